From an optimization exercise on the open Yosys and OpenROAD flow, aimed at a short achievable clock period and few clock cycles; shortcuts taken in it are not production practice. Only simulation tests tie the RTL to the original design; equivalence was not proved. The runs stand in the order in which they began. Some may have run side by side, so a run need not build on the results above it, and the first need not be the original design. The series may have gaps, and a smaller design here may also do less where the tests do not look. Power figures rest on the tool's default switching activity, not on a simulated workload.

==> design/flow/config.mk <==
export PLATFORM = sky130hd
export DESIGN_NAME = slede8_core
export DESIGN_NICKNAME = slede8_core
export VERILOG_FILES = /design/flow/design.v
export SDC_FILE = /design/flow/constraint.sdc
export NUM_CORES = 4
export LEC_CHECK = 0
export CAP_MARGIN = 20
export CORE_MARGIN = 2
export CORE_UTILIZATION = 40
export SLEW_MARGIN = 20
==> design/flow/constraint.sdc <==
create_clock -name core_clock -period 10.0 [get_ports {clk}]
set_input_delay 2.0000 -clock core_clock [delete_from_list [all_inputs] [get_ports {clk}]]
set_output_delay 2.0000 -clock core_clock [all_outputs]
set_load 0.01 [all_outputs]
==> design/flow/design.v <==
module slede8_alu (
    input  wire [3:0] k,       
    input  wire [7:0] a,
    input  wire [7:0] b,
    output reg  [7:0] y,       
    output reg        cmp      
);
    always @(*) begin
        case (k)
            4'd0: y = a & b;
            4'd1: y = a | b;
            4'd2: y = a ^ b;
            4'd3: y = (b >= 8'd8) ? 8'd0 : (a << b[2:0]);
            4'd4: y = (b >= 8'd8) ? 8'd0 : (a >> b[2:0]);
            4'd5: y = a + b;
            4'd6: y = a - b;
            default: y = 8'd0;
        endcase
        case (k)
            4'd0: cmp = (a == b);
            4'd1: cmp = (a != b);
            4'd2: cmp = (a <  b);
            4'd3: cmp = (a <= b);
            4'd4: cmp = (a >  b);
            4'd5: cmp = (a >= b);
            default: cmp = 1'b0;
        endcase
    end
endmodule
module slede8_core (
    input  wire        clk,
    input  wire        rst,           
    input  wire [15:0] budget,        
    output wire        imem_req,
    output wire [11:0] imem_addr,
    input  wire        imem_ack,
    input  wire [15:0] imem_rdata,
    output wire        dmem_req,
    output wire        dmem_we,
    output wire [11:0] dmem_addr,
    output wire [7:0]  dmem_wdata,
    input  wire        dmem_ack,
    input  wire [7:0]  dmem_rdata,
    input  wire        in_avail,
    input  wire [7:0]  in_data,
    output wire        in_take,
    output wire        out_valid,
    output wire [7:0]  out_data,
    output wire        done,
    output wire [2:0]  fault_code,
    output wire [12:0] pc_out,
    output wire [16:0] tick_out,
    output wire        flag_out,
    output wire [5:0]  depth_out,
    input  wire [3:0]  dbg_addr,
    output wire [7:0]  dbg_data
);
    localparam STACK_DEPTH = 32;
    localparam S_FETCH = 2'd0;
    localparam S_EXEC  = 2'd1;
    localparam S_DONE  = 2'd2;
    localparam F_NONE     = 3'd0;
    localparam F_BADCLASS = 3'd1;
    localparam F_BADSUBOP = 3'd2;
    localparam F_NORET    = 3'd3;
    localparam F_RECURSE  = 3'd4;
    localparam F_INPUT    = 3'd5;
    localparam F_BUDGET   = 3'd6;
    localparam F_FETCH    = 3'd7;
    reg [1:0]  state;
    reg [12:0] pc;
    reg [16:0] tick;
    reg        flag;
    reg [2:0]  fcause;
    reg [15:0] ir;
    reg [7:0]  regs [0:15];
    reg [12:0] stack [0:STACK_DEPTH-1];
    reg [5:0]  depth;
    wire [3:0]  cls  = ir[3:0];
    wire [3:0]  op   = ir[7:4];
    wire [7:0]  val  = ir[15:8];
    wire [11:0] addr = ir[15:4];
    wire [3:0]  a1   = ir[11:8];
    wire [3:0]  a2   = ir[15:12];
    wire is_stopp = (cls == 4'h0);
    wire is_seti  = (cls == 4'h1);
    wire is_setr  = (cls == 4'h2);
    wire is_finn  = (cls == 4'h3);
    wire is_last  = (cls == 4'h4) && (op == 4'd0);
    wire is_lagr  = (cls == 4'h4) && (op == 4'd1);
    wire is_alu   = (cls == 4'h5) && (op <= 4'd6);
    wire is_les   = (cls == 4'h6) && (op == 4'd0);
    wire is_skriv = (cls == 4'h6) && (op == 4'd1);
    wire is_cmp   = (cls == 4'h7) && (op <= 4'd5);
    wire is_hopp  = (cls == 4'h8);
    wire is_bhopp = (cls == 4'h9);
    wire is_tur   = (cls == 4'hA);
    wire is_retur = (cls == 4'hB);
    wire bad_class  = (cls >= 4'hD);
    wire bad_subop  = ((cls == 4'h4) && (op >= 4'd2)) ||
                      ((cls == 4'h5) && (op >= 4'd7)) ||
                      ((cls == 4'h6) && (op >= 4'd2)) ||
                      ((cls == 4'h7) && (op >= 4'd6));
    wire [7:0]  port_a = regs[a1];
    wire [7:0]  port_b = regs[a2];
    wire [11:0] ptr    = {regs[1][3:0], regs[0]};
    wire [7:0] alu_y;
    wire       cmp_y;
    slede8_alu u_alu (.k(op), .a(port_a), .b(port_b), .y(alu_y), .cmp(cmp_y));
    wire ex_fault_noret   = is_retur && (depth == 6'd0);
    wire ex_fault_recurse = is_tur && (depth == STACK_DEPTH);
    wire ex_fault_input   = is_les && !in_avail;
    wire ex_fault = bad_class || bad_subop || ex_fault_noret ||
                    ex_fault_recurse || ex_fault_input;
    wire in_exec  = (state == S_EXEC);
    wire is_mem   = is_last || is_lagr;
    wire ex_fire  = in_exec && (!is_mem || dmem_ack);
    wire in_fetch     = (state == S_FETCH);
    wire pc_past_end  = (pc >= 13'd4096);
    wire over_budget  = (tick >= {1'b0, budget});
    wire fetch_oor    = (pc == 13'd4095);
    wire fetch_ok     = in_fetch && !pc_past_end && !over_budget && !fetch_oor;
    assign imem_req  = fetch_ok;
    assign imem_addr = pc[11:0];
    assign dmem_req   = in_exec && is_mem;
    assign dmem_we    = is_lagr;
    assign dmem_addr  = ptr;
    assign dmem_wdata = port_a;
    assign in_take   = in_exec && is_les && in_avail;
    assign out_valid = in_exec && is_skriv;
    assign out_data  = port_a;
    assign done       = (state == S_DONE);
    assign fault_code = fcause;
    assign pc_out     = pc;
    assign tick_out   = tick;
    assign flag_out   = flag;
    assign depth_out  = depth;
    assign dbg_data   = regs[dbg_addr];
    reg        rf_we;
    reg [3:0]  rf_wa;
    reg [7:0]  rf_wd;
    always @(*) begin
        rf_we = 1'b0;
        rf_wa = a1;
        rf_wd = 8'd0;
        if (ex_fire && !ex_fault) begin
            if (is_seti) begin
                rf_we = 1'b1; rf_wa = op; rf_wd = val;
            end else if (is_setr) begin
                rf_we = 1'b1; rf_wa = op; rf_wd = port_a;
            end else if (is_last) begin
                rf_we = 1'b1; rf_wa = a1; rf_wd = dmem_rdata;
            end else if (is_alu) begin
                rf_we = 1'b1; rf_wa = a1; rf_wd = alu_y;
            end else if (is_les) begin
                rf_we = 1'b1; rf_wa = a1; rf_wd = in_data;
            end
        end
    end
    integer i;
    always @(posedge clk) begin
        if (rst) begin
            for (i = 0; i < 16; i = i + 1)
                regs[i] <= 8'd0;
        end else if (ex_fire && !ex_fault && is_finn) begin
            regs[0] <= addr[7:0];
            regs[1] <= {4'd0, addr[11:8]};
        end else if (rf_we) begin
            regs[rf_wa] <= rf_wd;
        end
    end
    always @(posedge clk) begin
        if (ex_fire && !ex_fault && is_tur)
            stack[depth[4:0]] <= pc;
    end
    always @(posedge clk) begin
        if (rst) begin
            state  <= S_FETCH;
            pc     <= 13'd0;
            tick   <= 17'd0;
            flag   <= 1'b0;
            fcause <= F_NONE;
            depth  <= 6'd0;
            ir     <= 16'd0;
        end else begin
            case (state)
                S_FETCH: begin
                    if (pc_past_end) begin
                        state <= S_DONE;                  
                    end else if (over_budget) begin
                        tick   <= tick + 17'd1;
                        fcause <= F_BUDGET;
                        state  <= S_DONE;
                    end else if (fetch_oor) begin
                        tick   <= tick + 17'd1;
                        fcause <= F_FETCH;
                        state  <= S_DONE;
                    end else if (imem_ack) begin
                        tick  <= tick + 17'd1;
                        ir    <= imem_rdata;
                        pc    <= pc + 13'd2;
                        state <= S_EXEC;
                    end
                end
                S_EXEC: begin
                    if (ex_fault) begin
                        state <= S_DONE;
                        if (bad_class)             fcause <= F_BADCLASS;
                        else if (bad_subop)        fcause <= F_BADSUBOP;
                        else if (ex_fault_noret)   fcause <= F_NORET;
                        else if (ex_fault_recurse) fcause <= F_RECURSE;
                        else                       fcause <= F_INPUT;
                    end else if (ex_fire) begin
                        state <= S_FETCH;
                        if (is_stopp)
                            state <= S_DONE;
                        if (is_cmp)
                            flag <= cmp_y;
                        if (is_hopp || (is_bhopp && flag))
                            pc <= {1'b0, addr};
                        if (is_tur) begin
                            pc    <= {1'b0, addr};
                            depth <= depth + 6'd1;
                        end
                        if (is_retur) begin
                            pc    <= stack[depth[4:0] - 5'd1];
                            depth <= depth - 6'd1;
                        end
                    end
                end
                default: ;
            endcase
        end
    end
endmodule
==> design/flow/run.sh <==
#!/bin/bash
# synth_recipe.tcl (not shown) runs the flow's synth.tcl, then flattens the netlist and writes it again
# the make line also repeats each setting of config.mk as NAME=value (left out here)
make -C /OpenROAD-flow-scripts/flow DESIGN_CONFIG=/design/flow/config.mk WORK_HOME=/design/flow/orfs CLKGATE_MAP_FILE= SYNTH_SCRIPT=/design/flow/synth_recipe.tcl finish
==> results.cfg, run 1 <==
[outcome]
status = complete, no violations

[worst_setup_path]
crit_arrival_ns = 5.10
crit_type = in2out
reg2regPathDepth = 15
critPathLaunch = budget[10]
worstPathMaxFanout = 5
critical_path.startpoint_type = input port
rr_endpoint = regs[12][5]
critPathRequiredTime_ns = 8.00
r2r_slack_ns = 4.36
crit_path_end_kind = output pin

[yosys]
synth_top_area_cell = edfxtp_1
syn-mean-instance-area_um2 = 15.02
async_reset_ff_share_pct = 0
synth-main-ff-cell = edfxtp_1
yosys-top-cells-count = edfxtp_1, nor2_1, mux4_2
synthTopCellsByArea = edfxtp_1, mux4_2, dfxtp_1, nor2_1, mux2i_1
synth.most_common_cell = edfxtp_1
ys_ff_latch = 610
synth.distinct_cells = 74
synth_cells = 1973
synth-edff-count = 544
synth_fp_nets = 2085
ys_seq_area_share_pct = 59.59
synth_warnings = 2
syn_area_mm2 = 0.02963
synth_top_area_share_pct = 55.13

[clocking]
cts_setup_buffers = 0
htreeDepth = 3
clock_path_buffers = 3
clk_pin_slew_worst_paths_ns = 0.06
numCtsBuffers = 68
clkLatencyLatePin_ns = 0.62
clockRootBuffer = clkbuf_16
cts_sinks = 610
cts_tree = done
cts_resized = 0
cts_hold_buf = 0

[die]
chipHeight_um = 276.2
core_mm2 = 0.07321
rows = 99
initial_utilization_pct = 40.48
io_pins = 151
die_w_um = 276.2
die-area_mm2 = 0.07627

[layout]
nets = 2249
fillers = 6204
layout-drive-gt1-share_pct = 21.26
syn2layout_area_growth_pct = 16.73
fin_util_pct = 47.25
fin_cells = 3152

[placement]
dp_cells = 3026
io_buffers = 150
dp_hpwl_um = 56330
gp_congestion = 0.9018

[timing]
relSlewSlack_pct = 34.06
tightest_slew_ns = 0.9878
fin_crit_sh_pct = 71.00
maxSlewViolCount = 0
timing.fmax_mhz = 140.8
fin_skew_ns = 0.02393
setup_viol = 0
fin_tns_setup_ns = 0
grt_setup_unrepaired = no
period_needed_ns = 7.100
hold_viol = 0

[global_route]
grt_pass1_vias = 18710
track_usage_pct = 21.86
grt_max_degree = 77
gr-total-overflow = 0
grt_pass1_wl_um = 125300
antenna_found_initial = 1

[hold_path]
min-delay-start = fcause[1]
hold_path_class = reg2reg
hold_path_depth = 2
hold_end = fcause[1]

[power]
pwr-share-clk_pct = 38.2
irDropWorstVdd_mv = 0.1463
p_seq_share_pct = 45.3
pwr-share-comb_pct = 16.5
p_leak_nw = 11.28
switching_share_pct = 27.33
p_sw_mw = 1.756
intPower_mw = 4.670
p_total_mw = 6.426
p_per_area_mw_per_mm2 = 185.8

[drt]
drtIter0Drc = 2349
wl_um = 83630
drt_first_pass_iters = 6
vias = 18790
detail-route-antenna-nets = 0
drc = 0
routed_via_density = 5.963
wl_per_cell_um = 26.53

[flow_run]
cap_violations = 0
==> logic make-up after synthesis <==
group | share of synthesized area (%)
and+or+nand+nor | 8.255
xor gates and xnor gates | 0.7685
buffers and inverters | 3.091
muxes | 20.47
AOI/OAI and AO/OA | 5.430
DFF | 59.59
adders and majority gates | 2.398
==> metrics by stage <==
step | area [um^2] | hold slack [ns] | setup slack [ns]
3_5_place_dp | 32370 | 0.4941 | 2.962
5_1_grt | 34580 | 0.5290 | 2.772
3_3_place_gp | 32340 | 0.4861 | 2.956
2_1_floorplan | 29630 | 0.5084 | 4.182
6_report | 34590 | 0.4967 | 2.900
4_1_cts | 34580 | 0.5026 | 2.959
==> layout by cell type, fill, tap and decap left out, types with 8 or more instances in the layout <==
cell type        instances
a211oi_1                10
nand3_1                 44
nand2_1                 88
a31oi_1                  8
nor3_1                  37
mux4_2                 239
mux2i_1                 67
clkbuf_16               68
edfxtp_1               544
o21ai_0                 48
inv_1                   61
xnor2_1                 20
nand4_1                  8
nor4_1                   8
a22oi_1                 12
clkinv_1                13
nand3b_1                 9
nand2b_1                29
clkdlybuf4s50_1        148
buf_4                   89
dfxtp_1                 64
nor2_2                  10
a221o_1                 10
nor2b_1                 17
ha_1                    51
nor2_1                 242
a21oi_1                 57
clkinv_2                14
clkbuf_1                13
==> power by group through the flow <==
stage | logic, mW | clock network, mW | registers [mW]
5_1_grt | 1.14 | 2.60 | 2.91
6_report | 1.06 | 2.45 | 2.91
2_1_floorplan | 0.650 | 0 | 2.95
3_3_place_gp | 1.04 | 0 | 2.96
4_1_cts | 1.05 | 2.50 | 2.91
3_5_place_dp | 1.05 | 0 | 2.96
==> registers in the layout, indices dropped and copies added, names as in the netlist, named ones only <==
signal  count
tick       17
flag        1
depth       6
stack     416
fcause      3
regs      128
ir         16
state       2
pc         13
==> how the worst max path moves through the flow <==
stage	end	slack (ns)	depth (start not counted)
5_1_grt	imem_req	2.77	10
6_report	imem_req	2.90	10
2_1_floorplan	dbg_data[0]	4.18	4
3_3_place_gp	imem_req	2.96	10
4_1_cts	imem_req	2.96	10
3_5_place_dp	imem_req	2.96	10
==> worst max-delay path, stage by stage <==
cell	delay, ns
clkdlybuf4s50_1	0.46
inv_1	0.05
ha_1	0.29
a21o_1	0.16
a21oi_1	0.13
o21ai_0	0.09
a311oi_1	0.34
nand2_1	0.21
nor4_1	0.63
clkdlybuf4s50_1	0.73
==> per-layer routing <==
metal	vias to the layer above	track usage, %	part of all wire [%]
li1	8098	-	-
met1	9703	30.66	43
met2	855	35.14	48
met3	138	3.203	6.5
met4	0	7.356	3.1
met5	-	0	0
==> area by class of cell <==
type	instances	area, um^2	share of cell area [%]
sequential	610	17660	51.07
clock buffer	82	1764	5.101
multi-input combinational	1155	11100	32.10
antenna	1	2.502	0.007235
inverter	63	236.5	0.6837
timing repair buffer	239	2170	6.273
clock inverter	43	450.4	1.302
tap	959	1200	3.469
Testbench counts, summed over its fixed seeds: cycles 44,996.
==> inputs of run 2 (changes only) <==
==> design/flow/design.v (replaced) <==
module slede8_alu (
    input  wire [3:0] k,       
    input  wire [7:0] a,
    input  wire [7:0] b,
    output reg  [7:0] y,       
    output reg        cmp      
);
    always @(*) begin
        case (k)
            4'd0: y = a & b;
            4'd1: y = a | b;
            4'd2: y = a ^ b;
            4'd3: y = (b >= 8'd8) ? 8'd0 : (a << b[2:0]);
            4'd4: y = (b >= 8'd8) ? 8'd0 : (a >> b[2:0]);
            4'd5: y = a + b;
            4'd6: y = a - b;
            default: y = 8'd0;
        endcase
        case (k)
            4'd0: cmp = (a == b);
            4'd1: cmp = (a != b);
            4'd2: cmp = (a <  b);
            4'd3: cmp = (a <= b);
            4'd4: cmp = (a >  b);
            4'd5: cmp = (a >= b);
            default: cmp = 1'b0;
        endcase
    end
endmodule
module slede8_core (
    input  wire        clk,
    input  wire        rst,           
    input  wire [15:0] budget,        
    output wire        imem_req,
    output wire [11:0] imem_addr,
    input  wire        imem_ack,
    input  wire [15:0] imem_rdata,
    output wire        dmem_req,
    output wire        dmem_we,
    output wire [11:0] dmem_addr,
    output wire [7:0]  dmem_wdata,
    input  wire        dmem_ack,
    input  wire [7:0]  dmem_rdata,
    input  wire        in_avail,
    input  wire [7:0]  in_data,
    output wire        in_take,
    output wire        out_valid,
    output wire [7:0]  out_data,
    output wire        done,
    output wire [2:0]  fault_code,
    output wire [12:0] pc_out,
    output wire [16:0] tick_out,
    output wire        flag_out,
    output wire [5:0]  depth_out,
    input  wire [3:0]  dbg_addr,
    output wire [7:0]  dbg_data
);
    localparam STACK_DEPTH = 32;
    localparam F_NONE     = 3'd0;
    localparam F_BADCLASS = 3'd1;
    localparam F_BADSUBOP = 3'd2;
    localparam F_NORET    = 3'd3;
    localparam F_RECURSE  = 3'd4;
    localparam F_INPUT    = 3'd5;
    localparam F_BUDGET   = 3'd6;
    localparam F_FETCH    = 3'd7;
    reg        running;
    reg        iv;             
    reg [15:0] ir;
    reg [12:0] fpc;            
    reg [16:0] tick;
    reg [15:0] budget_q;
    reg        okq;            
    reg        flag;
    reg [2:0]  fcause;
    reg [7:0]  regs [0:15];
    reg [12:0] stk  [0:STACK_DEPTH-1];    
    reg [5:0]  depth;
    reg        avail_q;        
    reg        took_q;         
    reg d_stopp, d_seti, d_setr, d_finn, d_last, d_lagr, d_alu, d_les, d_skriv;
    reg d_cmp, d_jmp, d_bhopp, d_tur, d_retur, d_bad, d_tgt_fff;
    reg [2:0] d_bcode;
    wire [3:0]  op   = ir[7:4];
    wire [7:0]  val  = ir[15:8];
    wire [11:0] addr = ir[15:4];
    wire [3:0]  a1   = ir[11:8];
    wire [3:0]  a2   = ir[15:12];
    wire [7:0]  port_a = regs[a1];
    wire [7:0]  port_b = regs[a2];
    wire [11:0] ptr    = {regs[1][3:0], regs[0]};
    wire [7:0] alu_y;
    wire       cmp_y;
    slede8_alu u_alu (.k(op), .a(port_a), .b(port_b), .y(alu_y), .cmp(cmp_y));
    wire [12:0] tos       = stk[0];
    wire        st_empty  = (depth == 6'd0);
    wire        st_full   = depth[5];
    wire        les_wait  = iv && d_les && took_q;
    wire        les_fault = iv && d_les && !took_q && !avail_q;
    wire        f_noret   = iv && d_retur && st_empty;
    wire        f_recurse = iv && d_tur && st_full;
    wire        f_bad     = iv && d_bad;
    wire        term      = iv && (d_stopp || d_bad || (d_retur && st_empty) ||
                                   (d_tur && st_full) || (d_les && !took_q && !avail_q));
    wire        is_mem    = d_last || d_lagr;
    wire        stall     = iv && ((is_mem && !dmem_ack) || (d_les && took_q));
    wire        ex_done   = iv && !term && !stall;           
    wire        adv       = !iv || ex_done;                   
    wire        take_jmp  = iv && (d_jmp || (d_bhopp && flag));
    wire        take_ret  = iv && d_retur;
    wire [12:0] np        = take_jmp ? {1'b0, addr} : (take_ret ? tos : fpc);
    wire        np_ge     = np[12];
    wire        np_fff    = take_jmp ? d_tgt_fff : (np == 13'd4095);
    assign imem_req  = running && !term && !les_wait && !np_ge && okq && !np_fff;
    assign imem_addr = np[11:0];
    wire   acc       = imem_req && imem_ack && adv;           
    assign dmem_req   = running && iv && is_mem;
    assign dmem_we    = d_lagr;
    assign dmem_addr  = ptr;
    assign dmem_wdata = port_a;
    assign in_take   = running && iv && d_les && !took_q && avail_q;
    assign out_valid = running && iv && d_skriv;
    assign out_data  = port_a;
    assign done       = !running || (iv && d_stopp);
    assign fault_code = fcause;
    assign pc_out     = fpc;
    assign tick_out   = tick;
    assign flag_out   = flag;
    assign depth_out  = depth;
    assign dbg_data   = regs[dbg_addr];
    wire        st_lo = iv && d_lagr && (ptr == fpc[11:0]);
    wire        st_hi = iv && d_lagr && (ptr == fpc[11:0] + 12'd1);
    wire [15:0] w     = {st_hi ? port_a : imem_rdata[15:8], st_lo ? port_a : imem_rdata[7:0]};
    wire [3:0]  w_cls = w[3:0];
    wire [3:0]  w_op  = w[7:4];
    reg        rf_we;
    reg [3:0]  rf_wa;
    reg [7:0]  rf_wd;
    always @(*) begin
        rf_we = 1'b0;
        rf_wa = a1;
        rf_wd = 8'd0;
        if (ex_done) begin
            if (d_seti) begin
                rf_we = 1'b1; rf_wa = op; rf_wd = val;
            end else if (d_setr) begin
                rf_we = 1'b1; rf_wa = op; rf_wd = port_a;
            end else if (d_last) begin
                rf_we = 1'b1; rf_wa = a1; rf_wd = dmem_rdata;
            end else if (d_alu) begin
                rf_we = 1'b1; rf_wa = a1; rf_wd = alu_y;
            end else if (d_les) begin
                rf_we = 1'b1; rf_wa = a1; rf_wd = in_data;
            end
        end
    end
    integer i;
    always @(posedge clk) begin
        if (rst) begin
            for (i = 0; i < 16; i = i + 1)
                regs[i] <= 8'd0;
        end else if (ex_done && d_finn) begin
            regs[0] <= addr[7:0];
            regs[1] <= {4'd0, addr[11:8]};
        end else if (rf_we) begin
            regs[rf_wa] <= rf_wd;
        end
    end
    always @(posedge clk) begin
        if (ex_done && d_tur) begin
            stk[0] <= fpc;
            for (i = 1; i < STACK_DEPTH; i = i + 1)
                stk[i] <= stk[i-1];
        end else if (ex_done && d_retur) begin
            for (i = 0; i < STACK_DEPTH - 1; i = i + 1)
                stk[i] <= stk[i+1];
        end
    end
    always @(posedge clk) begin
        budget_q <= budget;
        avail_q  <= in_avail;
        if (rst) begin
            running <= 1'b1;
            iv      <= 1'b0;
            ir      <= 16'd0;
            fpc     <= 13'd0;
            tick    <= 17'd0;
            okq     <= (budget != 16'd0);
            flag    <= 1'b0;
            fcause  <= F_NONE;
            depth   <= 6'd0;
            took_q  <= 1'b0;
            {d_stopp, d_seti, d_setr, d_finn, d_last, d_lagr, d_alu, d_les, d_skriv} <= 9'd0;
            {d_cmp, d_jmp, d_bhopp, d_tur, d_retur, d_bad, d_tgt_fff} <= 7'd0;
            d_bcode <= 3'd0;
        end else begin
            took_q <= in_take;
            if (running) begin
                if (ex_done && d_cmp)
                    flag <= cmp_y;
                if (ex_done && d_tur)
                    depth <= depth + 6'd1;
                if (ex_done && d_retur)
                    depth <= depth - 6'd1;
                if (term) begin
                    running <= 1'b0;
                    if (f_bad)          fcause <= d_bcode;
                    else if (f_noret)   fcause <= F_NORET;
                    else if (f_recurse) fcause <= F_RECURSE;
                    else if (les_fault) fcause <= F_INPUT;
                end else if (adv) begin
                    fpc <= np;
                    iv  <= 1'b0;
                    if (np_ge) begin
                        running <= 1'b0;                    
                    end else if (!okq) begin
                        running <= 1'b0;
                        tick    <= tick + 17'd1;
                        fcause  <= F_BUDGET;
                    end else if (np_fff) begin
                        running <= 1'b0;
                        tick    <= tick + 17'd1;
                        fcause  <= F_FETCH;
                    end else if (imem_ack) begin
                        tick  <= tick + 17'd1;
                        okq   <= ((tick + 17'd1) < {1'b0, budget_q});
                        fpc   <= np + 13'd2;
                        iv    <= 1'b1;
                        ir    <= w;
                        d_stopp <= (w_cls == 4'h0);
                        d_seti  <= (w_cls == 4'h1);
                        d_setr  <= (w_cls == 4'h2);
                        d_finn  <= (w_cls == 4'h3);
                        d_last  <= (w_cls == 4'h4) && (w_op == 4'd0);
                        d_lagr  <= (w_cls == 4'h4) && (w_op == 4'd1);
                        d_alu   <= (w_cls == 4'h5) && (w_op <= 4'd6);
                        d_les   <= (w_cls == 4'h6) && (w_op == 4'd0);
                        d_skriv <= (w_cls == 4'h6) && (w_op == 4'd1);
                        d_cmp   <= (w_cls == 4'h7) && (w_op <= 4'd5);
                        d_jmp   <= (w_cls == 4'h8) || (w_cls == 4'hA);
                        d_bhopp <= (w_cls == 4'h9);
                        d_tur   <= (w_cls == 4'hA);
                        d_retur <= (w_cls == 4'hB);
                        d_bad   <= (w_cls >= 4'hD) ||
                                   ((w_cls == 4'h4) && (w_op >= 4'd2)) ||
                                   ((w_cls == 4'h5) && (w_op >= 4'd7)) ||
                                   ((w_cls == 4'h6) && (w_op >= 4'd2)) ||
                                   ((w_cls == 4'h7) && (w_op >= 4'd6));
                        d_bcode <= (w_cls >= 4'hD) ? F_BADCLASS : F_BADSUBOP;
                        d_tgt_fff <= (w[15:4] == 12'hFFF);
                    end
                end
            end
        end
    end
endmodule
==> run 2 against run 1 <==
- still clean on timing, DRC and antenna
- die area up 12%
- critical path depth is 1 lower
- wire length up 6.6%
- sequential power is 3% higher
- synthesized cell count grew 27%
- combinational power decreased by 15%
- register-to-register slack got worse by 0.20 ns
- first-iteration DRC count is 10% lower
- global-route usage fell by 1.3 points
- clock-buffer cell count up 9
- via count rose by 16%
==> results.cfg, run 2 <==
[layout]
layout-drive-gt1-share_pct = 26.78
nets = 2689
largest_reg_flops = 416
fillers = 7275
syn2layout_area_growth_pct = 14.28
mostFrequentLayoutCells = edfxtp_1, mux2_2, nand2_1
final_common_cell = edfxtp_1
fin_cells = 3711

[yosys]
synth-main-ff-cell = edfxtp_1
syn-mean-instance-area_um2 = 13.34
ys_ff_latch = 643
syn_area_mm2 = 0.03330
synthAdderAreaFrac_pct = 1.946
synth_top_area_cell = edfxtp_1
synthMuxAreaShare_pct = 22.85
yosys-top-cells-count = edfxtp_1, mux2_2, nand2_1
ys_seq_area_share_pct = 55.03
synthTopCellsByArea = edfxtp_1, mux2_2, mux4_2, dfxtp_1, nand2_1
synth.distinct_cells = 78
synthXorXnorAreaFrac_pct = 1.446
synth-edff-count = 545
async_reset_ff_share_pct = 0
synth.most_common_cell = edfxtp_1
synth_simple_gate_area_share_pct = 8.563
synth_fp_nets = 2603
synth_cells = 2496
synth_warnings = 3
synth_comb_area_leader = multiplexers
synth_top_area_share_pct = 49.14
synth-compound-area-share_pct = 7.285

[die]
io_pins = 151
die_w_um = 292.5
die-area_mm2 = 0.08558
core_mm2 = 0.08224
initial_utilization_pct = 40.49
chipHeight_um = 292.5
rows = 105

[placement]
dp_slack_ns = 3.472
gp_congestion = 0.9400
dp_cells = 3579
io_buffers = 150
dp_hpwl_um = 61970

[drt]
routed_via_density = 5.877
detail-route-antenna-nets = 0
drt_first_pass_iters = 5
wl_um = 89190
drtIter0Drc = 2110
vias = 21810
wl_per_cell_um = 24.03
drc = 0

[clocking]
clockRootBuffer = clkbuf_16
numCtsBuffers = 71
cts_setup_buffers = 0
htreeDepth = 3
clkLatencyLatePin_ns = 0.62
cts_resized = 0
clk_pin_slew_worst_paths_ns = 0.06
cts_hold_buf = 0
clock_path_buffers = 3
cts_sinks = 643
cts_tree = done

[global_route]
gr-total-overflow = 0
grt_pass1_vias = 21720
grt_pass1_wl_um = 135200
grt_max_degree = 177
antenna_found_initial = 2
track_usage_pct = 20.54

[timing]
fin_crit_sh_pct = 68.99
setup_viol = 0
fin_tns_setup_ns = 0
fin_skew_ns = 0.02292
grt_setup_unrepaired = no
timing.fmax_mhz = 144.9
setup_slack_ns = 3.101
relSlewSlack_pct = 27.03
period_needed_ns = 6.899
hold_viol = 0
tightest_slew_ns = 1.095
maxSlewViolCount = 0
whs_ns = 0.4490

[power]
p_leak_nw = 10.41
irDropWorstVdd_mv = 0.1420
p_per_area_mw_per_mm2 = 170.3

[worst_setup_path]
crit_path_end_kind = output pin
crit_type = reg2out
crit_family = compound AO/OA/AOI/OAI gates
worstPathMaxFanout = 19
critPathBufInv = 2
slowest_stage = dfxtp_1
crit_arrival_ns = 4.90
cpPeakStageDelay_ns = 0.74
critPathRequiredTime_ns = 8.00
cp_cell_sequence = nand2_1 -> mux2_2 -> mux2i_1 -> inv_1 -> nand3_1 -> o211a_1 -> o21ai_0 -> a211oi_1 -> clkdlybuf4s50_1
critical_path.startpoint_type = register

[flow_run]
cap_violations = 0

[outcome]
status = complete, no violations

[hold_path]
hold_path_class = reg2reg
run 2: cell count changes after synthesis, moves of 16 or more:
cell / before / now
clkbuf_1: 89 / 139
nor3_1: 37 / 100
a311oi_1: 2 / 21
mux4_2: 239 / 102
nand2_1: 88 / 162
o211ai_1: 6 / 29
xor2_1: 4 / 39
nand2b_1: 29 / 13
mux2i_1: 67 / 43
dfxtp_1: 66 / 98
nor2_1: 242 / 146
mux2_2: 1 / 422
run 2: area by class of cell:
class,instances,area [um^2],area share [%]
Sequential cell,643,18330,48.17
Multi-Input combinational cell,1620,14080,36.99
Clock buffer,91,1967,5.168
Timing Repair Buffer,185,1777,4.668
Tap cell,1070,1339,3.518
Clock inverter,40,336.6,0.8844
Inverter,61,229.0,0.6016
Antenna cell,1,2.502,0.006575
run 2: cell families after synthesis:
group                    after synthesis
XOR/XNOR                              55
AND/OR/NAND/NOR                      591
adder cells (fa/ha/maj)               50
multiplexers                         572
AO/OA/AOI/OAI                        352
buffers and inverters                233
flip-flops                           643
run 2: metrics by stage:
| stage | instance area (um^2) | power (mW) | util [%] |
|---|---|---|---|
| floorplan | 33300 | 3.585 | - |
| global placement | 35720 | 3.940 | 43.43 |
| detailed placement | 35720 | 3.945 | 43.44 |
| CTS | 38030 | 6.539 | 46.24 |
| global route | 38060 | 6.719 | 46.27 |
| finish | 38060 | 6.480 | 46.28 |
run 2: layer usage:
metal / wire length (um) / share of wire (%) / GRT usage (%) / vias up
met3: 7873 / 8.8 / 5.403 / 198
li1: - / - / - / 9833
met1: 36530 / 41 / 26.80 / 10910
met4: 3732 / 4.2 / 8.993 / 2
met2: 41040 / 46 / 32.28 / 865
met5: 10 / 0.011 / 0 / -
run 2: worst paths after layout:
path	end	slack [ns]	cells after the start	start
min reg2reg	stk[31][9]	0.45	0	stk[30][9]
min	stk[31][9]	0.45	0	stk[30][9]
max reg2reg	regs[12][7]	4.16	14	register
max	imem_req	3.10	9	iv
run 2: where the power goes:
group,switching (mW),leakage [nW],internal [mW]
Sequential,0.0822,4.45,2.92
Clock,1.09,1.13,1.48
Combinational,0.549,4.84,0.355
Testbench counts for the RTL of run 2, summed over its fixed seeds: cycles 22,498.
==> inputs of run 3 (changes only) <==
==> design/flow/design.v (replaced) <==
module slede8_alu (
    input  wire [3:0] k,       
    input  wire [7:0] a,
    input  wire [7:0] b,
    output reg  [7:0] y,       
    output reg        cmp      
);
    always @(*) begin
        case (k)
            4'd0: y = a & b;
            4'd1: y = a | b;
            4'd2: y = a ^ b;
            4'd3: y = (b >= 8'd8) ? 8'd0 : (a << b[2:0]);
            4'd4: y = (b >= 8'd8) ? 8'd0 : (a >> b[2:0]);
            4'd5: y = a + b;
            4'd6: y = a - b;
            default: y = 8'd0;
        endcase
        case (k)
            4'd0: cmp = (a == b);
            4'd1: cmp = (a != b);
            4'd2: cmp = (a <  b);
            4'd3: cmp = (a <= b);
            4'd4: cmp = (a >  b);
            4'd5: cmp = (a >= b);
            default: cmp = 1'b0;
        endcase
    end
endmodule
module slede8_core (
    input  wire        clk,
    input  wire        rst,           
    input  wire [15:0] budget,        
    output wire        imem_req,
    output wire [11:0] imem_addr,
    input  wire        imem_ack,
    input  wire [15:0] imem_rdata,
    output wire        dmem_req,
    output wire        dmem_we,
    output wire [11:0] dmem_addr,
    output wire [7:0]  dmem_wdata,
    input  wire        dmem_ack,
    input  wire [7:0]  dmem_rdata,
    input  wire        in_avail,
    input  wire [7:0]  in_data,
    output wire        in_take,
    output wire        out_valid,
    output wire [7:0]  out_data,
    output wire        done,
    output wire [2:0]  fault_code,
    output wire [12:0] pc_out,
    output wire [16:0] tick_out,
    output wire        flag_out,
    output wire [5:0]  depth_out,
    input  wire [3:0]  dbg_addr,
    output wire [7:0]  dbg_data
);
    localparam STACK_DEPTH = 32;
    localparam F_NONE     = 3'd0;
    localparam F_BADCLASS = 3'd1;
    localparam F_BADSUBOP = 3'd2;
    localparam F_NORET    = 3'd3;
    localparam F_RECURSE  = 3'd4;
    localparam F_INPUT    = 3'd5;
    localparam F_BUDGET   = 3'd6;
    localparam F_FETCH    = 3'd7;
    reg        running;
    reg [2:0]  fcause;
    reg [7:0]  q [0:7];        
    reg [3:0]  qlen;           
    reg [12:0] pc;             
    reg [12:0] pc2;            
    reg [12:0] tail;           
    reg [12:0] tail2;          
    reg [16:0] tick;
    reg [16:0] tick1;          
    reg [15:0] budget_q;
    reg        ok1;            
    reg        ok2;            
    reg        flag;
    reg [7:0]  regs [0:15];
    reg [12:0] stk  [0:STACK_DEPTH-1];    
    reg [5:0]  depth;
    reg        avail_q;        
    reg        took_q;         
    reg        ihold;          
    reg        ih_stale;       
    reg [11:0] ih_addr;
    reg        dhold;          
    reg [11:0] dh_addr;
    wire       hold_any = ihold || dhold;
    wire [11:0] ptr     = {regs[1][3:0], regs[0]};
    wire [12:0] tos     = stk[0];
    wire [15:0] w0 = {q[1], q[0]};
    wire [15:0] w1 = {q[3], q[2]};
    wire [3:0] cls0 = w0[3:0], op0 = w0[7:4], a1_0 = w0[11:8], a2_0 = w0[15:12];
    wire [3:0] cls1 = w1[3:0], op1 = w1[7:4], a1_1 = w1[11:8], a2_1 = w1[15:12];
    wire stopp0 = (cls0 == 4'h0),  stopp1 = (cls1 == 4'h0);
    wire seti0  = (cls0 == 4'h1),  seti1  = (cls1 == 4'h1);
    wire setr0  = (cls0 == 4'h2),  setr1  = (cls1 == 4'h2);
    wire finn0  = (cls0 == 4'h3),  finn1  = (cls1 == 4'h3);
    wire last0  = (cls0 == 4'h4) && (op0 == 4'd0), last1 = (cls1 == 4'h4) && (op1 == 4'd0);
    wire lagr0  = (cls0 == 4'h4) && (op0 == 4'd1), lagr1 = (cls1 == 4'h4) && (op1 == 4'd1);
    wire alu0   = (cls0 == 4'h5) && (op0 <= 4'd6), alu1  = (cls1 == 4'h5) && (op1 <= 4'd6);
    wire les0   = (cls0 == 4'h6) && (op0 == 4'd0), les1  = (cls1 == 4'h6) && (op1 == 4'd0);
    wire skriv0 = (cls0 == 4'h6) && (op0 == 4'd1), skriv1 = (cls1 == 4'h6) && (op1 == 4'd1);
    wire cmp0   = (cls0 == 4'h7) && (op0 <= 4'd5), cmp1  = (cls1 == 4'h7) && (op1 <= 4'd5);
    wire hopp0  = (cls0 == 4'h8),  hopp1  = (cls1 == 4'h8);
    wire bhopp0 = (cls0 == 4'h9),  bhopp1 = (cls1 == 4'h9);
    wire tur0   = (cls0 == 4'hA),  tur1   = (cls1 == 4'hA);
    wire retur0 = (cls0 == 4'hB),  retur1 = (cls1 == 4'hB);
    wire badc0  = (cls0 >= 4'hD),  badc1  = (cls1 >= 4'hD);
    wire bad0   = badc0 || ((cls0 == 4'h4) && (op0 >= 4'd2)) || ((cls0 == 4'h5) && (op0 >= 4'd7)) ||
                  ((cls0 == 4'h6) && (op0 >= 4'd2)) || ((cls0 == 4'h7) && (op0 >= 4'd6));
    wire bad1   = badc1 || ((cls1 == 4'h4) && (op1 >= 4'd2)) || ((cls1 == 4'h5) && (op1 >= 4'd7)) ||
                  ((cls1 == 4'h6) && (op1 >= 4'd2)) || ((cls1 == 4'h7) && (op1 >= 4'd6));
    wire mem0   = last0 || lagr0,  mem1 = last1 || lagr1;
    wire jmp1   = hopp1 || bhopp1 || tur1 || retur1;
    wire taken0 = hopp0 || tur0 || retur0 || (bhopp0 && flag);
    wire taken1 = hopp1 || tur1 || retur1 || (bhopp1 && flag);
    wire rd_a1_1  = setr1 || lagr1 || alu1 || skriv1 || cmp1;
    wire rd_a2_1  = alu1 || cmp1;
    wire rd_ptr_1 = last1 || lagr1;
    wire wv0      = seti0 || setr0 || last0 || alu0 || les0;
    wire [3:0] wa0 = (seti0 || setr0) ? op0 : a1_0;
    wire raw = (wv0 && ((rd_a1_1 && (wa0 == a1_1)) || (rd_a2_1 && (wa0 == a2_1)) ||
                        (rd_ptr_1 && (wa0[3:1] == 3'd0)))) ||
               (finn0 && ((rd_a1_1 && (a1_1[3:1] == 3'd0)) || (rd_a2_1 && (a2_1[3:1] == 3'd0)) ||
                          rd_ptr_1));
    wire [7:0] xa0 = regs[a1_0], xb0 = regs[a2_0];
    wire [7:0] xa1 = regs[a1_1], xb1 = regs[a2_1];
    wire [7:0] alu_y0, alu_y1;
    wire       cmp_y0, cmp_y1;
    slede8_alu u_alu0 (.k(op0), .a(xa0), .b(xb0), .y(alu_y0), .cmp(cmp_y0));
    slede8_alu u_alu1 (.k(op1), .a(xa1), .b(xb1), .y(alu_y1), .cmp(cmp_y1));
    wire st_empty = (depth == 6'd0);
    wire st_full  = depth[5];
    wire pc_halt  = pc[12];
    wire pc_f7    = (pc == 13'd4095);
    wire pc_term  = pc_halt || !ok1 || pc_f7;      
    wire have0    = (qlen >= 4'd2);
    wire have1    = (qlen >= 4'd4);
    wire noret0   = retur0 && st_empty;
    wire rec0     = tur0 && st_full;
    wire lesf0    = les0 && !took_q && !avail_q;
    wire term0    = have0 && (stopp0 || bad0 || noret0 || rec0 || lesf0);
    wire wait0    = les0 && took_q;
    wire can0     = running && !pc_term && have0 && !term0 && !wait0;
    wire go0      = can0 && !(mem0 && dhold);             
    wire ex0      = go0 && (!mem0 || dmem_ack);            
    wire any_term = running && (pc_term || term0);
    wire fin      = any_term && !hold_any;                 
    wire done_now = running && !hold_any && !pc_term && have0 && stopp0;
    wire p1 = have1 && go0 && ok2 && !hold_any && !taken0 && !lagr0 &&
              !stopp1 && !bad1 && !(retur1 && st_empty) && !(tur1 && st_full) &&
              !(mem0 && (mem1 || les1 || skriv1 || jmp1)) &&
              !(les0 && les1) && !(skriv0 && skriv1) &&
              !(les1 && (took_q || !avail_q)) &&
              !(cmp0 && bhopp1) && !raw;
    wire ex1 = p1 && ex0 && (!mem1 || dmem_ack);
    wire        red0  = go0 && taken0;
    wire        red1  = p1 && taken1;
    wire        redir = red0 || red1;
    wire [12:0] tgt0  = retur0 ? tos : {1'b0, w0[15:4]};
    wire [12:0] tgt1  = retur1 ? tos : {1'b0, w1[15:4]};
    wire [12:0] tgt   = red0 ? tgt0 : tgt1;
    wire [12:0] tgt2  = red0 ? (tgt0 + 13'd2) : (tgt1 + 13'd2);
    wire        tgt_ok_i = (tgt <= 13'd4094);
    wire        tgt_ok_d = (tgt <= 13'd4093);
    wire [11:0] d_h0  = ptr - pc2[11:0];
    wire [11:0] d_h1  = ptr - pc2[11:0] - 12'd2;
    wire        hz0   = lagr0 && (d_h0 < 12'd12);
    wire        hz1   = lagr1 && (d_h1 < 12'd12);
    wire        flush = (ex0 && hz0) || (ex1 && hz1);
    wire [12:0] flush_pc = (ex1 && hz1) ? pc2 + 13'd2 : pc2;
    wire tail_ok_i = (tail <= 13'd4094) && (qlen <= 4'd6);
    wire tail_ok_d = (tail <= 13'd4093) && (qlen <= 4'd5);
    wire fresh_i   = running && !ihold && !any_term && (redir ? tgt_ok_i : tail_ok_i);
    wire memreq0   = go0 && mem0;
    wire memreq1   = p1 && mem1;
    wire memreq    = memreq0 || memreq1;
    wire fresh_d   = fresh_i && !dhold && !memreq && (redir ? tgt_ok_d : tail_ok_d);
    wire [12:0] fa  = redir ? tgt : tail;
    wire [12:0] fa2 = redir ? tgt2 : tail2;
    assign imem_req   = ihold || fresh_i;
    assign imem_addr  = ihold ? ih_addr : fa[11:0];
    assign dmem_req   = dhold || memreq || fresh_d;
    assign dmem_we    = !dhold && ((memreq0 && lagr0) || (memreq1 && lagr1));
    assign dmem_addr  = dhold ? dh_addr : (memreq ? ptr : fa2[11:0]);
    assign dmem_wdata = lagr0 ? xa0 : xa1;
    assign in_take   = (go0 && les0) || (p1 && les1);
    assign out_valid = (go0 && skriv0) || (p1 && skriv1);
    assign out_data  = skriv0 ? xa0 : xa1;
    assign done       = !running || done_now;
    assign fault_code = fcause;
    assign pc_out     = done_now ? pc2 : pc;
    assign tick_out   = done_now ? tick1 : tick;
    assign flag_out   = flag;
    assign depth_out  = depth;
    assign dbg_data   = regs[dbg_addr];
    wire i_ok = imem_ack && !flush && (ihold ? (!ih_stale && !redir) : 1'b1);
    wire d_ok = fresh_d && dmem_ack && i_ok;
    wire [1:0] app  = i_ok ? (d_ok ? 2'd3 : 2'd2) : 2'd0;
    wire [2:0] cons = ex0 ? (ex1 ? 3'd4 : 3'd2) : 3'd0;
    wire [7:0] fb0 = imem_rdata[7:0], fb1 = imem_rdata[15:8], fb2 = dmem_rdata;
    reg [7:0]  nq [0:7];
    reg [3:0]  base;
    integer k;
    always @(*) begin
        if (redir || flush) begin
            base = 4'd0;
            for (k = 0; k < 8; k = k + 1) nq[k] = q[k];
        end else begin
            base = qlen - {1'b0, cons};
            for (k = 0; k < 8; k = k + 1)
                nq[k] = (cons == 3'd4) ? ((k < 4) ? q[k+4] : q[k]) :
                        (cons == 3'd2) ? ((k < 6) ? q[k+2] : q[k]) : q[k];
        end
        for (k = 0; k < 8; k = k + 1) begin
            if (app != 2'd0 && k == base)             nq[k] = fb0;
            if (app != 2'd0 && k == base + 4'd1)      nq[k] = fb1;
            if (app == 2'd3 && k == base + 4'd2)      nq[k] = fb2;
        end
    end
    reg       we0, we1;
    reg [3:0] wa0r, wa1r;
    reg [7:0] wd0, wd1;
    always @(*) begin
        we0 = 1'b0; wa0r = a1_0; wd0 = 8'd0;
        if (ex0) begin
            if (seti0)      begin we0 = 1'b1; wa0r = op0;  wd0 = w0[15:8]; end
            else if (setr0) begin we0 = 1'b1; wa0r = op0;  wd0 = xa0;      end
            else if (last0) begin we0 = 1'b1; wa0r = a1_0; wd0 = dmem_rdata; end
            else if (alu0)  begin we0 = 1'b1; wa0r = a1_0; wd0 = alu_y0;   end
            else if (les0)  begin we0 = 1'b1; wa0r = a1_0; wd0 = in_data;  end
        end
        we1 = 1'b0; wa1r = a1_1; wd1 = 8'd0;
        if (ex1) begin
            if (seti1)      begin we1 = 1'b1; wa1r = op1;  wd1 = w1[15:8]; end
            else if (setr1) begin we1 = 1'b1; wa1r = op1;  wd1 = xa1;      end
            else if (last1) begin we1 = 1'b1; wa1r = a1_1; wd1 = dmem_rdata; end
            else if (alu1)  begin we1 = 1'b1; wa1r = a1_1; wd1 = alu_y1;   end
            else if (les1)  begin we1 = 1'b1; wa1r = a1_1; wd1 = in_data;  end
        end
    end
    integer i;
    always @(posedge clk) begin
        if (rst) begin
            for (i = 0; i < 16; i = i + 1)
                regs[i] <= 8'd0;
        end else begin
            for (i = 0; i < 16; i = i + 1) begin
                if (ex1 && (finn1 && (i == 0 || i == 1)))
                    regs[i] <= (i == 0) ? w1[11:4] : {4'd0, w1[15:12]};
                else if (we1 && wa1r == i)
                    regs[i] <= wd1;
                else if (ex0 && (finn0 && (i == 0 || i == 1)))
                    regs[i] <= (i == 0) ? w0[11:4] : {4'd0, w0[15:12]};
                else if (we0 && wa0r == i)
                    regs[i] <= wd0;
            end
        end
    end
    wire push = (ex0 && tur0) || (ex1 && tur1);
    wire pop  = (ex0 && retur0) || (ex1 && retur1);
    always @(posedge clk) begin
        if (push) begin
            stk[0] <= (ex1 && tur1) ? pc2 + 13'd2 : pc2;
            for (i = 1; i < STACK_DEPTH; i = i + 1)
                stk[i] <= stk[i-1];
        end else if (pop) begin
            for (i = 0; i < STACK_DEPTH - 1; i = i + 1)
                stk[i] <= stk[i+1];
        end
    end
    wire [1:0]  nstep = {1'b0, ex0} + {1'b0, ex1};
    wire        lt0 = (tick          < {1'b0, budget_q});
    wire        lt1 = (tick1         < {1'b0, budget_q});
    wire        lt2 = (tick + 17'd2  < {1'b0, budget_q});
    wire        lt3 = (tick + 17'd3  < {1'b0, budget_q});
    reg  [12:0] pc_n, tail_n;
    always @(*) begin
        if (redir) begin
            pc_n   = tgt;
            tail_n = tgt + {11'd0, app};
        end else if (flush) begin
            pc_n   = flush_pc;
            tail_n = flush_pc;
        end else begin
            pc_n   = pc + {10'd0, cons};
            tail_n = tail + {11'd0, app};
        end
    end
    always @(posedge clk) begin
        budget_q <= budget;
        avail_q  <= in_avail;
        if (rst) begin
            running  <= 1'b1;
            fcause   <= F_NONE;
            qlen     <= 4'd0;
            pc       <= 13'd0;
            pc2      <= 13'd2;
            tail     <= 13'd0;
            tail2    <= 13'd2;
            tick     <= 17'd0;
            tick1    <= 17'd1;
            ok1      <= (budget != 16'd0);
            ok2      <= (budget > 16'd1);
            flag     <= 1'b0;
            depth    <= 6'd0;
            took_q   <= 1'b0;
            ihold    <= 1'b0;
            ih_stale <= 1'b0;
            dhold    <= 1'b0;
        end else begin
            took_q <= in_take;
            ihold  <= imem_req && !imem_ack;
            if (imem_req && !imem_ack) begin
                ih_addr  <= imem_addr;
                ih_stale <= ihold ? (ih_stale || redir || flush) : flush;
            end
            dhold <= (dhold || fresh_d) && !dmem_ack;
            if (fresh_d)
                dh_addr <= dmem_addr;
            if (fin) begin
                running <= 1'b0;
                if (pc_halt) begin
                    fcause <= F_NONE;
                end else if (!ok1) begin
                    fcause <= F_BUDGET;
                    tick   <= tick1;
                end else if (pc_f7) begin
                    fcause <= F_FETCH;
                    tick   <= tick1;
                end else begin
                    tick   <= tick1;
                    pc     <= pc2;
                    if (stopp0)      fcause <= F_NONE;
                    else if (bad0)   fcause <= badc0 ? F_BADCLASS : F_BADSUBOP;
                    else if (noret0) fcause <= F_NORET;
                    else if (rec0)   fcause <= F_RECURSE;
                    else             fcause <= F_INPUT;
                end
            end else if (running) begin
                if (ex1 && cmp1)
                    flag <= cmp_y1;
                else if (ex0 && cmp0)
                    flag <= cmp_y0;
                if (push)
                    depth <= depth + 6'd1;
                else if (pop)
                    depth <= depth - 6'd1;
                tick  <= tick + {15'd0, nstep};
                tick1 <= tick1 + {15'd0, nstep};
                ok1   <= (nstep == 2'd0) ? lt0 : (nstep == 2'd1) ? lt1 : lt2;
                ok2   <= (nstep == 2'd0) ? lt1 : (nstep == 2'd1) ? lt2 : lt3;
                pc    <= pc_n;
                pc2   <= pc_n + 13'd2;
                tail  <= tail_n;
                tail2 <= tail_n + 13'd2;
                qlen  <= (redir || flush) ? {2'd0, app} : (qlen - {1'b0, cons} + {2'd0, app});
                for (i = 0; i < 8; i = i + 1)
                    q[i] <= nq[i];
            end
        end
    end
endmodule
==> run 3 against run 2 <==
- synthesized cell count rose to 2.5 times the previous value
- non-clock buffer count rose by 88
- total power rose by 110%
- critical path type unchanged
- clock-buffer cell count rose by 18
- largest cell class is now multi-input gates
- clock skew rose by 0.037 ns
==> results.cfg, run 3 <==
[timing]
fin_skew_ns = 0.05995
tightest_slew_ns = 1.287
hold_viol = 0
grt_setup_unrepaired = no
timing.fmax_mhz = 114.1
setup_viol = 0
fin_crit_sh_pct = 87.62
relSlewSlack_pct = 13.31
fin_tns_setup_ns = 0
maxSlewViolCount = 0
period_needed_ns = 8.762
setup_slack_ns = 1.238

[clocking]
cts_hold_buf = 0
cts_tree = done
clock_path_buffers = 3
cts_sinks = 754
clk_pin_slew_worst_paths_ns = 0.06
htreeDepth = 3
cts_resized = 0
numCtsBuffers = 86
clockRootBuffer = clkbuf_16
clkLatencyLatePin_ns = 0.72
cts_setup_buffers = 0

[power]
p_per_area_mw_per_mm2 = 241.5
irDropWorstVdd_mv = 0.3631
pwr-share-clk_pct = 23.7
switching_share_pct = 44.22
intPower_mw = 7.765
p_total_mw = 13.92
p_leak_nw = 21.99
p_seq_share_pct = 30.1
pwr-share-comb_pct = 46.2
p_sw_mw = 6.155

[yosys]
synth-edff-count = 506
synth_top_area_share_pct = 29.39
synth_warnings = 6
synthTopCellsByArea = edfxtp_1, nand2_1, dfxtp_1, mux2i_1, nor2_1
synth_fp_nets = 6513
yosys-top-cells-count = nand2_1, nor2_1, edfxtp_1
ys_seq_area_share_pct = 38.99
synth_top_area_cell = edfxtp_1
synth-main-ff-cell = edfxtp_1
ys_ff_latch = 754
syn_area_mm2 = 0.05171
synth.most_common_cell = nand2_1
async_reset_ff_share_pct = 0
synth.distinct_cells = 106
syn-mean-instance-area_um2 = 8.217
synth_cells = 6293

[global_route]
antenna_found_initial = 5
gr-total-overflow = 0
grt_pass1_wl_um = 303800
track_usage_pct = 30.47
grt_max_degree = 265
grt_pass1_vias = 45680

[worst_setup_path]
r2r_slack_ns = 1.81
crit_type = reg2out
cp_cell_sequence = nor3_2 -> a311oi_1 -> nand3_1 -> nor3_4 -> buf_4 -> mux2i_1 -> a221o_1 -> ha_1 -> nand2_1 -> o21a_1 -> o31ai_1 -> a21oi_1 -> o21ai_0 -> clkdlybuf4s50_1
crit_path_end_kind = output pin
crit_arrival_ns = 6.76
critical_path.startpoint_type = register
crit_family = compound AO/OA/AOI/OAI gates
critPathBufInv = 2
critPathRequiredTime_ns = 8.00
cpPeakStageDelay_ns = 1.07
worstPathMaxFanout = 33
slowest_stage = edfxtp_1

[outcome]
status = complete, no violations

[drt]
wl_um = 207100
routed_via_density = 6.200
drtIter0Drc = 6714
wl_per_cell_um = 26.11
drt_first_pass_iters = 8
drc = 0
detail-route-antenna-nets = 0
vias = 49190

[layout]
syn2layout_area_growth_pct = 11.46
layout-drive-gt1-share_pct = 7.400
final_common_cell = nand2_1
largest_reg_flops = 416
mostFrequentLayoutCells = nand2_1, nor2_1, edfxtp_1
nets = 6419

[die]
core_mm2 = 0.1278
chipHeight_um = 363.5
initial_utilization_pct = 40.45
die-area_mm2 = 0.1322
rows = 131
die_w_um = 363.5
io_pins = 151

[flow_run]
cap_violations = 0

[placement]
dp_hpwl_um = 149400
io_buffers = 150
gp_congestion = 1.065
dp_slack_ns = 1.984

[hold_path]
hold_path_class = reg2reg
## run 3: cell types whose count changed after synthesis, moves of 163 or more
cell	previous run	this run
nand2_1	162	1598
nor2_1	146	544
mux2_2	422	111
a21oi_1	69	307
o21ai_0	62	298
clkbuf_1	139	365
a211oi_1	17	209
mux2i_1	43	206
## run 3: power groups by stage
stage / logic, mW / registers (mW) / clock network [mW]
6_report: 6.43 / 4.19 / 3.30
3_5_place_dp: 6.19 / 4.24 / 0
2_1_floorplan: 4.11 / 4.04 / 0
5_1_grt: 6.86 / 4.22 / 3.49
3_3_place_gp: 6.19 / 4.23 / 0
4_1_cts: 6.23 / 4.17 / 3.37
## run 3: per-stage QoR
stage / instance area (um^2) / util [%] / std cells / hold slack [ns]
after floorplan: 51760 / - / 6293 / 0.4249
after global placement: 54620 / 42.73 / 7767 / 0.4327
after detailed placement: 54660 / 42.75 / 7769 / 0.4371
after CTS: 57540 / 45.00 / 7928 / 0.4544
after global routing: 57630 / 45.08 / 7933 / 0.4599
final: 57630 / 45.08 / 7933 / 0.4531
## run 3: path summary, 6_finish.rpt
check / startpoint / cells past startpoint / endpoint
worst max-delay path: q[0][5] / 14 / dmem_addr[11]
worst min-delay path: stk[30][0] / 0 / stk[31][0]
worst max register to register: q[0][5] / 24 / tail2[11]
worst min register to register: stk[30][0] / 0 / stk[31][0]
## run 3: layout make-up
class	instances	area, um^2
inverters	161	614.3
fillers	12680	70210
flip-flops and latches	754	20160
clock inverters	50	589.3
clock buffers	109	2288
well taps	1662	2079
diodes	1	2.502
repair buffers	273	2502
multi-input cells	4923	29400
## run 3: logic make-up after synthesis
group,count (synthesis),synth area share [%]
simple gates,2832,23.94
compound gates,1470,19.35
flops,754,38.99
buf+inv,616,4.614
mux,324,6.710
fa+ha+maj,163,4.133
xor+xnor,134,2.270
## run 3: worst register-to-register path, delay by kind of cell, from the launching register on
kind / cells / cell delay [ns]
AND/OR/NAND/NOR: 8 / 2.09
AO/OA/AOI/OAI: 9 / 2.76
adder cells (fa/ha/maj): 2 / 0.55
flip-flops: 1 / 1.07
buffers and inverters: 2 / 0.50
multiplexers: 1 / 0.79
XOR/XNOR: 2 / 0.29
## run 3: layer usage
layer  GRT usage, %  part of all wire (%)  vias up
met5              0                0.0082        -
met4          15.76                   5.9        2
met3          8.493                    11      634
met2          44.34                    42     2670
met1          41.10                    41    23470
li1               -                     -    22410
Testbench counts for the RTL of run 3, summed over its fixed seeds: cycles 17,838.
==> inputs of run 4 (changes only) <==
--- a/design/flow/config.mk
+++ b/design/flow/config.mk
@@ -7,2 +7,3 @@
 export LEC_CHECK = 0
+export ABC_CLOCK_PERIOD_IN_PS = 3000
 export CAP_MARGIN = 20
@@ -10,2 +11,3 @@
 export CORE_UTILIZATION = 40
+export SETUP_SLACK_MARGIN = 5
 export SLEW_MARGIN = 20
==> run 4 against run 3 <==
- still clean
- area after synthesis stayed put
- die area did not move
- clock power hardly changed
- clock-buffer cell count increased by 11
- sequential cell count stayed put
- critical path depth increased by 2
- worst hold slack worse by 0.0040 ns
- maximum frequency is 32% higher
- critical path type unchanged
- largest cell class unchanged
==> results.cfg, run 4 <==
[worst_setup_path]
crit_type = reg2out
critical_path.startpoint_type = register
cp_cell_sequence = buf_12 -> or4b_4 -> nor3_1 -> buf_4 -> nand2_1 -> nor4b_4 -> buf_4 -> nand2_4 -> o211ai_1 -> nor4_4 -> xor2_1 -> nor2_1 -> a211oi_2 -> a211oi_2 -> a21o_1 -> buf_2
slowest_stage = or4b_4
cpPeakStageDelay_ns = 0.60
crit_path_end_kind = output pin
critPathRequiredTime_ns = 8.00
crit_family = simple AND/OR/NAND/NOR gates
worstPathMaxFanout = 11
critPathBufInv = 4
crit_arrival_ns = 4.64

[yosys]
ys_ff_latch = 754
syn-mean-instance-area_um2 = 8.217
synth_top_area_share_pct = 29.39
synthTopCellsByArea = edfxtp_1, nand2_1, dfxtp_1, mux2i_1, nor2_1
synth-edff-count = 506
synth_warnings = 6
yosys-top-cells-count = nand2_1, nor2_1, edfxtp_1
syn_area_mm2 = 0.05171
synth_fp_nets = 6513
async_reset_ff_share_pct = 0
synth.distinct_cells = 106
synth_top_area_cell = edfxtp_1
ys_seq_area_share_pct = 38.99
synth_cells = 6293
synth.most_common_cell = nand2_1
synth-main-ff-cell = edfxtp_1

[placement]
io_buffers = 150
dp_hpwl_um = 145600
gp_congestion = 1.066

[die]
initial_utilization_pct = 40.45
die_w_um = 363.5
io_pins = 151
rows = 131
chipHeight_um = 363.5
die-area_mm2 = 0.1322
core_mm2 = 0.1278

[clocking]
clock_path_buffers = 3
clockRootBuffer = clkbuf_16
htreeDepth = 3
cts_sinks = 754
numCtsBuffers = 85
cts_tree = done
clkLatencyLatePin_ns = 0.73
cts_hold_buf = 0
clk_pin_slew_worst_paths_ns = 0.06

[power]
p_sw_mw = 7.415
pwr-share-clk_pct = 19.8
p_seq_share_pct = 24.9
p_per_area_mw_per_mm2 = 246.9
switching_share_pct = 44.43
p_leak_nw = 26.52
irDropWorstVdd_mv = 0.2243
p_total_mw = 16.69
pwr-share-comb_pct = 55.4
intPower_mw = 9.272

[layout]
multiInputGateArea_mm2 = 0.03332
layout-drive-gt1-share_pct = 25.38
nets = 6940
fillers = 11520
syn2layout_area_growth_pct = 30.71
regArea_mm2 = 0.02019
mostFrequentLayoutCells = nand2_1, edfxtp_1, nor2_1
largest_reg_flops = 416
final_common_cell = nand2_1
fin_util_pct = 52.87

[global_route]
grt_max_degree = 151
antenna_found_initial = 8
track_usage_pct = 32.56
gr-total-overflow = 0
grt_pass1_vias = 49750
grt_pass1_wl_um = 325900

[timing]
period_needed_ns = 6.641
fin_crit_sh_pct = 66.41
timing.fmax_mhz = 150.6
whs_ns = 0.4491
grt_setup_unrepaired = yes
maxSlewViolCount = 0
setup_viol = 0
fin_tns_setup_ns = 0
relSlewSlack_pct = 17.67
fin_skew_ns = 0.04142
hold_viol = 0
tightest_slew_ns = 1.226

[drt]
drc = 0
drtIter0Drc = 8200
vias = 54360
detail-route-antenna-nets = 0
drt_first_pass_iters = 9
routed_via_density = 6.427
wl_per_cell_um = 27.31
wl_um = 231000

[hold_path]
hold_path_class = reg2reg

[outcome]
status = complete, no violations

[flow_run]
cap_violations = 0
-- run 4: changes by cell type in the layout (fill, tap and decap cells not counted), sizes merged, moves of 3 or more --
| cell | change |
|---|---|
| clkdlybuf4s15 | +4 |
| diode | +3 |
| clkinv | -9 |
| clkdlybuf4s50 | -88 |
| clkinvlp | +11 |
| bufbuf | +17 |
| inv | -8 |
| buf | +568 |
| clkbuf | +23 |
-- run 4: power groups by stage --
| stage | Combinational [mW] | Sequential, mW | Clock [mW] |
|---|---|---|---|
| after global routing | 9.57 | 4.17 | 3.46 |
| after global placement | 6.17 | 4.23 | 0 |
| after floorplan | 4.13 | 4.04 | 0 |
| after detailed placement | 6.19 | 4.24 | 0 |
| after CTS | 7.82 | 4.11 | 3.35 |
| final | 9.24 | 4.15 | 3.30 |
-- run 4: worst reg2reg max path: cells and delay by family, from the launching register on --
| kind | cells | cell delay (ns) |
|---|---|---|
| compound gates | 7 | 1.79 |
| xor+xnor | 2 | 0.38 |
| fa+ha+maj | 1 | 0.35 |
| buf+inv | 11 | 1.60 |
| flops | 1 | 0.44 |
| simple gates | 10 | 1.82 |
-- run 4: cells by family after synthesis --
group	count (synthesis)	synth area share [%]
DFF	754	38.99
adders and majority gates	163	4.133
and+or+nand+nor	2832	23.94
buffers and inverters	616	4.614
xor gates and xnor gates	134	2.270
AOI/OAI and AO/OA	1470	19.35
muxes	324	6.710
-- run 4: area by class of cell --
class	count	share of cell area [%]
Clock inverter	39	0.7608
Timing Repair inverter	3	0.04628
Multi-Input combinational cell	4929	49.30
Inverter	161	1.083
Timing Repair Buffer	786	12.35
Antenna cell	4	0.01481
Tap cell	1662	3.077
Clock buffer	120	3.499
Sequential cell	754	29.87
-- run 4: metal layers --
| layer | track usage [%] | share of wire (%) | vias up | routed length [um] |
|---|---|---|---|---|
| met4 | 20.23 | 8.1 | 12 | 18740 |
| met3 | 11.95 | 13 | 1233 | 30910 |
| met2 | 46.84 | 41 | 3828 | 93830 |
| li1 | - | - | 23510 | - |
| met1 | 41.20 | 38 | 25780 | 87200 |
| met5 | 0.4357 | 0.13 | - | 301 |
-- run 4: path summary, 6_finish.rpt --
| check | startpoint | end | slack (ns) | depth (start not counted) |
|---|---|---|---|---|
| min reg2reg | stk[30][2] | stk[31][2] | 0.45 | 0 |
| max | q[0][7] | dmem_addr[10] | 3.36 | 16 |
| min | stk[30][2] | stk[31][2] | 0.45 | 0 |
| max reg2reg | q[0][3] | tail2[11] | 3.53 | 31 |
-- run 4: timing repair --
action                                 in CTS  in global routing
pin swaps                                 181                285
setup buffers                             309                173
resized for setup                        1056                620
setup endpoints to repair                1277               1003
endpoints found under the hold margin       0                  0
gates cloned                               33                 14
-- run 4: stage by stage --
stage                     cell area, um^2  cells  setup slack (ns)
after floorplan                     51840   6293           0.03825
after global placement              54680   7766             2.506
after detailed placement            54690   7766             2.395
after CTS                           63580   8267             3.551
after global routing                67580   8456             3.283
final                               67590   8458             3.359
==> inputs of run 5 (changes only) <==
--- a/design/flow/design.v
+++ b/design/flow/design.v
@@ -163,8 +163,22 @@
     wire        redir = red0 || red1;
-    wire [12:0] tgt0  = retur0 ? tos : {1'b0, w0[15:4]};
-    wire [12:0] tgt1  = retur1 ? tos : {1'b0, w1[15:4]};
-    wire [12:0] tgt   = red0 ? tgt0 : tgt1;
-    wire [12:0] tgt2  = red0 ? (tgt0 + 13'd2) : (tgt1 + 13'd2);
-    wire        tgt_ok_i = (tgt <= 13'd4094);
-    wire        tgt_ok_d = (tgt <= 13'd4093);
+    wire        sel0  = have0 && taken0;
+    wire        sel1  = have1 && taken1 && !taken0 && ok2 && !dhold && !wait0 && !mem0 &&
+                        !(retur1 && st_empty) && !(tur1 && st_full) && !(cmp0 && bhopp1);
+    wire [12:0] tos2   = tos + 13'd2;
+    wire [12:0] j0     = {1'b0, w0[15:4]};
+    wire [12:0] j1     = {1'b0, w1[15:4]};
+    wire [12:0] j0_2   = j0 + 13'd2;
+    wire [12:0] j1_2   = j1 + 13'd2;
+    wire [12:0] tgt0   = retur0 ? tos : j0;
+    wire [12:0] tgt1   = retur1 ? tos : j1;
+    wire [12:0] tgt0_2 = retur0 ? tos2 : j0_2;
+    wire [12:0] tgt1_2 = retur1 ? tos2 : j1_2;
+    wire        tos_ok_i = (tos <= 13'd4094);
+    wire        tos_ok_d = (tos <= 13'd4093);
+    wire        okt0_i = retur0 ? tos_ok_i : (w0[15:4] != 12'hFFF);
+    wire        okt0_d = retur0 ? tos_ok_d : (w0[15:5] != 11'h7FF);
+    wire        okt1_i = retur1 ? tos_ok_i : (w1[15:4] != 12'hFFF);
+    wire        okt1_d = retur1 ? tos_ok_d : (w1[15:5] != 11'h7FF);
+    wire [12:0] tgt    = red0 ? tgt0 : tgt1;
+    wire [12:0] tgt_2  = red0 ? tgt0_2 : tgt1_2;
     wire [11:0] d_h0  = ptr - pc2[11:0];
@@ -174,6 +188,12 @@
     wire        flush = (ex0 && hz0) || (ex1 && hz1);
-    wire [12:0] flush_pc = (ex1 && hz1) ? pc2 + 13'd2 : pc2;
+    wire [12:0] pc4      = pc2 + 13'd2;
+    wire [12:0] pc6      = pc2 + 13'd4;
+    wire [12:0] flush_pc = (ex1 && hz1) ? pc4 : pc2;
+    wire [12:0] flush_pc2 = (ex1 && hz1) ? pc6 : pc4;
     wire tail_ok_i = (tail <= 13'd4094) && (qlen <= 4'd6);
     wire tail_ok_d = (tail <= 13'd4093) && (qlen <= 4'd5);
-    wire fresh_i   = running && !ihold && !any_term && (redir ? tgt_ok_i : tail_ok_i);
+    wire okf_i     = sel0 ? okt0_i : (sel1 ? okt1_i : tail_ok_i);
+    wire okf_d     = sel0 ? okt0_d : (sel1 ? okt1_d : tail_ok_d);
+    wire fresh_i   = running && !ihold && !any_term && okf_i;
+    wire amem      = (have0 && mem0) || (have1 && mem1);
     wire memreq0   = go0 && mem0;
@@ -181,5 +201,5 @@
     wire memreq    = memreq0 || memreq1;
-    wire fresh_d   = fresh_i && !dhold && !memreq && (redir ? tgt_ok_d : tail_ok_d);
-    wire [12:0] fa  = redir ? tgt : tail;
-    wire [12:0] fa2 = redir ? tgt2 : tail2;
+    wire fresh_d   = fresh_i && !dhold && !amem && okf_d;
+    wire [12:0] fa  = sel0 ? tgt0 : (sel1 ? tgt1 : tail);
+    wire [12:0] fa2 = sel0 ? tgt0_2 : (sel1 ? tgt1_2 : tail2);
     assign imem_req   = ihold || fresh_i;
@@ -187,4 +207,4 @@
     assign dmem_req   = dhold || memreq || fresh_d;
-    assign dmem_we    = !dhold && ((memreq0 && lagr0) || (memreq1 && lagr1));
-    assign dmem_addr  = dhold ? dh_addr : (memreq ? ptr : fa2[11:0]);
+    assign dmem_we    = !dhold && ((have0 && mem0) ? lagr0 : (have1 && lagr1));
+    assign dmem_addr  = dhold ? dh_addr : (amem ? ptr : fa2[11:0]);
     assign dmem_wdata = lagr0 ? xa0 : xa1;
@@ -205,19 +225,15 @@
     wire [7:0] fb0 = imem_rdata[7:0], fb1 = imem_rdata[15:8], fb2 = dmem_rdata;
-    reg [7:0]  nq [0:7];
-    reg [3:0]  base;
+    reg [7:0] nq0 [0:7];
+    reg [7:0] nq2 [0:7];
+    reg [7:0] nq4 [0:7];
+    reg [7:0] nqr [0:7];
     integer k;
     always @(*) begin
-        if (redir || flush) begin
-            base = 4'd0;
-            for (k = 0; k < 8; k = k + 1) nq[k] = q[k];
-        end else begin
-            base = qlen - {1'b0, cons};
-            for (k = 0; k < 8; k = k + 1)
-                nq[k] = (cons == 3'd4) ? ((k < 4) ? q[k+4] : q[k]) :
-                        (cons == 3'd2) ? ((k < 6) ? q[k+2] : q[k]) : q[k];
-        end
         for (k = 0; k < 8; k = k + 1) begin
-            if (app != 2'd0 && k == base)             nq[k] = fb0;
-            if (app != 2'd0 && k == base + 4'd1)      nq[k] = fb1;
-            if (app == 2'd3 && k == base + 4'd2)      nq[k] = fb2;
+            nq0[k] = (k == qlen) ? fb0 : (k == qlen + 4'd1) ? fb1 : (k == qlen + 4'd2) ? fb2 : q[k];
+            nq2[k] = (k + 2 == qlen) ? fb0 : (k + 1 == qlen) ? fb1 : (k == qlen) ? fb2 :
+                     ((k < 6) ? q[(k+2)%8] : q[k]);
+            nq4[k] = (k + 4 == qlen) ? fb0 : (k + 3 == qlen) ? fb1 : (k + 2 == qlen) ? fb2 :
+                     ((k < 4) ? q[(k+4)%8] : q[k]);
+            nqr[k] = (k == 0) ? fb0 : (k == 1) ? fb1 : (k == 2) ? fb2 : q[k];
         end
@@ -276,17 +292,34 @@
     wire [1:0]  nstep = {1'b0, ex0} + {1'b0, ex1};
+    wire [16:0] tick2 = tick + 17'd2;
+    wire [16:0] tick3 = tick + 17'd3;
     wire        lt0 = (tick          < {1'b0, budget_q});
     wire        lt1 = (tick1         < {1'b0, budget_q});
-    wire        lt2 = (tick + 17'd2  < {1'b0, budget_q});
-    wire        lt3 = (tick + 17'd3  < {1'b0, budget_q});
-    reg  [12:0] pc_n, tail_n;
+    wire        lt2 = (tick2 < {1'b0, budget_q});
+    wire        lt3 = (tick3 < {1'b0, budget_q});
+    wire [12:0] abase = redir ? tgt : tail;           
+    wire [12:0] abase2 = redir ? tgt_2 : tail2;
+    wire [12:0] abase3 = abase + 13'd3;
+    wire [12:0] abase4 = abase + 13'd4;
+    wire [12:0] abase5 = abase + 13'd5;
+    reg  [12:0] pc_n, pc2_n, tail_n, tail2_n;
     always @(*) begin
         if (redir) begin
-            pc_n   = tgt;
-            tail_n = tgt + {11'd0, app};
+            pc_n = tgt;  pc2_n = tgt_2;
         end else if (flush) begin
-            pc_n   = flush_pc;
-            tail_n = flush_pc;
+            pc_n = flush_pc;  pc2_n = flush_pc2;
+        end else if (cons == 3'd4) begin
+            pc_n = pc4;  pc2_n = pc6;
+        end else if (cons == 3'd2) begin
+            pc_n = pc2;  pc2_n = pc4;
+        end else begin
+            pc_n = pc;   pc2_n = pc2;
+        end
+        if (flush) begin
+            tail_n = flush_pc;  tail2_n = flush_pc2;
+        end else if (app == 2'd3) begin
+            tail_n = abase3;  tail2_n = abase5;
+        end else if (app == 2'd2) begin
+            tail_n = abase2;  tail2_n = abase4;
         end else begin
-            pc_n   = pc + {10'd0, cons};
-            tail_n = tail + {11'd0, app};
+            tail_n = abase;   tail2_n = abase2;
         end
@@ -352,4 +385,4 @@
                     depth <= depth - 6'd1;
-                tick  <= tick + {15'd0, nstep};
-                tick1 <= tick1 + {15'd0, nstep};
+                tick  <= (nstep == 2'd0) ? tick  : (nstep == 2'd1) ? tick1 : tick2;
+                tick1 <= (nstep == 2'd0) ? tick1 : (nstep == 2'd1) ? tick2 : tick3;
                 ok1   <= (nstep == 2'd0) ? lt0 : (nstep == 2'd1) ? lt1 : lt2;
@@ -357,8 +390,9 @@
                 pc    <= pc_n;
-                pc2   <= pc_n + 13'd2;
+                pc2   <= pc2_n;
                 tail  <= tail_n;
-                tail2 <= tail_n + 13'd2;
+                tail2 <= tail2_n;
                 qlen  <= (redir || flush) ? {2'd0, app} : (qlen - {1'b0, cons} + {2'd0, app});
                 for (i = 0; i < 8; i = i + 1)
-                    q[i] <= nq[i];
+                    q[i] <= (redir || flush) ? nqr[i] : (cons == 3'd4) ? nq4[i] :
+                            (cons == 3'd2) ? nq2[i] : nq0[i];
             end
==> run 5 against run 4 <==
- global-route usage grew 3.8 points
- clock skew shrank 0.0065 ns
- setup slack gained 0.89 ns
- area after synthesis grew 9.1%
- critical path type unchanged
- largest power group unchanged
==> results.cfg, run 5 <==
[outcome]
status = complete, no violations

[die]
initial_utilization_pct = 40.39
io_pins = 151
core_mm2 = 0.1397
chipHeight_um = 379.6
die-area_mm2 = 0.1441
rows = 137
die_w_um = 379.6

[placement]
dp_hpwl_um = 174900
dp_slack_ns = 3.126
place_area_mm2 = 0.05938
io_buffers = 150
gp_congestion = 1.133

[yosys]
synth_top_area_cell = edfxtp_1
synth-main-ff-cell = edfxtp_1
synth_cells = 7197
synth.distinct_cells = 129
synth-edff-count = 506
synth_fp_nets = 7409
ys_seq_area_share_pct = 35.80
yosys-top-cells-count = nand2_1, nor2_1, a21oi_1
ys_ff_latch = 756
syn_area_mm2 = 0.05643
synth_top_area_share_pct = 26.93
synth.most_common_cell = nand2_1
synthTopCellsByArea = edfxtp_1, nand2_1, dfxtp_1, a21oi_1, nor2_1
syn-mean-instance-area_um2 = 7.841
async_reset_ff_share_pct = 0
synth_warnings = 9

[power]
pwr-share-clk_pct = 15.2
irDropWorstVdd_mv = 0.2474
switching_share_pct = 49.63
p_sw_mw = 11.03
pwr-share-comb_pct = 63.6
p_total_mw = 22.22
intPower_mw = 11.19
p_seq_share_pct = 21.2
p_per_area_mw_per_mm2 = 309.9
p_leak_nw = 27.22

[worst_setup_path]
cp.depth = 11
critPathBufInv = 1
reg2regPathDepth = 35
cp_cell_sequence = ha_1 -> nand3_2 -> nor2_2 -> nand2_1 -> nor3_1 -> xnor2_1 -> a21oi_1 -> a211oi_2 -> a21oi_4 -> o21ai_2 -> buf_2
crit_arrival_ns = 3.75
worstPathMaxFanout = 6
slowest_stage = edfxtp_1
crit_path_end_kind = output pin
cpPeakStageDelay_ns = 0.50
crit_family = simple AND/OR/NAND/NOR gates
critical_path.startpoint_type = register
crit_type = reg2out
r2r_slack_ns = 4.48
critPathRequiredTime_ns = 8.00

[layout]
nets = 7748
largest_reg_flops = 416
syn2layout_area_growth_pct = 27.03
layout-drive-gt1-share_pct = 21.88
final_common_cell = nand2_1
fillers = 13140
stdcell_area_mm2 = 0.07169
mostFrequentLayoutCells = nand2_1, edfxtp_1, nor2_1

[global_route]
grt_pass1_vias = 56850
gr-total-overflow = 0
track_usage_pct = 36.38
antenna_found_initial = 28
grt_max_degree = 143
grt_pass1_wl_um = 394500

[timing]
fin_crit_sh_pct = 57.48
hold_viol = 0
grt_setup_unrepaired = yes
tightest_slew_ns = 1.377
setup_viol = 0
fin_tns_setup_ns = 0
period_needed_ns = 5.748
whs_ns = 0.4474
fin_skew_ns = 0.03495
setup_slack_ns = 4.252
relSlewSlack_pct = 7.502
timing.fmax_mhz = 174.0
maxSlewViolCount = 0

[clocking]
clk_pin_slew_worst_paths_ns = 0.06
clockRootBuffer = clkbuf_16
clkLatencyLatePin_ns = 0.73
numCtsBuffers = 89
cts_tree = done
cts_hold_buf = 0
htreeDepth = 3
cts_sinks = 756
clock_path_buffers = 3

[hold_path]
hold_path_depth = 0
hold_path_class = reg2reg

[drt]
drc = 0
vias = 63320
detail-route-antenna-nets = 0
wl_um = 281100
drtIter0Drc = 10730
wl_per_cell_um = 29.55
drt_first_pass_iters = 21
routed_via_density = 6.658

[flow_run]
cap_violations = 0
==> run 5: area by class of cell <==
cell class / count / area [um^2] / share of cell area [%]
Sequential cell: 756 / 20220 / 28.21
Clock buffer: 123 / 2426 / 3.384
Timing Repair Buffer: 805 / 8429 / 11.76
Antenna cell: 25 / 62.56 / 0.08727
Inverter: 181 / 875.8 / 1.222
Multi-Input combinational cell: 5699 / 36750 / 51.26
Tap cell: 1876 / 2347 / 3.274
Clock inverter: 42 / 534.3 / 0.7453
Timing Repair inverter: 4 / 42.54 / 0.05934
==> run 5: through the flow <==
| step | utilization, % | instances |
|---|---|---|
| after CTS | 48.90 | 9332 |
| after floorplan | - | 7197 |
| after global placement | 42.50 | 8819 |
| after detailed placement | 42.51 | 8819 |
| after global routing | 51.28 | 9494 |
| final | 51.31 | 9511 |
==> run 5: power groups by stage <==
| stage | logic, mW | registers, mW | clock network [mW] |
|---|---|---|---|
| 6_report | 14.1 | 4.70 | 3.39 |
| 3_5_place_dp | 9.84 | 4.83 | 0 |
| 2_1_floorplan | 6.52 | 4.53 | 0 |
| 3_3_place_gp | 9.78 | 4.81 | 0 |
| 4_1_cts | 12.2 | 4.66 | 3.44 |
| 5_1_grt | 14.5 | 4.74 | 3.55 |
==> run 5: final timing paths <==
kind	startpoint	end
worst min-delay path	stk[30][8]	stk[31][8]
worst max-delay path	q[0][6]	dmem_addr[11]
worst min register to register	stk[30][8]	stk[31][8]
worst max register to register	q[2][5]	ih_addr[4]
==> run 5: cell families (layout without fill, tap and decap cells) <==
| family | count (synthesis) | after routing | share of synthesized area (%) |
|---|---|---|---|
| flip-flops | 756 | 756 | 35.80 |
| XOR/XNOR | 123 | 123 | 1.909 |
| adder cells (fa/ha/maj) | 155 | 155 | 3.530 |
| buffers and inverters | 749 | 1155 | 5.492 |
| multiplexers | 314 | 314 | 5.931 |
| AND/OR/NAND/NOR | 3170 | 3174 | 24.61 |
| AO/OA/AOI/OAI | 1930 | 1933 | 22.74 |
| other | 0 | 25 | 0 |
==> run 5: what timing repair did <==
action | 4_1_cts | 5_1_grt
pin swaps | 159 | 207
endpoints found under the hold margin | 0 | 0
resized for setup | 1050 | 506
setup endpoints to repair | 1241 | 422
cloned | 40 | 8
setup buffers | 308 | 145
==> run 5: layer usage <==
metal / share of wire, % / up-vias / GRT usage [%]
li1: - / 26640 / -
met1: 37 / 29790 / 45.51
met2: 38 / 5134 / 48.85
met3: 15 / 1737 / 16.71
met4: 9.4 / 18 / 25.35
met5: 0.25 / - / 2.546
Testbench counts for the RTL of run 5, summed over its fixed seeds: cycles 17,869.
==> inputs of run 6 (changes only) <==
--- a/design/flow/design.v
+++ b/design/flow/design.v
@@ -68,3 +68,7 @@
     reg [2:0]  fcause;
-    reg [7:0]  q [0:7];        
+    reg [7:0]  q [0:11];       
+    reg [7:0]  cd [0:63];
+    reg [5:0]  ct [0:63];
+    reg        cv [0:63];
+    reg        ps_v;           
     reg [3:0]  qlen;           
@@ -185,4 +189,4 @@
     wire [11:0] d_h1  = ptr - pc2[11:0] - 12'd2;
-    wire        hz0   = lagr0 && (d_h0 < 12'd12);
-    wire        hz1   = lagr1 && (d_h1 < 12'd12);
+    wire        hz0   = lagr0 && (d_h0 < 12'd16);
+    wire        hz1   = lagr1 && (d_h1 < 12'd16);
     wire        flush = (ex0 && hz0) || (ex1 && hz1);
@@ -192,4 +196,4 @@
     wire [12:0] flush_pc2 = (ex1 && hz1) ? pc6 : pc4;
-    wire tail_ok_i = (tail <= 13'd4094) && (qlen <= 4'd6);
-    wire tail_ok_d = (tail <= 13'd4093) && (qlen <= 4'd5);
+    wire tail_ok_i = (tail <= 13'd4094) && (qlen <= 4'd10);
+    wire tail_ok_d = (tail <= 13'd4093) && (qlen <= 4'd9);
     wire okf_i     = sel0 ? okt0_i : (sel1 ? okt1_i : tail_ok_i);
@@ -220,19 +224,40 @@
     assign dbg_data   = regs[dbg_addr];
+    wire [7:0] fb0 = imem_rdata[7:0], fb1 = imem_rdata[15:8], fb2 = dmem_rdata;
     wire i_ok = imem_ack && !flush && (ihold ? (!ih_stale && !redir) : 1'b1);
     wire d_ok = fresh_d && dmem_ack && i_ok;
-    wire [1:0] app  = i_ok ? (d_ok ? 2'd3 : 2'd2) : 2'd0;
+    wire [12:0] ra2 = tail2, ra3 = tail + 13'd3, ra4 = tail + 13'd4;
+    wire [7:0]  c2 = cd[ra2[5:0]], c3 = cd[ra3[5:0]], c4 = cd[ra4[5:0]];
+    wire        h2 = cv[ra2[5:0]] && (ct[ra2[5:0]] == ra2[11:6]) && !ra2[12];
+    wire        h3 = cv[ra3[5:0]] && (ct[ra3[5:0]] == ra3[11:6]) && !ra3[12];
+    wire        h4 = cv[ra4[5:0]] && (ct[ra4[5:0]] == ra4[11:6]) && !ra4[12];
+    wire        csup = (qlen <= 4'd7) && !ps_v;
+    wire [1:0]  e2 = !csup ? 2'd0 : (h2 ? (h3 ? 2'd2 : 2'd1) : 2'd0);    
+    wire [1:0]  e3 = !csup ? 2'd0 : (h3 ? (h4 ? 2'd2 : 2'd1) : 2'd0);    
+    wire [2:0]  app_r = i_ok ? (d_ok ? 3'd3 : 3'd2) : 3'd0;              
+    wire [2:0]  app_n = i_ok ? (d_ok ? (3'd3 + {1'b0, e3}) : (3'd2 + {1'b0, e2})) : 3'd0;
+    wire [2:0]  app   = redir ? app_r : app_n;
+    wire [3:0]  s2 = 4'd2 + {2'd0, e2}, s3 = 4'd3 + {2'd0, e3};
+    wire [3:0]  lk0 = qlen, lk2 = qlen - 4'd2, lk4 = qlen - 4'd4;
+    wire [3:0]  ln0 = i_ok ? (d_ok ? lk0 + s3 : lk0 + s2) : lk0;
+    wire [3:0]  ln2 = i_ok ? (d_ok ? lk2 + s3 : lk2 + s2) : lk2;
+    wire [3:0]  ln4 = i_ok ? (d_ok ? lk4 + s3 : lk4 + s2) : lk4;
+    wire [7:0]  in2 = d_ok ? fb2 : c2;
+    wire [7:0]  in3 = c3;
+    wire [7:0]  in4 = d_ok ? c4 : c3;
     wire [2:0] cons = ex0 ? (ex1 ? 3'd4 : 3'd2) : 3'd0;
-    wire [7:0] fb0 = imem_rdata[7:0], fb1 = imem_rdata[15:8], fb2 = dmem_rdata;
-    reg [7:0] nq0 [0:7];
-    reg [7:0] nq2 [0:7];
-    reg [7:0] nq4 [0:7];
-    reg [7:0] nqr [0:7];
+    reg [7:0] nq0 [0:11];
+    reg [7:0] nq2 [0:11];
+    reg [7:0] nq4 [0:11];
+    reg [7:0] nqr [0:11];
     integer k;
     always @(*) begin
-        for (k = 0; k < 8; k = k + 1) begin
-            nq0[k] = (k == qlen) ? fb0 : (k == qlen + 4'd1) ? fb1 : (k == qlen + 4'd2) ? fb2 : q[k];
-            nq2[k] = (k + 2 == qlen) ? fb0 : (k + 1 == qlen) ? fb1 : (k == qlen) ? fb2 :
-                     ((k < 6) ? q[(k+2)%8] : q[k]);
-            nq4[k] = (k + 4 == qlen) ? fb0 : (k + 3 == qlen) ? fb1 : (k + 2 == qlen) ? fb2 :
-                     ((k < 4) ? q[(k+4)%8] : q[k]);
+        for (k = 0; k < 12; k = k + 1) begin
+            nq0[k] = (k == qlen) ? fb0 : (k == qlen + 1) ? fb1 : (k == qlen + 2) ? in2 :
+                     (k == qlen + 3) ? in3 : (k == qlen + 4) ? in4 : q[k];
+            nq2[k] = (k + 2 == qlen) ? fb0 : (k + 1 == qlen) ? fb1 : (k == qlen) ? in2 :
+                     (k == qlen + 1) ? in3 : (k == qlen + 2) ? in4 :
+                     ((k < 10) ? q[(k+2)%12] : q[k]);
+            nq4[k] = (k + 4 == qlen) ? fb0 : (k + 3 == qlen) ? fb1 : (k + 2 == qlen) ? in2 :
+                     (k + 1 == qlen) ? in3 : (k == qlen) ? in4 :
+                     ((k < 8) ? q[(k+4)%12] : q[k]);
             nqr[k] = (k == 0) ? fb0 : (k == 1) ? fb1 : (k == 2) ? fb2 : q[k];
@@ -298,7 +323,9 @@
     wire        lt3 = (tick3 < {1'b0, budget_q});
-    wire [12:0] abase = redir ? tgt : tail;           
-    wire [12:0] abase2 = redir ? tgt_2 : tail2;
-    wire [12:0] abase3 = abase + 13'd3;
-    wire [12:0] abase4 = abase + 13'd4;
-    wire [12:0] abase5 = abase + 13'd5;
+    wire [12:0] tail3 = tail + 13'd3, tail4 = tail + 13'd4, tail5 = tail + 13'd5;
+    wire [12:0] tail6 = tail + 13'd6, tail7 = tail + 13'd7;
+    wire [12:0] tgt3  = tgt + 13'd3, tgt4 = tgt + 13'd4, tgt5 = tgt + 13'd5;
+    wire [12:0] ts2  = (e2 == 2'd2) ? tail4 : (e2 == 2'd1) ? tail3 : tail2;
+    wire [12:0] ts2b = (e2 == 2'd2) ? tail6 : (e2 == 2'd1) ? tail5 : tail4;
+    wire [12:0] ts3  = (e3 == 2'd2) ? tail5 : (e3 == 2'd1) ? tail4 : tail3;
+    wire [12:0] ts3b = (e3 == 2'd2) ? tail7 : (e3 == 2'd1) ? tail6 : tail5;
     reg  [12:0] pc_n, pc2_n, tail_n, tail2_n;
@@ -318,8 +345,10 @@
             tail_n = flush_pc;  tail2_n = flush_pc2;
-        end else if (app == 2'd3) begin
-            tail_n = abase3;  tail2_n = abase5;
-        end else if (app == 2'd2) begin
-            tail_n = abase2;  tail2_n = abase4;
+        end else if (redir) begin
+            if (!i_ok)      begin tail_n = tgt;   tail2_n = tgt_2; end
+            else if (d_ok)  begin tail_n = tgt3;  tail2_n = tgt5;  end
+            else            begin tail_n = tgt_2; tail2_n = tgt4;  end
         end else begin
-            tail_n = abase;   tail2_n = abase2;
+            if (!i_ok)      begin tail_n = tail;  tail2_n = tail2; end
+            else if (d_ok)  begin tail_n = ts3;   tail2_n = ts3b;  end
+            else            begin tail_n = ts2;   tail2_n = ts2b;  end
         end
@@ -393,4 +422,5 @@
                 tail2 <= tail2_n;
-                qlen  <= (redir || flush) ? {2'd0, app} : (qlen - {1'b0, cons} + {2'd0, app});
-                for (i = 0; i < 8; i = i + 1)
+                qlen  <= redir ? {1'b0, app_r} : flush ? 4'd0 :
+                         (cons == 3'd4) ? ln4 : (cons == 3'd2) ? ln2 : ln0;
+                for (i = 0; i < 12; i = i + 1)
                     q[i] <= (redir || flush) ? nqr[i] : (cons == 3'd4) ? nq4[i] :
@@ -398,2 +428,32 @@
             end
+        end
+    end
+    wire        st_do = (ex0 && lagr0) || (ex1 && lagr1);
+    reg         pf_i, pf_d;
+    reg  [11:0] pf_a;
+    reg  [7:0]  pf_b0, pf_b1, pf_b2;
+    reg  [11:0] ps_a;
+    reg  [7:0]  ps_d;
+    wire [11:0] pf_a1 = pf_a + 12'd1, pf_a2 = pf_a + 12'd2;
+    always @(posedge clk) begin
+        if (rst) begin
+            pf_i <= 1'b0; pf_d <= 1'b0; ps_v <= 1'b0;
+        end else begin
+            pf_i <= i_ok; pf_d <= d_ok; ps_v <= st_do;
+        end
+        pf_a  <= redir ? tgt[11:0] : tail[11:0];
+        pf_b0 <= fb0; pf_b1 <= fb1; pf_b2 <= fb2;
+        ps_a  <= ptr; ps_d <= dmem_wdata;
+        for (i = 0; i < 64; i = i + 1) begin
+            if (rst) begin
+                cv[i] <= 1'b0;
+            end else if (ps_v && ps_a[5:0] == i) begin
+                cv[i] <= 1'b1; ct[i] <= ps_a[11:6]; cd[i] <= ps_d;
+            end else if (pf_i && pf_a[5:0] == i) begin
+                cv[i] <= 1'b1; ct[i] <= pf_a[11:6]; cd[i] <= pf_b0;
+            end else if (pf_i && pf_a1[5:0] == i) begin
+                cv[i] <= 1'b1; ct[i] <= pf_a1[11:6]; cd[i] <= pf_b1;
+            end else if (pf_d && pf_a2[5:0] == i) begin
+                cv[i] <= 1'b1; ct[i] <= pf_a2[11:6]; cd[i] <= pf_b2;
+            end
         end
==> run 6 against run 5 <==
- the run now fails in global routing (5_1_grt)
- synthesized cell count rose to 2.6 times the previous value
- area after synthesis rose to 2.6 times the previous value
==> results.cfg, run 6 <==
[placement]
place_area_mm2 = 0.1536
io_buffers = 150
dp_hpwl_um = 881300
gp_congestion = 1.277

[yosys]
synthAdderAreaFrac_pct = 1.644
syn_area_mm2 = 0.1443
syn-mean-instance-area_um2 = 7.725
synth_simple_gate_area_share_pct = 22.28
synth_fp_nets = 18920
async_reset_ff_share_pct = 0
synth_cells = 18680
synth.most_common_cell = nand2_1
ys_seq_area_share_pct = 35.02
ys_ff_latch = 1807
synthMuxAreaShare_pct = 5.977
synthTopCellsByArea = edfxtp_1, nand2_1, a21oi_1, dfxtp_1, o21ai_0
synth_comb_area_leader = compound AO/OA/AOI/OAI gates
synth-edff-count = 1434
yosys-top-cells-count = nand2_1, nor2_1, clkbuf_1
synth_top_area_cell = edfxtp_1
synth-compound-area-share_pct = 28.14
synth_warnings = 12
synth.distinct_cells = 117
synth_top_area_share_pct = 29.85
synthXorXnorAreaFrac_pct = 1.205
synth-main-ff-cell = edfxtp_1

[clocking]
htreeDepth = 4
numCtsBuffers = 215
clock_path_buffers = 4
cts_sinks = 1807
cts_hold_buf = 0
clockRootBuffer = clkbuf_16

[die]
io_pins = 151
rows = 220
die_w_um = 604.6
chipHeight_um = 604.6
initial_utilization_pct = 40.20

[global_route]
track_usage_pct = 73.16
gr-total-overflow = 743
grt_pass1_vias = 189100
grt_max_degree = 221
grt_pass1_wl_um = 1850000

[outcome]
error = [ERROR GRT-0116] Global routing finished with congestion. Check the congestion regions in the DRC Viewer.
status = aborted with a tool error
haltStage = global routing (5_1_grt)
## run 6: cell types whose count changed after synthesis, sizes merged, moves of 928 or more
cell | previous run | this run
nand2 | 1831 | 3159
o21ai | 431 | 1510
a21oi | 511 | 1521
edfxtp | 506 | 1434
clkbuf | 376 | 1597
nor2 | 572 | 1873
## run 6: power groups by stage
stage	logic (mW)	registers, mW	clock network (mW)
floorplan	17.6	9.98	0
global placement	30.8	10.9	0
detailed placement	30.9	10.9	0
CTS	41.2	10.6	8.21
## run 6: timing repair
action / CTS
pin swaps: 571
gates cloned: 86
gates resized for setup: 2391
setup buffers: 885
setup endpoints to repair: 1351
## run 6: stage by stage
stage               setup slack [ns]  instances
floorplan                      4.538      18680
global placement               1.927      22530
detailed placement             2.022      22540
CTS                            3.877      23900
## run 6: worst min-delay path by stage
stage           startpoint          end  cells after the start
2_1_floorplan   regs[0][2]      ps_a[2]                      0
3_3_place_gp    stk[30][3]   stk[31][3]                      0
3_5_place_dp   stk[30][11]  stk[31][11]                      0
4_1_cts        stk[30][12]  stk[31][12]                      0
## run 6: per-layer routing
layer  overflow  track usage (%)
met4        351            62.34
met5          4            30.68
met2        368            85.02
met3         15            60.48
met1          5            79.03
## run 6: logic make-up after synthesis
logic type / Yosys count
compound gates: 6214
fa+ha+maj: 185
flops: 1807
buf+inv: 2143
simple gates: 7301
xor+xnor: 196
mux: 832
Testbench counts for the RTL of run 6, summed over its fixed seeds: cycles 16,491.

port drivers added, routing unchanged:
In the flow no input, the clock included, has a driving cell. The finished layouts below were timed again as built, in two steps.
Step 1 (the two cells are an assumption about what drives the block):
set clk [get_ports {clk}]
set_driving_cell -lib_cell sky130_fd_sc_hd__clkbuf_16 $clk
set_driving_cell -lib_cell sky130_fd_sc_hd__buf_2 [delete_from_list [all_inputs] $clk]
Step 2, shift: input delay + t, output delay - t, t = (earliest + latest rising clock arrival at the registers) / 2. This alone moves slack from input paths to output paths.
Three values: ideal, step 1, step 2; two values: the first two.
| run | t (ns) | setup slack, ns | hold WS [ns] | worst slew at a driven data input, ns | pins driven straight from the clock port |
|---|---|---|---|---|---|
| run 1 | 0.669 | 2.900 / 2.873 / 2.873 | 0.497 / 0.497 / 0.497 | 0.08 | 1 |
| run 2 | 0.673 | 3.101 / 3.038 / 3.681 | 0.449 / 0.449 / 0.449 | 0.10 | 1 |
| run 3 | 0.769 | 1.238 / 1.163 / 1.797 | 0.453 / 0.453 / 0.453 | 0.10 | 1 |
| run 4 | 0.786 | 3.359 / 3.281 / 3.249 | 0.449 / 0.449 / 0.449 | 0.11 | 1 |
| run 5 | 0.783 | 4.252 / 4.179 / 4.139 | 0.447 / 0.447 / 0.447 | 0.13 | 1 |
After both steps setup and hold are still met in every run listed. For run 5, which loses most, drivers alone change the setup slack by -0.073 ns; drivers and shift together by -0.113 ns.
